Background: an optimization exercise with open tools, aiming at small area. Do not read the settings as production practice.
Function was checked by simulation only, so behaviour that the tests miss may differ from the original.
Runs are listed by start time; runs that overlapped did not see each other's results, and the first one shown may already differ from the original design.
Not every run is shown, and edits may drop behaviour that the tests do not exercise.
Power figures rest on the tool's default switching activity, not on a simulated workload.

==> flow/design.v <==
module smdec_chip (
    input  wire        clk,
    input  wire        rst,           
    input  wire        cfg_valid,     
    input  wire        cfg_variant,   
    input  wire        cfg_legal,     
    input  wire        chip_valid,
    input  wire        chip,
    output reg         ev_valid,
    output reg  [31:0] ev_time,
    output reg  [3:0]  ev_unit,
    output reg         ev_on,
    output reg         ev_green,
    output reg         ev_left,
    output reg         ev_right,
    output reg         ev_running,
    output reg         ev_unknown,
    output reg  [7:0]  ev_header
);
    localparam [31:0] CNT_MAX        = 32'hFFFF_FFFF;
    localparam [31:0] STD_IDLE_RUN   = 32'd10;
    localparam [31:0] STD_OFF_RUN    = 32'd100;
    localparam [31:0] STD_KA_NSL     = 32'd700;
    localparam [31:0] STD_KA_CLAMP   = 32'd100;
    localparam [31:0] FAST_IDLE_RUN  = 32'd100;
    localparam [31:0] FAST_OFF_RUN   = 32'd1000;
    localparam [31:0] FAST_KA_NSL    = 32'd4000;
    localparam [31:0] FAST_KA_CLAMP  = 32'd1000;
    localparam [7:0]  CHECKSUM_BASE  = 8'd64;
    localparam [7:0]  HDR_IDLE       = 8'h49;   
    localparam [7:0]  HDR_S          = 8'h53;   
    localparam [7:0]  HDR_SPACE      = 8'h20;   
    reg        configured;
    reg        variant;
    reg        last_bit;
    reg [31:0] run;
    reg [31:0] nsl;
    reg        idle_val;
    reg [9:0]  chip_acc;             
    reg [3:0]  chip_cnt;
    reg [7:0]  byte_buf [0:9];       
    reg [3:0]  byte_cnt;
    reg        fast_armed;
    reg        fast_inframe;
    reg [4:0]  fast_cnt;
    reg [23:0] fast_chips;           
    wire step = configured && chip_valid && !cfg_valid;
    wire [31:0] run_inc = (run == CNT_MAX) ? CNT_MAX : run + 32'd1;
    wire [31:0] nsl_inc = (nsl == CNT_MAX) ? CNT_MAX : nsl + 32'd1;
    wire [31:0] run_n   = (chip != last_bit) ? 32'd1 : run_inc;
    reg  [9:0]  acc_n;
    always @(*) begin
        acc_n = chip_acc;
        acc_n[chip_cnt] = chip;
    end
    wire       std_idle    = run_n > STD_IDLE_RUN;
    wire       acc_full    = (chip_cnt == 4'd9);
    wire       frame_ok    = (acc_n[0] != idle_val) && (acc_n[9] == idle_val);
    wire       byte_done   = !std_idle && acc_full && frame_ok;
    reg  [7:0] new_byte;
    integer i;
    always @(*) begin
        for (i = 1; i <= 8; i = i + 1)
            new_byte[i-1] = (acc_n[i] == idle_val);
    end
    wire [3:0] byte_cnt_n = (byte_cnt < 4'd11) ? byte_cnt + 4'd1 : 4'd11;
    reg  [7:0] buf_n [0:9];
    always @(*) begin
        for (i = 0; i < 10; i = i + 1)
            buf_n[i] = byte_buf[i];
        if (byte_cnt < 4'd10)
            buf_n[byte_cnt] = new_byte;
    end
    wire       n9  = (byte_cnt_n == 4'd9);
    wire       n10 = (byte_cnt_n == 4'd10);
    wire [7:0] hdr = buf_n[0];
    wire       hdr_ok = (hdr == 8'h20) || (hdr == 8'h53) || (hdr == 8'h49) ||
                        (hdr == 8'h4C) || (hdr == 8'h52) || (hdr == 8'h43) ||
                        (hdr == 8'h41);
    reg  [31:0] d [1:6];
    reg         is_digit [1:6];
    always @(*) begin
        for (i = 1; i <= 6; i = i + 1) begin
            is_digit[i] = (buf_n[i] >= 8'h30) && (buf_n[i] <= 8'h39);
            d[i]        = {24'd0, buf_n[i] - 8'h30};
        end
    end
    wire digits_ok = is_digit[1] && is_digit[2] && is_digit[3] &&
                     is_digit[4] && is_digit[5] && (n9 || is_digit[6]);
    wire [31:0] dsum   = d[1] + d[2] + d[3] + d[4] + d[5] + (n10 ? d[6] : 32'd0);
    wire [31:0] cksum  = {24'd0, CHECKSUM_BASE} + dsum;
    wire [7:0]  ck_byte = n10 ? buf_n[7] : buf_n[6];
    wire        cksum_ok = (cksum == {24'd0, ck_byte});
    wire [31:0] std_time = n10 ?
        d[1] * 32'd60000 + (d[2] * 32'd10 + d[3]) * 32'd1000 +
            (d[4] * 32'd100 + d[5] * 32'd10 + d[6]) :
        d[1] * 32'd60000 + (d[2] * 32'd10 + d[3]) * 32'd1000 +
            (d[4] * 32'd10 + d[5]) * 32'd10;
    wire [3:0]  std_unit = n10 ? 4'd1 : 4'd10;
    wire std_frame = byte_done && (n9 || n10) && hdr_ok && digits_ok && cksum_ok;
    wire        fast_idle    = run_n > FAST_IDLE_RUN;
    reg  [23:0] fchips_w;
    always @(*) begin
        fchips_w = fast_chips;
        fchips_w[fast_cnt] = chip;
    end
    wire        fast_frame   = !fast_idle && fast_inframe && (fast_cnt == 5'd23);
    reg  [31:0] fast_time;
    always @(*) begin
        fast_time = 32'd0;
        for (i = 0; i < 6; i = i + 1)
            fast_time = fast_time * 32'd10 +
                        {28'd0, fchips_w[4*i+3], fchips_w[4*i+2], fchips_w[4*i+1], fchips_w[4*i]};
    end
    wire        idle     = variant ? fast_idle : std_idle;
    wire [31:0] off_run  = variant ? FAST_OFF_RUN : STD_OFF_RUN;
    wire [31:0] ka_nsl   = variant ? FAST_KA_NSL  : STD_KA_NSL;
    wire [31:0] ka_clamp = variant ? FAST_KA_CLAMP : STD_KA_CLAMP;
    wire do_off   = idle && (run_n > off_run) && ev_on;
    wire do_ka    = idle && !do_off && (nsl_inc > ka_nsl);
    wire do_frame = variant ? fast_frame : std_frame;
    wire [7:0]  f_hdr  = variant ? HDR_S : hdr;
    wire [31:0] f_time = variant ? fast_time : std_time;
    wire [3:0]  f_unit = variant ? 4'd1 : std_unit;
    wire inc = (f_unit == ev_unit) ? (f_time > ev_time)
                                   : ((f_time / 32'd10) > (ev_time / 32'd10));
    wire f_running = ((f_hdr != HDR_S) || (ev_header == HDR_S)) &&
                     ((f_hdr == HDR_SPACE) || inc);
    wire f_green = (f_hdr == 8'h41);
    wire f_left  = (f_hdr == 8'h4C) || (f_hdr == 8'h41) || (f_hdr == 8'h43);
    wire f_right = (f_hdr == 8'h52) || (f_hdr == 8'h41) || (f_hdr == 8'h43);
    always @(posedge clk) begin
        if (rst || cfg_valid) begin
            configured   <= rst ? 1'b0 : cfg_legal;
            variant      <= rst ? 1'b0 : cfg_variant;
            last_bit     <= 1'b0;
            run          <= 32'd0;
            nsl          <= 32'd0;
            idle_val     <= 1'b0;
            chip_acc     <= 10'd0;
            chip_cnt     <= 4'd0;
            for (i = 0; i < 10; i = i + 1)
                byte_buf[i] <= 8'd0;
            byte_cnt     <= 4'd0;
            fast_armed   <= 1'b0;
            fast_inframe <= 1'b0;
            fast_cnt     <= 5'd0;
            fast_chips   <= 24'd0;
            ev_valid     <= 1'b0;
            ev_time      <= 32'd0;
            ev_unit      <= (!rst && cfg_variant) ? 4'd1 : 4'd10;
            ev_on        <= 1'b0;
            ev_green     <= 1'b0;
            ev_left      <= 1'b0;
            ev_right     <= 1'b0;
            ev_running   <= 1'b0;
            ev_unknown   <= 1'b0;
            ev_header    <= HDR_IDLE;
        end else begin
            ev_valid <= 1'b0;
            if (step) begin
                last_bit <= chip;
                run      <= run_n;
                nsl      <= nsl_inc;
                if (!variant) begin
                    if (std_idle) begin
                        idle_val <= chip;
                        chip_cnt <= 4'd0;
                        byte_cnt <= 4'd0;
                    end else if (!acc_full) begin
                        chip_acc <= acc_n;
                        chip_cnt <= chip_cnt + 4'd1;
                    end else if (frame_ok) begin
                        chip_acc <= acc_n;
                        if (byte_cnt < 4'd10)
                            byte_buf[byte_cnt] <= new_byte;
                        byte_cnt <= byte_cnt_n;
                        chip_cnt <= 4'd0;
                    end else begin
                        chip_acc <= {1'b0, acc_n[9:1]};
                        chip_cnt <= 4'd9;
                    end
                end else begin
                    if (fast_idle) begin
                        idle_val     <= chip;
                        fast_inframe <= 1'b0;
                        fast_cnt     <= 5'd0;
                        fast_armed   <= 1'b1;
                    end else if (fast_inframe) begin
                        fast_chips <= fchips_w;
                        fast_cnt   <= fast_cnt + 5'd1;
                        if (fast_cnt == 5'd23) begin
                            fast_inframe <= 1'b0;
                            fast_armed   <= 1'b1;
                        end
                    end else if (fast_armed && (chip != idle_val)) begin
                        fast_inframe <= 1'b1;
                        fast_cnt     <= 5'd0;
                        fast_armed   <= 1'b0;
                    end
                end
                if (do_off) begin
                    ev_valid <= 1'b1;
                    ev_on    <= 1'b0;
                end else if (do_ka) begin
                    ev_valid <= 1'b1;
                    nsl      <= ka_clamp;
                end else if (do_frame) begin
                    ev_valid   <= 1'b1;
                    nsl        <= 32'd0;
                    ev_time    <= f_time;
                    ev_unit    <= f_unit;
                    ev_header  <= f_hdr;
                    ev_on      <= 1'b1;
                    ev_running <= f_running;
                    ev_green   <= f_green;
                    ev_left    <= f_left;
                    ev_right   <= f_right;
                    ev_unknown <= !ev_on;
                end
            end
        end
    end
endmodule
==> flow/run.sh <==
#!/bin/bash
# synth_recipe.tcl (not shown) runs the flow's synth.tcl, then flattens the netlist and writes it again
# the make line also repeats each setting of config.mk as NAME=value (left out here)
make -C /OpenROAD-flow-scripts/flow DESIGN_CONFIG=/design/flow/config.mk WORK_HOME=/design/flow/orfs CLKGATE_MAP_FILE= SYNTH_SCRIPT=/design/flow/synth_recipe.tcl finish
==> flow/config.mk <==
export PLATFORM = sky130hd
export DESIGN_NAME = smdec_chip
export DESIGN_NICKNAME = smdec_chip
export VERILOG_FILES = /design/flow/design.v
export SDC_FILE = /design/flow/constraint.sdc
export NUM_CORES = 4
export LEC_CHECK = 0
export CAP_MARGIN = 20
export CORE_MARGIN = 2
export CORE_UTILIZATION = 40
export PLACE_DENSITY = 0.6
export SLEW_MARGIN = 20
==> flow/constraint.sdc <==
create_clock -name core_clock -period 36.0 [get_ports {clk}]
set_input_delay 7.2000 -clock core_clock [delete_from_list [all_inputs] [get_ports {clk}]]
set_output_delay 7.2000 -clock core_clock [all_outputs]
set_load 0.01 [all_outputs]
==> impl_metrics.json, run 1 <==
{
  "r2r_start": "fast_cnt[0]",
  "die_area_um2": 96500,
  "hp-class": "reg -> reg",
  "diodes": 0,
  "worst_pin_slew_ps": 1100,
  "layout-drive-gt1-share_pct": 5.04,
  "synth_top_area_share_pct": 16.6,
  "clk_latency_ps": 620,
  "synthTopCellsByCount": "ha_1 (498), nor2_1 (450), a21oi_1 (414)",
  "final.period_utilization_pct": 86.1,
  "nFillCells": 9461,
  "cts_buffers": 29,
  "clock_skew_ps": 26.6,
  "min_from": "ev_right",
  "dpl_worst_slack_ps": 4690,
  "via_count": 34803,
  "syn_area_um2": 37600,
  "cts.htree.levels": 1,
  "place_congestion": 0.898,
  "synthFlopType": "dfxtp_1",
  "fmax_mhz": 32.3,
  "multi_input_area_um2": 30000,
  "synth_edf_count": 68,
  "ys_top_cells_by_area": "ha_1 (17%), dfxtp_1 (8.5%), fa_1 (7.1%), a21oi_1 (5.5%), edfxtp_1 (5.4%)",
  "clkTransAtPathRegs_ps": 60,
  "io_pins": 58,
  "cts_tree": "done",
  "finalHoldViolCount": 0,
  "synthCells": 4883,
  "die_x_um": 311,
  "grt.met3_usage_pct": 1.98,
  "grt_max_degree": 76,
  "cts_sinks": 227,
  "fin_cells": 6100,
  "grt.busiest_layer": "met2",
  "grt_setup_unrepaired": "no",
  "first_pass_iters": 6,
  "antenna_found_initial": 2,
  "crit_top_cell": "ha_1",
  "max_cap_violations": 0,
  "crit_path_end_kind": "flip-flop",
  "numPlacedInstances": 6048,
  "ant_nets": 0,
  "cp_slowest_cell": "a2111o_2",
  "grt_first_pass_wirelength_um": 171000,
  "postCtsSetupBuffers": 0,
  "period_needed_ps": 31000,
  "clockBufferDepth": 3,
  "tns_ps": 0,
  "hold_buffers": 0,
  "die_y_um": 311,
  "crit_path_start": "chip",
  "area_growth_pct": 6.97,
  "slew_violations": 0,
  "fp-row-count": 112,
  "setup_viol": 0,
  "met1_usage_pct": 29.0,
  "grt_pass1_vias": 32846,
  "io_buffers": 53,
  "vias_per_cell": 5.71,
  "synth-seq-cells": 227,
  "dp_hpwl_um": 80800,
  "track_usage_pct": 20.9,
  "clockRootBuffer": "clkbuf_16",
  "cts_resized": 0,
  "yosysTopAreaCell": "ha_1",
  "slowest_delay_ps": 600,
  "worst_ep_arrival_time_ps": 31470,
  "status": "no timing/DRC/antenna violations",
  "drt-total-wl_um": 104000,
  "synth.distinct_cells": 148,
  "avgSynthCellArea_um2": 7.70,
  "coreArea_um2": 93200,
  "cp-start-kind": "input port",
  "synthArstFlopShare_pct": 0,
  "timing.max_slew.rel_slack_pct": 26.8,
  "area.sequential_um2": 5230,
  "met2_usage_pct": 34.8,
  "setup_ws_ps": 5000,
  "worstPathMaxFanout": 28,
  "initial_core_util_pct": 40.4,
  "drc": 0,
  "synth-seq-area-share_pct": 13.9,
  "crit_required_ps": 36470,
  "grt_overflow": 0,
  "synth.most_common_cell": "ha_1",
  "synth_warnings": 4,
  "worstSetupPathType": "in -> reg",
  "fin_nets": 5463,
  "drtIter0Drc": 2453,
  "wl_per_cell_um": 17.1
}
-- registers in the layout (all words and copies together) (netlist names), 2 cells and up --
signal,count
chip_cnt,4
fast_cnt,5
ev_time,29
ev_header,8
byte_buf,64
chip_acc,10
nsl,32
byte_cnt,4
run,32
fast_chips,24
ev_unit,2
-- area by class of cell --
class | instances | share of cell area, %
clock inverters | 8 | 0.283
clock buffers | 44 | 2.17
inverters | 419 | 3.93
flip-flops and latches | 227 | 13.0
repair buffers | 103 | 2.25
well taps | 1254 | 3.90
multi-input cells | 4045 | 74.5
-- final timing paths --
kind | slack [ps] | to | depth (start not counted)
worst max-delay path | 5000 | ev_running | 104
worst min-delay path | 460 | ev_right | 2
worst max register to register | 10310 | ev_running | 109
worst min register to register | 460 | ev_right | 2
-- critical path, delay by kind of cell --
family / cells / cell delay [ps]
muxes: 3 / 630
buffers and inverters: 8 / 1290
AOI/OAI and AO/OA: 41 / 9240
adders and majority gates: 13 / 3810
xor gates and xnor gates: 8 / 1690
and+or+nand+nor: 31 / 7540
-- kinds of logic (layout without fill, tap and decap cells) --
kind of cell | count (synthesis) | after routing | share of synthesized area [%]
compound gates | 1357 | 1357 | 24.1
xor+xnor | 347 | 347 | 8.16
fa+ha+maj | 637 | 637 | 23.8
buf+inv | 626 | 574 | 6.66
flops | 227 | 227 | 13.9
mux | 84 | 84 | 2.33
other cells | 2 | 17 | 0.0200
simple gates | 1603 | 1603 | 21.0
-- per-stage QoR --
stage	hold WS [ps]	area, µm²	util (%)
final	459	40200	43.2
after detailed placement	444	39200	42.1
after global placement	446	39200	42.1
after floorplan	441	37700	-
after global routing	480	40200	43.2
after CTS	460	40200	43.2
-- per-layer routing --
metal	routed length (µm)	vias up	share of wire (%)
met1	50000	16461	48
met3	3950	123	3.8
li1	-	17511	-
met4	2250	4	2.2
met2	47700	704	46
met5	27	-	0.026
-- cells in the final DEF (no fill, tap or decap), types with 40 or more instances in the layout --
master,instances
mux2i_1,61
a21o_1,87
clkdlybuf4s50_1,53
nor3_1,175
a31oi_1,40
nor2b_1,51
and3_1,67
edfxtp_1,68
buf_4,50
nand2_1,378
ha_1,498
xor2_1,123
fa_1,133
nand4_1,53
or3_1,42
o21ai_0,250
nand2b_1,51
nand3_1,138
nor2_1,449
inv_1,390
a21oi_1,414
xnor2_1,220
dfxtp_1,159
a211oi_1,67
o21bai_1,65
Power of run 1 is left out: the tool's default activity adds up to more than one toggle a clock period on the data nets, which glitch-free logic cannot reach.
==> inputs of run 2 (changes only) <==
==> flow/design.v (replaced) <==
module smdec_chip (
    input  wire        clk,
    input  wire        rst,           
    input  wire        cfg_valid,     
    input  wire        cfg_variant,   
    input  wire        cfg_legal,     
    input  wire        chip_valid,
    input  wire        chip,
    output reg         ev_valid,
    output wire [31:0] ev_time,
    output wire [3:0]  ev_unit,
    output wire        ev_on,
    output wire        ev_green,
    output wire        ev_left,
    output wire        ev_right,
    output wire        ev_running,
    output wire        ev_unknown,
    output reg  [7:0]  ev_header
);
    localparam [2:0] H_I = 3'd0, H_SP = 3'd1, H_S = 3'd2, H_L = 3'd3,
                     H_R = 3'd4, H_C = 3'd5, H_A = 3'd6;
    reg        configured;
    reg        variant;
    reg        last_bit;
    reg [10:0] run;           
    reg [11:0] nsl;           
    reg        idle_val;
    reg [9:0]  win;           
    reg [3:0]  cc;            
    reg [3:0]  bc;            
    reg        f1;            
    reg        f2;            
    reg [17:0] acc;           
    reg [5:0]  sum;           
    reg [3:0]  d6;            
    reg [2:0]  hdr;           
    reg [20:0] tim;
    reg        u10;
    reg        on_r, run_r, unk_r;
    reg [2:0]  hc;
    wire step = configured && chip_valid;
    wire        same    = (chip == last_bit);
    wire [10:0] run_n   = same ? ((&run) ? run : run + 11'd1) : 11'd1;
    wire [11:0] nsl_inc = (&nsl) ? nsl : nsl + 12'd1;
    wire idle   = same && (variant ? (run >= 11'd100)  : (run >= 11'd10));
    wire offrun = same && (variant ? (run >= 11'd1000) : (run >= 11'd100));
    wire ka_due = variant ? (nsl >= 12'd4000) : (nsl >= 12'd700);
    wire e_in = variant ? chip : (chip == idle_val);
    wire       full      = (cc == 4'd9);
    wire       frame_ok  = !win[1] && e_in;
    wire [7:0] B         = win[9:2];
    wire       byte_done = !variant && !idle && full && frame_ok;
    wire b0 = (bc == 4'd0);
    wire b1 = (bc == 4'd1);
    wire b2 = (bc == 4'd2);
    wire b6 = (bc == 4'd6);
    wire b7 = (bc == 4'd7);
    wire b8 = (bc == 4'd8);
    wire b9 = (bc == 4'd9);
    wire b15 = (bc >= 4'd1) && (bc <= 4'd5);
    wire dig = (B[7:4] == 4'h3) && (B[3:0] <= 4'd9);
    wire cks = (B[7:6] == 2'b01) && (B[5:0] == sum);
    reg        hdr_ok;
    reg  [2:0] hdr_code;
    always @(*) begin
        hdr_ok = 1'b1;
        case (B)
            8'h20: hdr_code = H_SP;
            8'h53: hdr_code = H_S;
            8'h49: hdr_code = H_I;
            8'h4C: hdr_code = H_L;
            8'h52: hdr_code = H_R;
            8'h43: hdr_code = H_C;
            8'h41: hdr_code = H_A;
            default: begin hdr_code = 3'd7; hdr_ok = 1'b0; end
        endcase
    end
    wire last_grp  = (bc == 4'd5);
    wire grp_end   = (cc[1:0] == 2'd3);
    wire fast_adv  = variant && !idle && f2;
    wire fast_frame = fast_adv && last_grp && grp_end;
    wire        h_first = variant ? (bc == 4'd0) : b1;
    wire        h_m6    = !variant && b2;
    wire [17:0] hA      = h_first ? 18'd0 : acc;
    wire [3:0]  hx      = variant ? {chip, win[9:7]} :
                          b9 ? d6 : b8 ? 4'd0 : B[3:0];
    wire [20:0] h_op1   = {hA[17:4], (h_m6 ? {1'b0, hA[3:0]} : {hA[3:0], 1'b0}), 2'b00};
    wire [20:0] horner  = h_op1 + {2'b00, hA, 1'b0} + {17'd0, hx};
    wire gt = horner > tim;
    wire std_frame = byte_done && ((b8 && f2) || (b9 && f1));
    wire do_frame  = variant ? fast_frame : std_frame;
    wire do_off    = offrun && on_r;
    wire do_ka     = idle && !do_off && ka_due;
    wire       inc   = (!variant && b9 && u10) ? f2 : gt;
    wire [2:0] f_hdr = variant ? H_S : hdr;
    wire       f_run = ((f_hdr != H_S) || (hc == H_S)) && ((f_hdr == H_SP) || inc);
    always @(posedge clk) begin
        if (rst || cfg_valid) begin
            configured <= rst ? 1'b0 : cfg_legal;
            variant    <= rst ? 1'b0 : cfg_variant;
            run        <= 11'd0;
            nsl        <= 12'd0;
            idle_val   <= 1'b0;
            cc         <= 4'd0;
            bc         <= 4'd0;
            f1         <= 1'b0;
            f2         <= 1'b0;
            ev_valid   <= 1'b0;
            tim        <= 21'd0;
            u10        <= rst || !cfg_variant;
            on_r       <= 1'b0;
            run_r      <= 1'b0;
            unk_r      <= 1'b0;
            hc         <= H_I;
        end else begin
            ev_valid <= 1'b0;
            if (step) begin
                last_bit <= chip;
                run      <= run_n;
                nsl      <= nsl_inc;
                win      <= {e_in, win[9:1]};
                if (idle) begin
                    idle_val <= chip;
                    cc       <= 4'd0;
                    bc       <= 4'd0;
                    if (variant) begin
                        f1 <= 1'b1;
                        f2 <= 1'b0;
                    end
                end else if (!variant) begin
                    if (!full) begin
                        cc <= cc + 4'd1;
                    end else if (frame_ok) begin
                        cc <= 4'd0;
                        if (bc != 4'd10)
                            bc <= bc + 4'd1;
                        if (b0) begin
                            hdr <= hdr_code;
                            f1  <= hdr_ok;
                        end
                        if (b15)
                            acc <= horner[17:0];
                        if (b15 || b6)
                            sum <= (b1 ? 6'd0 : sum) + {2'b00, B[3:0]};
                        if (b15 || b6)
                            f1  <= f1 && dig;
                        if (b6) begin
                            d6 <= B[3:0];
                            f2 <= f1 && cks;
                        end
                        if (b7)
                            f1 <= f1 && cks;
                        if (b8)
                            f2 <= !f2 && gt;
                    end
                end else begin
                    if (f2) begin
                        cc <= grp_end ? 4'd0 : cc + 4'd1;
                        if (grp_end) begin
                            bc  <= bc + 4'd1;
                            acc <= horner[17:0];
                        end
                        if (grp_end && last_grp) begin
                            f2 <= 1'b0;
                            f1 <= 1'b1;
                        end
                    end else if (f1 && (chip != idle_val)) begin
                        f2 <= 1'b1;
                        f1 <= 1'b0;
                        cc <= 4'd0;
                        bc <= 4'd0;
                    end
                end
                if (do_off) begin
                    ev_valid <= 1'b1;
                    on_r     <= 1'b0;
                end else if (do_ka) begin
                    ev_valid <= 1'b1;
                    nsl      <= variant ? 12'd1000 : 12'd100;
                end else if (do_frame) begin
                    ev_valid <= 1'b1;
                    nsl      <= 12'd0;
                    tim      <= horner;
                    u10      <= !variant && b8;
                    hc       <= f_hdr;
                    on_r     <= 1'b1;
                    run_r    <= f_run;
                    unk_r    <= !on_r;
                end
            end
        end
    end
    assign ev_time    = {11'd0, tim};
    assign ev_unit    = u10 ? 4'd10 : 4'd1;
    assign ev_on      = on_r;
    assign ev_running = run_r;
    assign ev_unknown = unk_r;
    assign ev_green   = (hc == H_A);
    assign ev_left    = (hc == H_L) || (hc == H_A) || (hc == H_C);
    assign ev_right   = (hc == H_R) || (hc == H_A) || (hc == H_C);
    always @(*) begin
        case (hc)
            H_SP:    ev_header = 8'h20;
            H_S:     ev_header = 8'h53;
            H_L:     ev_header = 8'h4C;
            H_R:     ev_header = 8'h52;
            H_C:     ev_header = 8'h43;
            H_A:     ev_header = 8'h41;
            default: ev_header = 8'h49;
        endcase
    end
endmodule
==> impl_metrics.json, run 2 <==
{
  "peakVddDrop_v": 0.0000237,
  "cts_tree": "done",
  "final_cell_mix": "nand2_1 (91), a21oi_1 (74), ha_1 (71)",
  "synthFlopType": "dfxtp_1",
  "grt_first_pass_wirelength_um": 30900,
  "finalHoldViolCount": 0,
  "crit_top_cell": "o21ai_0",
  "slowest_delay_ps": 710,
  "cts.htree.levels": 3,
  "synth_warnings": 1,
  "grt_pass1_vias": 6015,
  "vias_per_cell": 5.68,
  "cts_sinks": 106,
  "drt-total-wl_um": 19200,
  "clock_skew_ps": 8.28,
  "timing.max_slew.rel_slack_pct": 28.5,
  "layout-drive-gt1-share_pct": 4.86,
  "cts_resized": 0,
  "place_congestion": 0.872,
  "synth-seq-area-share_pct": 33.4,
  "area_growth_pct": 11.1,
  "p_per_area_nw_per_um2": 33.0,
  "fmax_mhz": 85.9,
  "diodes": 0,
  "die_x_um": 143,
  "synth_top_area_share_pct": 17.2,
  "clockBufferDepth": 2,
  "worst_ep_arrival_time_ps": 11890,
  "tns_ps": 0,
  "synth_edf_count": 44,
  "cts_buffers": 9,
  "dpl_worst_slack_ps": 24010,
  "io_buffers": 44,
  "synthArstFlopShare_pct": 0,
  "avgSynthCellArea_um2": 8.49,
  "worstPathMaxFanout": 8,
  "synthCells": 904,
  "dp_hpwl_um": 14000,
  "cp-start-kind": "input port",
  "max_cap_violations": 0,
  "final.period_utilization_pct": 32.3,
  "io_pins": 58,
  "period_needed_ps": 11640,
  "largest-register": "tim",
  "fin_nets": 1003,
  "synth-seq-cells": 106,
  "status": "no timing/DRC/antenna violations",
  "largest_reg_flops": 21,
  "clockRootBuffer": "clkbuf_16",
  "cp_slowest_cell": "clkdlybuf4s50_1",
  "final_common_cell": "nand2_1",
  "final_util_pct": 45.4,
  "syn_area_um2": 7670,
  "first_pass_iters": 5,
  "grt_overflow": 0,
  "hp-class": "reg -> reg",
  "critical_path.top_delay_family": "compound AO/OA/AOI/OAI gates",
  "initial_core_util_pct": 40.9,
  "p_leak_nw": 3.15,
  "coreArea_um2": 18800,
  "wl_per_cell_um": 16.5,
  "crit_buf_inv": 2,
  "synthTopCellsByCount": "nand2_1 (91), a21oi_1 (74), ha_1 (71)",
  "worstSetupPathType": "in -> reg",
  "via_count": 6586,
  "postPlaceCellArea_um2": 8210,
  "drtIter0Drc": 475,
  "yosysTopAreaCell": "edfxtp_1",
  "grt_setup_unrepaired": "no",
  "slew_violations": 0,
  "die_y_um": 143,
  "antenna_found_initial": 0,
  "drc": 0,
  "setup_viol": 0,
  "crit_required_ps": 36250,
  "clk_latency_ps": 360,
  "synth.most_common_cell": "nand2_1",
  "ys_top_cells_by_area": "edfxtp_1 (17%), dfxtp_1 (16%), ha_1 (12%), a21oi_1 (4.8%), nand2_1 (4.5%)",
  "worst_pin_slew_ps": 1070,
  "clkTransAtPathRegs_ps": 80,
  "setup_ws_ps": 24360,
  "track_usage_pct": 18.9,
  "synth.distinct_cells": 75,
  "final_area_um2": 8520,
  "crit_path_end_kind": "flip-flop",
  "die_area_um2": 20300,
  "path_cells": "clkdlybuf4s50_1 > o21ai_0 > fa_1 > inv_1 > ha_1 > a21oi_1 > or3b_2 > a21oi_1 > o21ai_0 > o21a_1 > xnor2_1 > ha_1 > and4_1 > a221oi_1 > nor2b_1 > o311a_1 > o21ai_0",
  "r2r_setup_slack_ps": 30070,
  "postCtsSetupBuffers": 0,
  "reg.largest.list": "tim (21), acc (18), nsl (12)",
  "grt_max_degree": 32,
  "ant_nets": 0,
  "hold_buffers": 0,
  "fp-row-count": 50
}
## run 2: changes by cell type in the layout (fill, tap and decap cells not counted), sizes merged, moves of 119 or more
cell / before / now
a21oi: 417 / 74
fa: 133 / 4
ha: 498 / 71
inv: 408 / 58
nand2: 380 / 91
nand3: 139 / 20
nor2: 453 / 55
nor3: 188 / 36
o21ai: 280 / 50
xnor2: 223 / 17
## run 2: cell families (layout without fill, tap and decap cells)
family | Yosys count | after routing | share of synthesized area (%)
other | 1 | 13 | 0.0489
and+or+nand+nor | 325 | 325 | 21.9
xor gates and xnor gates | 37 | 37 | 4.22
adders and majority gates | 75 | 75 | 12.6
AOI/OAI and AO/OA | 243 | 243 | 20.7
DFF | 106 | 106 | 33.4
buffers and inverters | 112 | 122 | 6.41
muxes | 5 | 5 | 0.701
## run 2: final timing paths
path	start	end	depth (start not counted)
setup / recovery	chip	run_r	17
hold / removal	tim[1]	tim[1]	2
hold reg to reg	tim[1]	tim[1]	2
setup reg to reg	bc[1]	run_r	22
## run 2: power breakdown
| part | total [mW] | internal [mW] | leakage (nW) | switching (mW) |
|---|---|---|---|---|
| Clock | 0.103 | 0.0534 | 0.150 | 0.0497 |
| Sequential | 0.128 | 0.126 | 0.892 | 0.00116 |
| Combinational | 0.0509 | 0.0195 | 2.10 | 0.0314 |
| Total | 0.281 | 0.199 | 3.15 | 0.0823 |
## run 2: worst min-delay path: cells and delay by family (launching register included)
kind | cells | cell delay (ps)
flip-flops | 1 | 320
AO/OA/AOI/OAI | 1 | 50
AND/OR/NAND/NOR | 1 | 50
## run 2: through the flow
stage                     power (mW)  std cells  hold slack, ps
after floorplan                0.169        916             424
after global placement         0.180       1143             463
after detailed placement       0.181       1143             464
after CTS                      0.282       1159             475
after global routing           0.293       1160             502
final                          0.281       1160             471
## run 2: final cells by class
class	instances	area, µm²
inverter	57	214
multi-input combinational	698	4680
sequential	106	2560
tap	234	293
timing repair buffer	49	475
fill	1848	10200
clock buffer	12	267
clock inverter	4	32.5
## run 2: routing by layer
metal | vias to the layer above | track usage [%] | wire, µm
met5 | - | 0 | 0
met4 | 0 | 5.11 | 258
met3 | 20 | 2.79 | 633
met2 | 125 | 31.4 | 9030
met1 | 3133 | 25.7 | 9250
li1 | 3308 | - | -
==> inputs of run 3 (changes only) <==
--- a/flow/config.mk
+++ b/flow/config.mk
@@ -7,6 +7,7 @@
 export LEC_CHECK = 0
 export CAP_MARGIN = 20
 export CORE_MARGIN = 2
-export CORE_UTILIZATION = 40
-export PLACE_DENSITY = 0.6
+export CORE_UTILIZATION = 75
+export CTS_BUF_LIST = sky130_fd_sc_hd__clkbuf_8
+export PLACE_DENSITY = 0.85
 export SLEW_MARGIN = 20
==> impl_metrics.json, run 3 <==
{
  "vias_per_cell": 6.66,
  "hp-class": "reg -> reg",
  "crit_path_start": "chip",
  "synth_top_area_share_pct": 17.2,
  "io_buffers": 44,
  "layout-drive-gt1-share_pct": 4.32,
  "nFillCells": 621,
  "timing.max_slew.rel_slack_pct": 20.7,
  "initial_core_util_pct": 77.8,
  "p_per_area_nw_per_um2": 30.2,
  "ys_top_cells_by_area": "edfxtp_1 (17%), dfxtp_1 (16%), ha_1 (12%), a21oi_1 (4.8%), nand2_1 (4.5%)",
  "finalHoldViolCount": 0,
  "coreArea_um2": 9860,
  "ant_nets": 0,
  "max_cap_violations": 0,
  "synthArstFlopShare_pct": 0,
  "synth_warnings": 1,
  "p_leak_nw": 3.08,
  "fin_nets": 1002,
  "cp-start-kind": "input port",
  "place_congestion": 0.967,
  "synthFlopType": "dfxtp_1",
  "postCtsSetupBuffers": 0,
  "synth_edf_count": 44,
  "die_area_um2": 11100,
  "io_pins": 58,
  "clockBufferDepth": 2,
  "status": "no timing/DRC/antenna violations",
  "crit_path_end_kind": "flip-flop",
  "worst_pin_slew_ps": 1180,
  "cts_buffers": 9,
  "setup_viol": 0,
  "r2r_start": "bc[1]",
  "dp_hpwl_um": 14200,
  "wl_per_cell_um": 18.5,
  "worst_ep_arrival_time_ps": 12040,
  "crit_required_ps": 36300,
  "synth.most_common_cell": "nand2_1",
  "fp-row-count": 36,
  "area_growth_pct": 7.57,
  "slew_violations": 0,
  "largest_reg_flops": 21,
  "synthTopCellsByCount": "nand2_1 (91), a21oi_1 (74), ha_1 (71)",
  "drtIter0Drc": 843,
  "cts_sinks": 106,
  "period_needed_ps": 11740,
  "clockRootBuffer": "clkbuf_8",
  "die_y_um": 105,
  "cts.htree.levels": 3,
  "drt-total-wl_um": 19600,
  "drc": 0,
  "grt_setup_unrepaired": "no",
  "syn_area_um2": 7670,
  "dpl_worst_slack_ps": 23940,
  "largest-register": "tim",
  "antenna_found_initial": 0,
  "clk_latency_ps": 420,
  "final_cell_mix": "nand2_1 (91), a21oi_1 (74), ha_1 (71)",
  "worstPathMaxFanout": 8,
  "via_count": 7050,
  "synth.distinct_cells": 75,
  "postPlaceCellArea_um2": 8080,
  "peakVddDrop_v": 0.0000357,
  "min_from": "tim[2]",
  "synth-seq-cells": 106,
  "power_mw": 0.249,
  "cts_resized": 0,
  "grt_overflow": 0,
  "reg.largest.list": "tim (21), acc (18), nsl (12)",
  "die_x_um": 105,
  "cts_tree": "done",
  "track_usage_pct": 36.1,
  "synth-seq-area-share_pct": 33.4,
  "final_common_cell": "nand2_1",
  "diodes": 0,
  "final.period_utilization_pct": 32.6,
  "grt_max_degree": 37,
  "tns_ps": 0,
  "clkTransAtPathRegs_ps": 100,
  "grt_pass1_vias": 6733,
  "avgSynthCellArea_um2": 8.49,
  "hold_buffers": 0,
  "first_pass_iters": 8,
  "yosysTopAreaCell": "edfxtp_1",
  "worstSetupPathType": "in -> reg",
  "clock_skew_ps": 19.2,
  "setup_ws_ps": 24260,
  "synthCells": 904,
  "fmax_mhz": 85.2,
  "final_area_um2": 8250,
  "whs_ps": 482,
  "grt_first_pass_wirelength_um": 32200
}
[run 3: cell counts after synthesis]
No cell type changed its count.
[run 3: power breakdown]
part	total [mW]	switching, mW	internal (mW)	leakage, nW
registers	0.127	0.00109	0.126	0.892
clock network	0.0687	0.0436	0.0250	0.0849
logic	0.0528	0.0331	0.0196	2.10
[run 3: final cells by class]
type,count,area (µm²),share of cell area (%)
multi-input combinational,698,4670,56.6
inverter,57,214,2.59
timing repair buffer,48,470,5.70
sequential,106,2560,31.0
tap,133,166,2.02
clock inverter,7,45.0,0.546
clock buffer,9,124,1.50
[run 3: worst paths after layout]
| path | endpoint | slack [ps] | depth (start not counted) |
|---|---|---|---|
| worst min register to register | tim[2] | 480 | 2 |
| worst max-delay path | run_r | 24260 | 17 |
| worst max register to register | run_r | 29930 | 22 |
| worst min-delay path | tim[2] | 480 | 2 |
[run 3: metal layers]
layer | vias to the layer above | part of all wire (%) | global-route usage [%]
li1 | 3296 | - | -
met1 | 3280 | 38 | 42.9
met2 | 399 | 51 | 62.0
met3 | 75 | 7.8 | 7.67
met4 | 0 | 3.7 | 17.1
met5 | - | 0 | 0
[run 3: per-stage QoR]
stage | std cells | util (%)
final | 1058 | 83.7
after global routing | 1058 | 83.7
after CTS | 1058 | 83.7
after detailed placement | 1042 | 82.0
after global placement | 1042 | 82.0
after floorplan | 916 | -
[run 3: worst max-delay path, stage by stage]
cell	delay (ps)
clkdlybuf4s50_1	670
o21ai_0	230
fa_1	540
inv_1	70
ha_1	290
a21oi_1	80
or3b_2	530
a21oi_1	380
o21ai_0	200
o21a_1	250
xnor2_1	130
ha_1	310
and4_1	210
a221oi_1	480
nor2b_1	210
o311a_1	170
o21ai_0	80
[run 3: cell families (layout without fill, tap and decap cells)]
family,after synthesis,in the layout,share of synthesized area (%)
and+or+nand+nor,325,325,21.9
buffers and inverters,112,121,6.41
other,1,13,0.0489
AOI/OAI and AO/OA,243,243,20.7
DFF,106,106,33.4
xor gates and xnor gates,37,37,4.22
adders and majority gates,75,75,12.6
muxes,5,5,0.701
==> inputs of run 4 (changes only) <==
--- a/flow/design.v
+++ b/flow/design.v
@@ -81,12 +81,57 @@
     wire fast_frame = fast_adv && last_grp && grp_end;
     wire        h_first = variant ? (bc == 4'd0) : b1;
     wire        h_m6    = !variant && b2;
-    wire [17:0] hA      = h_first ? 18'd0 : acc;
     wire [3:0]  hx      = variant ? {chip, win[9:7]} :
                           b9 ? d6 : b8 ? 4'd0 : B[3:0];
-    wire [20:0] h_op1   = {hA[17:4], (h_m6 ? {1'b0, hA[3:0]} : {hA[3:0], 1'b0}), 2'b00};
-    wire [20:0] horner  = h_op1 + {2'b00, hA, 1'b0} + {17'd0, hx};
-    wire gt = horner > tim;
+    wire [17:0] gA      = h_first ? 18'd0 : acc;
+    wire q   = hx[0];
+    wire s0  = h_m6 ? (hx[1] | hx[3]) : hx[1];
+    wire s1  = hx[2];
+    wire hci = h_m6 & hx[3];
+    wire e1  = h_m6 & (hx[2] | hx[3]);
+    wire e2  = !h_m6 & hx[3];
+    wire [19:0] op1;
+    assign op1[0]     = s0;
+    assign op1[1]     = h_m6 ? gA[0] : s1;
+    assign op1[2]     = h_m6 ? gA[1] : gA[0];
+    assign op1[3]     = h_m6 ? gA[2] : gA[1];
+    assign op1[4]     = h_m6 ? gA[3] : gA[2];
+    assign op1[5]     = !h_m6 & gA[3];
+    assign op1[19:6]  = gA[17:4];
+    wire [19:0] op2   = {2'b00, gA};
+    wire [20:0] hcy;             
+    wire [20:0] he;              
+    wire [19:0] R;
+    assign hcy[0] = hci;
+    assign he[0] = 1'b0;
+    assign he[1] = e1;
+    genvar gi;
+    generate
+        for (gi = 0; gi < 20; gi = gi + 1) begin : g_h
+            wire s = op1[gi] ^ op2[gi] ^ hcy[gi];
+            assign hcy[gi+1] = (op1[gi] & op2[gi]) | (op1[gi] & hcy[gi]) | (op2[gi] & hcy[gi]);
+            if (gi == 0) begin : g0
+                assign R[gi] = s;
+            end else begin : gn
+                assign R[gi] = s ^ he[gi];
+                if (gi == 1) begin : g1
+                    assign he[2] = (s & he[1]) | e2;
+                end else begin : g2
+                    assign he[gi+1] = s & he[gi];
+                end
+            end
+        end
+    endgenerate
+    wire [20:0] horner = {R, q};
+    wire [21:0] gk;
+    assign gk[0] = 1'b0;
+    generate
+        for (gi = 0; gi < 21; gi = gi + 1) begin : g_c
+            assign gk[gi+1] = (horner[gi] & ~tim[gi]) | (horner[gi] & gk[gi]) |
+                              (~tim[gi] & gk[gi]);
+        end
+    endgenerate
+    wire gt = gk[21];
     wire std_frame = byte_done && ((b8 && f2) || (b9 && f1));
     wire do_frame  = variant ? fast_frame : std_frame;
     wire do_off    = offrun && on_r;
--- a/flow/config.mk
+++ b/flow/config.mk
@@ -5,6 +5,7 @@
 export SDC_FILE = /design/flow/constraint.sdc
 export NUM_CORES = 4
 export LEC_CHECK = 0
+export ABC_AREA = 1
 export CAP_MARGIN = 20
 export CORE_MARGIN = 2
 export CORE_UTILIZATION = 75
==> impl_metrics.json, run 4 <==
{
  "status": "no timing/DRC/antenna violations",
  "io_pins": 58,
  "place_congestion": 0.920,
  "clockRootBuffer": "clkbuf_8",
  "ys_top_cells_by_area": "edfxtp_1 (20%), dfxtp_1 (19%), inv_1 (8.7%), ha_1 (6.5%), nand2_1 (6.0%)",
  "grt_overflow": 0,
  "synth_edf_count": 44,
  "die_x_um": 97.2,
  "diodes": 0,
  "hp-class": "reg -> reg",
  "grt_setup_unrepaired": "no",
  "synth.distinct_cells": 48,
  "coreArea_um2": 8300,
  "clockBufferDepth": 2,
  "avgSynthCellArea_um2": 8.10,
  "track_usage_pct": 36.4,
  "numPlacedInstances": 939,
  "synthCells": 804,
  "synth-seq-area-share_pct": 39.4,
  "antenna_found_initial": 0,
  "drtIter0Drc": 598,
  "hold_buffers": 0,
  "final_cell_mix": "inv_1 (154), nand2_1 (104), nor2_1 (63)",
  "synthArstFlopShare_pct": 0,
  "peakVddDrop_v": 0.0000190,
  "drt-total-wl_um": 16700,
  "p_leak_nw": 2.98,
  "crit_required_ps": 36300,
  "cts_tree": "done",
  "cts_resized": 0,
  "final.period_utilization_pct": 45.6,
  "cp-start-kind": "input port",
  "worst_pin_slew_ps": 1060,
  "finalHoldViolCount": 0,
  "setup_viol": 0,
  "largest_reg_flops": 21,
  "cts_sinks": 106,
  "via_count": 5975,
  "postCtsSetupBuffers": 0,
  "die_area_um2": 9440,
  "first_pass_iters": 7,
  "cts.htree.levels": 3,
  "tns_ps": 0,
  "slowest_delay_ps": 520,
  "clk_latency_ps": 380,
  "grt_first_pass_wirelength_um": 28100,
  "synth_warnings": 1,
  "wl_per_cell_um": 17.5,
  "fin_nets": 905,
  "crit_path_end_kind": "flip-flop",
  "slew_violations": 0,
  "vias_per_cell": 6.26,
  "grt_pass1_vias": 6049,
  "synth-seq-cells": 106,
  "fp-row-count": 33,
  "worstSetupPathType": "in -> reg",
  "max_cap_violations": 0,
  "synth.most_common_cell": "inv_1",
  "final_common_cell": "inv_1",
  "yosysTopAreaCell": "edfxtp_1",
  "io_buffers": 44,
  "final_util_pct": 86.2,
  "synthFlopType": "dfxtp_1",
  "clock_skew_ps": 16.6,
  "synth_top_area_share_pct": 20.3,
  "area_growth_pct": 9.96,
  "syn_area_um2": 6510,
  "crit_top_cell": "fa_1",
  "dp_hpwl_um": 12600,
  "drc": 0,
  "clkTransAtPathRegs_ps": 110,
  "period_needed_ps": 16400,
  "layout-drive-gt1-share_pct": 6.12,
  "ant_nets": 0,
  "grt_max_degree": 27,
  "fmax_mhz": 61.0,
  "cp_slowest_cell": "clkdlybuf4s50_1",
  "worstPathMaxFanout": 5,
  "worst_ep_arrival_time_ps": 16700,
  "initial_core_util_pct": 78.4,
  "synthTopCellsByCount": "inv_1 (151), nand2_1 (104), nor2_1 (63)",
  "p_per_area_nw_per_um2": 32.7,
  "fin_cells": 955,
  "timing.max_slew.rel_slack_pct": 29.0,
  "cts_buffers": 9,
  "reg.largest.list": "tim (21), acc (18), nsl (12)",
  "largest-register": "tim",
  "die_y_um": 97.2
}
-- run 4: changes by cell type in the layout (fill, tap and decap cells not counted), moves of 14 or more --
cell	previous run	this run
a21o_1	18	1
a21oi_1	74	42
and2_1	23	0
and3_1	17	2
fa_1	4	19
ha_1	71	34
inv_1	57	154
inv_2	0	17
nand3_1	19	33
o21a_1	14	0
o22ai_1	1	38
-- run 4: kinds of logic after synthesis --
| kind of cell | count (synthesis) | synth area share [%] |
|---|---|---|
| adder cells (fa/ha/maj) | 53 | 12.4 |
| other | 1 | 0.0576 |
| AND/OR/NAND/NOR | 261 | 18.1 |
| XOR/XNOR | 18 | 2.42 |
| flip-flops | 106 | 39.4 |
| buffers and inverters | 200 | 12.6 |
| AO/OA/AOI/OAI | 165 | 15.1 |
-- run 4: final cells by class --
| cell class | count | area (µm²) |
|---|---|---|
| clock inverter | 7 | 46.3 |
| fill | 465 | 1140 |
| multi-input combinational | 510 | 3180 |
| clock buffer | 9 | 124 |
| sequential | 106 | 2560 |
| inverter | 169 | 634 |
| timing repair buffer | 49 | 478 |
| tap | 105 | 131 |
-- run 4: power breakdown --
part	leakage [nW]	internal, mW	switching (mW)	total [mW]
Clock	0.0980	0.0253	0.0426	0.0679
Sequential	0.894	0.127	0.00109	0.128
Combinational	1.99	0.0128	0.0255	0.0384
Total	2.98	0.165	0.0693	0.234
-- run 4: through the flow --
step | instance area [µm²] | hold WS [ps] | setup slack, ps | power, mW
floorplan | 6550 | 461 | 20860 | 0.158
global placement | 6990 | 444 | 19970 | 0.164
detailed placement | 6990 | 474 | 19420 | 0.168
CTS | 7160 | 478 | 19750 | 0.232
global route | 7160 | 509 | 19130 | 0.243
finish | 7160 | 484 | 19600 | 0.234
-- run 4: final timing paths --
| kind | start | end | slack (ps) | cells past startpoint |
|---|---|---|---|---|
| max | chip | f2 | 19600 | 35 |
| min | run_r | run_r | 480 | 2 |
| max reg2reg | bc[1] | f2 | 25560 | 41 |
| min reg2reg | run_r | run_r | 480 | 2 |
-- run 4: worst max-delay path: cells and delay by family --
kind | cells | cell delay, ps
and+or+nand+nor | 6 | 610
AOI/OAI and AO/OA | 3 | 640
xor gates and xnor gates | 2 | 430
adders and majority gates | 20 | 7050
buffers and inverters | 4 | 750
-- run 4: metal layers --
metal	wire (µm)	global-route usage, %
met5	0	0
met1	6190	43.2
met4	874	19.7
met3	1390	5.76
met2	8280	63.3
==> inputs of run 5 (changes only) <==
==> flow/flow/run.sh (new file) <==
#!/bin/bash
# Layout flow: the standard synthesis (unchanged, registers and their
# cells kept), then an area-oriented ABC re-mapping of the combinational logic
# between those registers, then the standard layout steps from floorplan on.
# Each tool's output goes to a log file of its own in this folder.
set -euo pipefail
R="$PWD/orfs/results/$FLOW_PLATFORM/smdec_chip/base"
YOSYS="${YOSYS_EXE:-$FLOW_HOME/../tools/install/yosys/bin/yosys}"
command -v "$YOSYS" >/dev/null 2>&1 || YOSYS=yosys

bash standard.sh synth > synth.log 2>&1
cp "$R/1_2_yosys.v" std_1_2_yosys.v

LIB="$FLOW_HOME/platforms/$FLOW_PLATFORM/lib/sky130_fd_sc_hd__tt_025C_1v80.lib" \
IN="$PWD/std_1_2_yosys.v" OUT="$PWD/reabc_1_2_yosys.v" ABC_SCRIPT="$PWD/flow/area.abc" \
    "$YOSYS" -c flow/reabc.tcl > reabc.log 2>&1

cp reabc_1_2_yosys.v "$R/1_2_yosys.v"
rm -f "$R/1_synth.odb"
bash standard.sh > layout.log 2>&1
==> flow/flow/area.abc (new file) <==
strash
dc2
dch -f
map -a
mfs2
strash
dc2
dch -f
map -a
topo
dnsize
==> flow/flow/reabc.tcl (new file) <==
# Re-map the combinational logic of the standard synthesis netlist for area.
# Registers (and tie cells) are kept as they are: same instances, names and cells.
set lib $::env(LIB)
yosys read_liberty -ignore_miss_func $lib
yosys blackbox sky130_fd_sc_hd__dfxtp_1 sky130_fd_sc_hd__edfxtp_1 sky130_fd_sc_hd__conb_1
yosys read_verilog $::env(IN)
yosys hierarchy -top smdec_chip
yosys stat -liberty $lib
yosys flatten
yosys opt_clean
yosys techmap
yosys opt -fast
yosys abc -liberty $lib -dont_use sky130_fd_sc_hd__lpflow_bleeder_1 -dont_use sky130_fd_sc_hd__lpflow_clkbufkapwr_1 -dont_use sky130_fd_sc_hd__lpflow_clkbufkapwr_16 -dont_use sky130_fd_sc_hd__lpflow_clkbufkapwr_2 -dont_use sky130_fd_sc_hd__lpflow_clkbufkapwr_4 -dont_use sky130_fd_sc_hd__lpflow_clkbufkapwr_8 -dont_use sky130_fd_sc_hd__lpflow_clkinvkapwr_1 -dont_use sky130_fd_sc_hd__lpflow_clkinvkapwr_16 -dont_use sky130_fd_sc_hd__lpflow_clkinvkapwr_2 -dont_use sky130_fd_sc_hd__lpflow_clkinvkapwr_4 -dont_use sky130_fd_sc_hd__lpflow_clkinvkapwr_8 -dont_use sky130_fd_sc_hd__lpflow_decapkapwr_12 -dont_use sky130_fd_sc_hd__lpflow_decapkapwr_3 -dont_use sky130_fd_sc_hd__lpflow_decapkapwr_4 -dont_use sky130_fd_sc_hd__lpflow_decapkapwr_6 -dont_use sky130_fd_sc_hd__lpflow_decapkapwr_8 -dont_use sky130_fd_sc_hd__lpflow_inputiso0n_1 -dont_use sky130_fd_sc_hd__lpflow_inputiso0p_1 -dont_use sky130_fd_sc_hd__lpflow_inputiso1n_1 -dont_use sky130_fd_sc_hd__lpflow_inputiso1p_1 -dont_use sky130_fd_sc_hd__lpflow_inputisolatch_1 -dont_use sky130_fd_sc_hd__lpflow_isobufsrc_1 -dont_use sky130_fd_sc_hd__lpflow_isobufsrc_16 -dont_use sky130_fd_sc_hd__lpflow_isobufsrc_2 -dont_use sky130_fd_sc_hd__lpflow_isobufsrc_4 -dont_use sky130_fd_sc_hd__lpflow_isobufsrc_8 -dont_use sky130_fd_sc_hd__lpflow_isobufsrckapwr_16 -dont_use sky130_fd_sc_hd__lpflow_lsbuf_lh_hl_isowell_tap_1 -dont_use sky130_fd_sc_hd__lpflow_lsbuf_lh_hl_isowell_tap_2 -dont_use sky130_fd_sc_hd__lpflow_lsbuf_lh_hl_isowell_tap_4 -dont_use sky130_fd_sc_hd__lpflow_lsbuf_lh_isowell_4 -dont_use sky130_fd_sc_hd__lpflow_lsbuf_lh_isowell_tap_1 -dont_use sky130_fd_sc_hd__lpflow_lsbuf_lh_isowell_tap_2 -dont_use sky130_fd_sc_hd__lpflow_lsbuf_lh_isowell_tap_4 -dont_use sky130_fd_sc_hd__probe_p_8 -dont_use sky130_fd_sc_hd__probec_p_8  -script $::env(ABC_SCRIPT)
yosys opt_clean -purge
yosys splitnets
yosys opt_clean -purge
yosys hilomap -singleton -hicell sky130_fd_sc_hd__conb_1 HI -locell sky130_fd_sc_hd__conb_1 LO
yosys insbuf -buf sky130_fd_sc_hd__buf_4 A X
yosys opt_clean -purge
yosys rename -enumerate
yosys hierarchy -top smdec_chip
yosys check
yosys stat -liberty $lib
yosys write_verilog -noattr -noexpr -nohex -nodec $::env(OUT)
==> flow/standard.sh (new file) <==
#!/bin/bash
# synth_recipe.tcl (not shown) runs the flow's synth.tcl, then flattens the netlist and writes it again
# the make line also repeats each setting of config.mk as NAME=value (left out here)
make -C /OpenROAD-flow-scripts/flow DESIGN_CONFIG=/design/flow/config.mk WORK_HOME=/design/flow/orfs CLKGATE_MAP_FILE= SYNTH_SCRIPT=/design/flow/synth_recipe.tcl "${@:-finish}"
removed: flow/run.sh
==> impl_metrics.json, run 5 <==
{
  "p_seq_share_pct": 54.9,
  "hp-class": "reg -> reg",
  "grt_pass1_vias": 5684,
  "clkTransAtPathRegs_ps": 110,
  "combPwrFrac_pct": 12.2,
  "clockRootBuffer": "clkbuf_8",
  "io_pins": 58,
  "p_leak_nw": 2.41,
  "r2r_start": "bc[3]",
  "final_cell_mix": "nand2_1 (161), clkinv_1 (148), nor2_1 (125)",
  "cts_resized": 0,
  "cts_tree": "done",
  "crit_path_end_kind": "flip-flop",
  "crit_buf_inv": 9,
  "synthCells": 863,
  "avgSynthCellArea_um2": 7.20,
  "min_from": "run[0]",
  "period_needed_ps": 12220,
  "diodes": 0,
  "die_area_um2": 9030,
  "layout-drive-gt1-share_pct": 3.10,
  "wl_per_cell_um": 15.6,
  "p_per_area_nw_per_um2": 34.2,
  "postPlaceCellArea_um2": 6590,
  "internal_power_mw": 0.169,
  "via_count": 6033,
  "vias_per_cell": 5.99,
  "cts.htree.levels": 3,
  "cp_slowest_cell": "clkdlybuf4s50_1",
  "worstPathMaxFanout": 4,
  "hold_buffers": 0,
  "r2r_setup_slack_ps": 27430,
  "ant_nets": 0,
  "syn_area_um2": 6220,
  "fin_cells": 1007,
  "worstSetupPathType": "in -> reg",
  "largest_reg_flops": 21,
  "setup_viol": 0,
  "io_buffers": 44,
  "slowest_delay_ps": 570,
  "setup_ws_ps": 23780,
  "postCtsSetupBuffers": 0,
  "place_congestion": 0.996,
  "fmax_mhz": 81.8,
  "max_cap_violations": 0,
  "largest-register": "tim",
  "final_area_um2": 6800,
  "peakVddDrop_v": 0.0000350,
  "hold_depth": 2,
  "drc": 0,
  "worst_ep_arrival_time_ps": 12520,
  "critical_path.top_delay_family": "simple AND/OR/NAND/NOR gates",
  "die_x_um": 95.0,
  "clk_latency_ps": 370,
  "first_pass_iters": 5,
  "switching_power_mw": 0.0630,
  "clockBufferDepth": 2,
  "grt_setup_unrepaired": "no",
  "reg.largest.list": "tim (21), acc (18), nsl (12)",
  "cp-start-kind": "input port",
  "track_usage_pct": 36.4,
  "status": "no timing/DRC/antenna violations",
  "pwr-share-clk_pct": 33.0,
  "synth_warnings": 1,
  "final.period_utilization_pct": 34.0,
  "numPlacedInstances": 991,
  "die_y_um": 95.0,
  "coreArea_um2": 8130,
  "dpl_worst_slack_ps": 23600,
  "whs_ps": 465,
  "grt_overflow": 0,
  "crit_top_cell": "nor2_1",
  "worst_pin_slew_ps": 805,
  "grt_first_pass_wirelength_um": 25600,
  "cts_buffers": 9,
  "crit_required_ps": 36300,
  "reg2reg_depth": 47,
  "clock_skew_ps": 16.6,
  "cts_sinks": 106,
  "drt-total-wl_um": 15700,
  "min_to": "run[0]",
  "final_common_cell": "nand2_1",
  "area_growth_pct": 9.30,
  "nFillCells": 529,
  "grt_max_degree": 22,
  "initial_core_util_pct": 76.4,
  "fp-row-count": 33,
  "final_util_pct": 83.5,
  "power_switching_share_pct": 27.1,
  "dp_hpwl_um": 11600,
  "drtIter0Drc": 487,
  "finalHoldViolCount": 0,
  "slew_violations": 0,
  "power_mw": 0.232,
  "antenna_found_initial": 0,
  "timing.max_slew.rel_slack_pct": 46.2,
  "tns_ps": 0,
  "rr_endpoint": "f2",
  "fin_nets": 904
}
[run 5: routing by layer]
| metal | GRT usage, % | vias to the layer above | routed length (µm) |
|---|---|---|---|
| met3 | 7.75 | 62 | 1330 |
| met2 | 63.5 | 348 | 7980 |
| met4 | 18.8 | 0 | 636 |
| met1 | 42.0 | 2729 | 5730 |
| li1 | - | 2894 | - |
| met5 | 0 | - | 0 |
[run 5: tightest hold or removal path: cells and delay by family (launching register included)]
family,cells,cell delay [ps]
flops,1,320
compound gates,1,50
buf+inv,1,60
[run 5: final cells by class]
cell class	count	area [µm²]	share of cell area (%)
Multi-Input combinational cell	585	2880	42.4
Sequential cell	106	2560	37.7
Inverter	148	556	8.18
Timing Repair Buffer	47	463	6.81
Clock buffer	10	138	2.03
Tap cell	105	131	1.93
Clock inverter	6	62.6	0.921
[run 5: how the worst max path moves through the flow]
| stage | end | cells past startpoint | start |
|---|---|---|---|
| floorplan | acc[0] | 5 | rst |
| global placement | f2 | 34 | chip |
| CTS | f2 | 34 | chip |
| detailed placement | f2 | 34 | chip |
| finish | f2 | 34 | chip |
| global route | f2 | 34 | chip |
[run 5: power by group through the flow]
stage          logic (mW)  clock network [mW]  registers [mW]
6_report           0.0282              0.0766           0.127
5_1_grt            0.0316              0.0800           0.128
4_1_cts            0.0275              0.0762           0.127
3_5_place_dp       0.0272                   0           0.130
3_3_place_gp       0.0259                   0           0.130
2_1_floorplan      0.0217                   0           0.130
==> inputs of run 6 (changes only) <==
==> flow/flow/area.abc (replaced) <==
&get -n
&st
&deepsyn -T 30
&put
dch -f
amap
mfs2
strash
&get -n
&st
&deepsyn -T 30
&put
dch -f
amap
topo
==> impl_metrics.json, run 6 <==
{
  "status": "no timing/DRC/antenna violations",
  "grt_pass1_vias": 5228,
  "grt_first_pass_wirelength_um": 24200,
  "crit_required_ps": 36300,
  "clockRootBuffer": "clkbuf_8",
  "clock_skew_ps": 10.1,
  "rr_endpoint": "f2",
  "fmax_mhz": 67.6,
  "first_pass_iters": 6,
  "wl_per_cell_um": 16.4,
  "slew_violations": 0,
  "die_y_um": 92.0,
  "reg.largest.list": "tim (21), acc (18), nsl (12)",
  "io_buffers": 44,
  "antenna_found_initial": 0,
  "worstPathMaxFanout": 7,
  "cts_buffers": 9,
  "hold_buffers": 0,
  "final.period_utilization_pct": 41.1,
  "synthCells": 743,
  "slowest_delay_ps": 620,
  "clk_latency_ps": 380,
  "avgSynthCellArea_um2": 7.81,
  "fp-row-count": 32,
  "min_to": "cc[3]",
  "postCtsSetupBuffers": 0,
  "min_from": "cc[3]",
  "grt_overflow": 0,
  "area_growth_pct": 10.3,
  "coreArea_um2": 7610,
  "vias_per_cell": 6.27,
  "whs_ps": 470,
  "setup_viol": 0,
  "period_needed_ps": 14780,
  "drtIter0Drc": 405,
  "syn_area_um2": 5800,
  "layout-drive-gt1-share_pct": 2.81,
  "cts_resized": 0,
  "nFillCells": 477,
  "ant_nets": 0,
  "cts_sinks": 106,
  "cp-start-kind": "input port",
  "max_cap_violations": 0,
  "initial_core_util_pct": 76.3,
  "drc": 0,
  "p_leak_nw": 2.05,
  "track_usage_pct": 35.6,
  "grt_max_degree": 22,
  "via_count": 5545,
  "cp_slowest_cell": "clkdlybuf4s50_1",
  "worst_pin_slew_ps": 1030,
  "power_mw": 0.221,
  "r2r_start": "variant",
  "crit_top_cell": "o21ai_0",
  "final_common_cell": "nor2_1",
  "r2r_setup_slack_ps": 26090,
  "die_area_um2": 8460,
  "grt_setup_unrepaired": "no",
  "tns_ps": 0,
  "place_congestion": 0.984,
  "reg2reg_depth": 40,
  "diodes": 0,
  "dp_hpwl_um": 10500,
  "largest-register": "tim",
  "clkTransAtPathRegs_ps": 110,
  "timing.max_slew.rel_slack_pct": 30.5,
  "crit_path_end_kind": "flip-flop",
  "peakVddDrop_v": 0.0000326,
  "drt-total-wl_um": 14500,
  "io_pins": 58,
  "die_x_um": 92.0,
  "clockBufferDepth": 2,
  "p_per_area_nw_per_um2": 34.5,
  "largest_reg_flops": 21,
  "worst_ep_arrival_time_ps": 15090,
  "finalHoldViolCount": 0,
  "synth_warnings": 1,
  "final_cell_mix": "nor2_1 (106), clkinv_1 (104), o21ai_0 (83)",
  "cts_tree": "done",
  "worstSetupPathType": "in -> reg",
  "hold_depth": 1,
  "fin_nets": 784,
  "hp-class": "reg -> reg",
  "cts.htree.levels": 3
}
## run 6: critical path, delay by kind of cell
kind	cells	cell delay [ps]
simple gates	12	1800
compound gates	25	5060
buf+inv	4	1010
## run 6: final cells by class
class / instances / area (µm²) / area share [%]
repair buffers: 47 / 463 / 7.23
well taps: 102 / 128 / 1.99
clock buffers: 9 / 124 / 1.93
inverters: 104 / 390 / 6.10
flip-flops and latches: 106 / 2560 / 40.0
clock inverters: 7 / 95.1 / 1.48
multi-input cells: 509 / 2640 / 41.2
## run 6: worst max path at each step
stage          depth (start not counted)  startpoint    end
2_1_floorplan                         38        chip  run_r
3_3_place_gp                          39        chip  run_r
3_5_place_dp                          41        chip     f2
4_1_cts                               41        chip     f2
5_1_grt                               41        chip     f2
6_report                              41        chip     f2
## run 6: where the power goes
group | total (mW) | internal, mW | switching, mW | leakage (nW)
Sequential | 0.126 | 0.125 | 0.00104 | 0.896
Clock | 0.0806 | 0.0344 | 0.0462 | 0.111
Combinational | 0.0136 | 0.00404 | 0.00957 | 1.05
Total | 0.221 | 0.164 | 0.0568 | 2.05
## run 6: stage by stage
step | area (µm²) | worst slack [ps] | cells | util (%)
2_1_floorplan | 5850 | 23040 | 755 | -
3_3_place_gp | 6180 | 21900 | 868 | 81.2
3_5_place_dp | 6180 | 21300 | 868 | 81.2
4_1_cts | 6400 | 21440 | 884 | 84.1
5_1_grt | 6400 | 20380 | 884 | 84.2
6_report | 6400 | 21220 | 884 | 84.2
## run 6: per-layer routing
layer	vias to the layer above	GRT usage (%)	wire length, µm
met5	-	0	0
met4	0	14.2	375
met3	43	5.26	1270
met2	329	61.2	7200
met1	2498	45.2	5700
li1	2675	-	-
==> inputs of run 7 (changes only) <==
--- a/flow/config.mk
+++ b/flow/config.mk
@@ -8,7 +8,9 @@
 export ABC_AREA = 1
 export CAP_MARGIN = 20
 export CORE_MARGIN = 2
-export CORE_UTILIZATION = 75
-export CTS_BUF_LIST = sky130_fd_sc_hd__clkbuf_8
-export PLACE_DENSITY = 0.85
+export CORE_UTILIZATION = 85
+export CTS_BUF_LIST = sky130_fd_sc_hd__clkbuf_16
+export CTS_CLUSTER_DIAMETER = 100
+export CTS_CLUSTER_SIZE = 40
+export PLACE_DENSITY = 0.92
 export SLEW_MARGIN = 20
==> impl_metrics.json, run 7 <==
{
  "initial_core_util_pct": 86.9,
  "syn_area_um2": 5800,
  "avgSynthCellArea_um2": 7.81,
  "status": "did not finish",
  "synth_warnings": 1,
  "die_y_um": 86.6,
  "stop_stage": "global placement without I/O",
  "die_x_um": 86.6,
  "fp-row-count": 30,
  "error_line": "[ERROR GPL-0301] Utilization 101.012 % exceeds 100%.",
  "synthCells": 743
}
==> inputs of run 8 (changes only) <==
--- a/flow/flow/run.sh
+++ b/flow/flow/run.sh
@@ -17,4 +17,5 @@
 
 cp reabc_1_2_yosys.v "$R/1_2_yosys.v"
 rm -f "$R/1_synth.odb"
+export BUFFER_PORTS_ARGS="-buffer_cell sky130_fd_sc_hd__buf_1"
 bash standard.sh > layout.log 2>&1
==> flow/config.mk (replaced) <==
export PLATFORM = sky130hd
export DESIGN_NAME = smdec_chip
export DESIGN_NICKNAME = smdec_chip
export VERILOG_FILES = /design/flow/design.v
export SDC_FILE = /design/flow/constraint.sdc
export NUM_CORES = 4
export LEC_CHECK = 0
export ABC_AREA = 1
export CAP_MARGIN = 20
export CORE_MARGIN = 2
export CORE_UTILIZATION = 75
export CTS_BUF_LIST = sky130_fd_sc_hd__clkbuf_8
export PLACE_DENSITY = 0.85
export SLEW_MARGIN = 20
==> impl_metrics.json, run 8 <==
{
  "via_count": 5449,
  "vias_per_cell": 6.16,
  "combPwrFrac_pct": 6.0,
  "max_cap_violations": 0,
  "slowest_delay_ps": 440,
  "period_needed_ps": 14330,
  "largest_reg_flops": 21,
  "layout-drive-gt1-share_pct": 2.68,
  "drc": 0,
  "dp_hpwl_um": 10200,
  "nFillCells": 545,
  "grt_max_degree": 22,
  "pwr-share-clk_pct": 35.2,
  "area_growth_pct": 5.41,
  "die_x_um": 92.0,
  "route.layer.met1.wl_um": 5760,
  "clk_latency_ps": 370,
  "status": "no timing/DRC/antenna violations",
  "worstPathMaxFanout": 7,
  "setup_ws_ps": 21670,
  "die_area_um2": 8460,
  "final.period_utilization_pct": 39.8,
  "synth_warnings": 1,
  "hp-class": "reg -> reg",
  "peakVddDrop_v": 0.0000291,
  "io_buffers": 44,
  "highest_layer": "met4",
  "cts_tree": "done",
  "clockRootBuffer": "clkbuf_8",
  "worst_ep_arrival_time_ps": 14580,
  "timing.max_slew.rel_slack_pct": 32.4,
  "crit_top_cell": "o21ai_0",
  "grt_setup_unrepaired": "no",
  "io_pins": 58,
  "cts_buffers": 9,
  "cp-start-kind": "input port",
  "drt-total-wl_um": 14000,
  "switching_power_mw": 0.0529,
  "cts.htree.levels": 3,
  "postCtsSetupBuffers": 0,
  "avgSynthCellArea_um2": 7.81,
  "cts_sinks": 106,
  "crit_path_end_kind": "flip-flop",
  "first_pass_iters": 5,
  "drtIter0Drc": 399,
  "power_switching_share_pct": 24.6,
  "worst_pin_slew_ps": 1010,
  "die_y_um": 92.0,
  "hold_buffers": 0,
  "coreArea_um2": 7610,
  "reg.largest.list": "tim (21), acc (18), nsl (12)",
  "antenna_found_initial": 0,
  "whs_ps": 472,
  "p_leak_nw": 1.95,
  "initial_core_util_pct": 76.3,
  "synthCells": 743,
  "ant_nets": 0,
  "final_cell_mix": "nor2_1 (107), clkinv_1 (104), o21ai_0 (82)",
  "power_mw": 0.215,
  "dpl_worst_slack_ps": 21620,
  "wl_met2_um": 6710,
  "fp-row-count": 32,
  "grt_first_pass_wirelength_um": 23500,
  "fin_nets": 785,
  "p_per_area_nw_per_um2": 35.2,
  "internal_power_mw": 0.162,
  "clkTransAtPathRegs_ps": 110,
  "syn_area_um2": 5800,
  "p_seq_share_pct": 58.8,
  "cts_resized": 0,
  "diodes": 0,
  "track_usage_pct": 34.2,
  "clock_skew_ps": 14.0,
  "worstSetupPathType": "in -> reg",
  "finalHoldViolCount": 0,
  "crit_required_ps": 36260,
  "final_common_cell": "nor2_1",
  "slew_violations": 0,
  "wl_per_cell_um": 15.8,
  "place_congestion": 0.928,
  "clockBufferDepth": 2,
  "grt_pass1_vias": 5189,
  "tns_ps": 0,
  "largest-register": "tim",
  "grt_overflow": 0,
  "wl_met3_um": 1180,
  "cp_slowest_cell": "o32ai_1",
  "fmax_mhz": 69.8,
  "setup_viol": 0
}
==> run 8: through the flow <==
step,instance area [µm²],util (%),instances
3_3_place_gp,5900,77.6,868
6_report,6120,80.4,885
4_1_cts,6110,80.3,884
3_5_place_dp,5900,77.6,868
5_1_grt,6120,80.4,885
2_1_floorplan,5850,-,755
==> run 8: worst paths after layout <==
| kind | slack [ps] | cells past startpoint | from | endpoint |
|---|---|---|---|---|
| min | 470 | 1 | cc[3] | cc[3] |
| max reg2reg | 26110 | 38 | variant | run_r |
| min reg2reg | 470 | 1 | cc[3] | cc[3] |
| max | 21670 | 39 | chip | run_r |
==> run 8: metal layers <==
layer | global-route usage [%] | up-vias
met2 | 58.3 | 274
met4 | 10.9 | 0
li1 | - | 2669
met5 | 0 | -
met1 | 44.8 | 2474
met3 | 5.92 | 32
==> run 8: critical path, delay by kind of cell <==
family | cells | cell delay, ps
buf+inv | 3 | 410
compound gates | 26 | 5810
simple gates | 10 | 1200
==> run 8: area by class of cell <==
class                           count  area, µm²  area share [%]
Multi-Input combinational cell    509       2640            43.1
Sequential cell                   106       2560            41.9
Inverter                          104        390            6.38
Timing Repair Buffer               48        195            3.19
Tap cell                          102        128            2.09
Clock buffer                        9        124            2.02
Clock inverter                      7       80.1            1.31
==> run 8: power groups by stage <==
| stage | sequential, mW | combinational, mW | clock (mW) |
|---|---|---|---|
| 6_report | 0.126 | 0.0129 | 0.0757 |
| 3_3_place_gp | 0.129 | 0.0118 | 0 |
| 3_5_place_dp | 0.129 | 0.0124 | 0 |
| 4_1_cts | 0.126 | 0.0124 | 0.0763 |
| 5_1_grt | 0.127 | 0.0143 | 0.0802 |
| 2_1_floorplan | 0.129 | 0.0101 | 0 |
==> inputs of run 9 (changes only) <==
--- a/flow/flow/run.sh
+++ b/flow/flow/run.sh
@@ -17,5 +17,4 @@
 
 cp reabc_1_2_yosys.v "$R/1_2_yosys.v"
 rm -f "$R/1_synth.odb"
-export BUFFER_PORTS_ARGS="-buffer_cell sky130_fd_sc_hd__buf_1"
 bash standard.sh > layout.log 2>&1
--- a/flow/config.mk
+++ b/flow/config.mk
@@ -9,6 +9,8 @@
 export CAP_MARGIN = 20
 export CORE_MARGIN = 2
 export CORE_UTILIZATION = 75
-export CTS_BUF_LIST = sky130_fd_sc_hd__clkbuf_8
+export CTS_BUF_LIST = sky130_fd_sc_hd__clkbuf_16
+export CTS_CLUSTER_DIAMETER = 100
+export CTS_CLUSTER_SIZE = 40
 export PLACE_DENSITY = 0.85
 export SLEW_MARGIN = 20
==> impl_metrics.json, run 9 <==
{
  "worst_pin_slew_ps": 1070,
  "setup_viol": 0,
  "fp-row-count": 32,
  "syn_area_um2": 5800,
  "fin_nets": 784,
  "worst_ep_arrival_time_ps": 15140,
  "postCtsSetupBuffers": 0,
  "drt-total-wl_um": 14900,
  "route.layer.met1.wl_um": 5740,
  "highest_layer": "met4",
  "largest_reg_flops": 21,
  "cts_sinks": 106,
  "crit_top_cell": "o21ai_0",
  "area_growth_pct": 12.1,
  "setup_ws_ps": 21120,
  "initial_core_util_pct": 76.3,
  "status": "no timing/DRC/antenna violations",
  "first_pass_iters": 6,
  "io_buffers": 44,
  "track_usage_pct": 36.4,
  "crit_required_ps": 36260,
  "cp_slowest_cell": "clkdlybuf4s50_1",
  "p_per_area_nw_per_um2": 37.5,
  "final.period_utilization_pct": 41.3,
  "grt_first_pass_wirelength_um": 24700,
  "hold_buffers": 0,
  "cts_resized": 0,
  "crit_buf_inv": 4,
  "timing.max_slew.rel_slack_pct": 28.1,
  "io_pins": 58,
  "worstPathMaxFanout": 7,
  "critical_path.top_delay_family": "compound AO/OA/AOI/OAI gates",
  "diodes": 0,
  "clockBufferDepth": 2,
  "drc": 0,
  "largest-register": "tim",
  "hp-class": "reg -> reg",
  "clk_latency_ps": 350,
  "antenna_found_initial": 0,
  "fmax_mhz": 67.2,
  "clockRootBuffer": "clkbuf_16",
  "final_common_cell": "nor2_1",
  "grt_setup_unrepaired": "no",
  "via_count": 5681,
  "wl_per_cell_um": 16.9,
  "slew_violations": 0,
  "fin_cells": 884,
  "period_needed_ps": 14880,
  "slowest_delay_ps": 600,
  "synth_warnings": 1,
  "p_leak_nw": 2.10,
  "synthCells": 743,
  "wl_met2_um": 7300,
  "coreArea_um2": 7610,
  "place_congestion": 0.984,
  "reg.largest.list": "tim (21), acc (18), nsl (12)",
  "layout-drive-gt1-share_pct": 2.81,
  "cp-start-kind": "input port",
  "die_area_um2": 8460,
  "numPlacedInstances": 868,
  "grt_pass1_vias": 5337,
  "vias_per_cell": 6.43,
  "clkTransAtPathRegs_ps": 70,
  "avgSynthCellArea_um2": 7.81,
  "peakVddDrop_v": 0.0000318,
  "max_cap_violations": 0,
  "wl_met3_um": 1350,
  "power_mw": 0.244,
  "finalHoldViolCount": 0,
  "crit_path_end_kind": "flip-flop",
  "grt_max_degree": 22,
  "drtIter0Drc": 489,
  "cts_tree": "done",
  "clock_skew_ps": 8.58,
  "dpl_worst_slack_ps": 21300,
  "grt_overflow": 0,
  "final_cell_mix": "nor2_1 (106), clkinv_1 (104), o21ai_0 (83)",
  "dp_hpwl_um": 10500,
  "die_y_um": 92.0,
  "cts.htree.levels": 3,
  "worstSetupPathType": "in -> reg",
  "cts_buffers": 9,
  "ant_nets": 0,
  "tns_ps": 0,
  "die_x_um": 92.0
}
[run 9: cell types whose count changed in the layout (fill, tap and decap cells not counted), moves of 2 or more]
| cell | change |
|---|---|
| clkbuf_8 | -9 |
| clkbuf_16 | +9 |
| buf_1 | -44 |
| inv_6 | -2 |
| clkdlybuf4s50_1 | +44 |
[run 9: stage by stage]
stage,util [%],hold WS (ps),area (µm²)
3_5_place_dp,81.2,447,6180
4_1_cts,85.4,465,6500
5_1_grt,85.5,494,6500
6_report,85.5,466,6500
2_1_floorplan,-,435,5850
3_3_place_gp,81.2,439,6180
[run 9: path summary, 6_finish.rpt]
| check | from | end | slack [ps] | cells after the start |
|---|---|---|---|---|
| min reg2reg | win[7] | win[6] | 470 | 0 |
| min | win[7] | win[6] | 470 | 0 |
| max | chip | f2 | 21120 | 41 |
| max reg2reg | variant | f2 | 26050 | 40 |
[run 9: cell type report]
| class | instances | area, µm² |
|---|---|---|
| Clock inverter | 7 | 95.1 |
| Sequential cell | 106 | 2560 |
| Multi-Input combinational cell | 509 | 2640 |
| Tap cell | 102 | 128 |
| Timing Repair Buffer | 47 | 463 |
| Fill cell | 451 | 1100 |
| Clock buffer | 9 | 225 |
| Inverter | 104 | 390 |
[run 9: per-layer routing]
layer / global-route usage (%) / vias to the layer above
met5: 0 / -
met4: 14.3 / 0
met3: 7.81 / 74
met2: 62.0 / 359
met1: 45.4 / 2572
li1: - / 2676
[run 9: worst register-to-register path: cells and delay by family (launching register included)]
| family | cells | cell delay [ps] |
|---|---|---|
| buffers and inverters | 5 | 1460 |
| DFF | 1 | 730 |
| and+or+nand+nor | 11 | 2160 |
| AOI/OAI and AO/OA | 24 | 5550 |
[run 9: report_power, final]
group          internal [mW]  leakage (nW)  switching, mW
sequential             0.125         0.896        0.00104
clock                 0.0562         0.157         0.0480
combinational        0.00404          1.05        0.00960
total                  0.186          2.10         0.0586
==> inputs of run 10 (changes only) <==
--- a/flow/design.v
+++ b/flow/design.v
@@ -17,13 +17,16 @@
     output wire        ev_unknown,
     output reg  [7:0]  ev_header
 );
-    localparam [2:0] H_I = 3'd0, H_SP = 3'd1, H_S = 3'd2, H_L = 3'd3,
-                     H_R = 3'd4, H_C = 3'd5, H_A = 3'd6;
+    localparam [2:0] H_I = 3'b011, H_SP = 3'b000, H_S = 3'b111, H_L = 3'b010,
+                     H_R = 3'b110, H_C = 3'b101, H_A = 3'b001;
     reg        configured;
     reg        variant;
     reg        last_bit;
-    reg [10:0] run;           
+    reg [9:0]  run;           
+    reg        run_lo;        
+    reg        run_hi;        
     reg [11:0] nsl;           
+    reg        nsl_hi;        
     reg        idle_val;
     reg [9:0]  win;           
     reg [3:0]  cc;            
@@ -40,11 +43,17 @@
     reg [2:0]  hc;
     wire step = configured && chip_valid;
     wire        same    = (chip == last_bit);
-    wire [10:0] run_n   = same ? ((&run) ? run : run + 11'd1) : 11'd1;
-    wire [11:0] nsl_inc = (&nsl) ? nsl : nsl + 12'd1;
-    wire idle   = same && (variant ? (run >= 11'd100)  : (run >= 11'd10));
-    wire offrun = same && (variant ? (run >= 11'd1000) : (run >= 11'd100));
-    wire ka_due = variant ? (nsl >= 12'd4000) : (nsl >= 12'd700);
+    wire [9:0]  run_inc = {run[8:0], ~(run[9] ^ run[6])};
+    wire [11:0] nsl_inc = {nsl[10:0], ~(nsl[11] ^ nsl[5] ^ nsl[3] ^ nsl[0])};
+    wire run_9   = (run == 10'h1fc);          
+    wire run_99  = (run == 10'h2f9);          
+    wire run_999 = (run == 10'h2b2);          
+    wire nsl_699  = (nsl == 12'hce0);         
+    wire nsl_3999 = (nsl == 12'h834);         
+    localparam [11:0] NSL_100 = 12'h81a, NSL_1000 = 12'hd92;
+    wire idle   = same && run_lo;
+    wire offrun = same && run_hi;
+    wire ka_due = nsl_hi;
     wire e_in = variant ? chip : (chip == idle_val);
     wire       full      = (cc == 4'd9);
     wire       frame_ok  = !win[1] && e_in;
@@ -60,21 +69,9 @@
     wire b15 = (bc >= 4'd1) && (bc <= 4'd5);
     wire dig = (B[7:4] == 4'h3) && (B[3:0] <= 4'd9);
     wire cks = (B[7:6] == 2'b01) && (B[5:0] == sum);
-    reg        hdr_ok;
-    reg  [2:0] hdr_code;
-    always @(*) begin
-        hdr_ok = 1'b1;
-        case (B)
-            8'h20: hdr_code = H_SP;
-            8'h53: hdr_code = H_S;
-            8'h49: hdr_code = H_I;
-            8'h4C: hdr_code = H_L;
-            8'h52: hdr_code = H_R;
-            8'h43: hdr_code = H_C;
-            8'h41: hdr_code = H_A;
-            default: begin hdr_code = 3'd7; hdr_ok = 1'b0; end
-        endcase
-    end
+    wire       hdr_ok   = (B == 8'h20) || (B == 8'h53) || (B == 8'h49) || (B == 8'h4C) ||
+                          (B == 8'h52) || (B == 8'h43) || (B == 8'h41);
+    wire [2:0] hdr_code = {B[1], B[4] | B[3], B[0]};
     wire last_grp  = (bc == 4'd5);
     wire grp_end   = (cc[1:0] == 2'd3);
     wire fast_adv  = variant && !idle && f2;
@@ -143,8 +140,11 @@
         if (rst || cfg_valid) begin
             configured <= rst ? 1'b0 : cfg_legal;
             variant    <= rst ? 1'b0 : cfg_variant;
-            run        <= 11'd0;
+            run        <= 10'd0;
+            run_lo     <= 1'b0;
+            run_hi     <= 1'b0;
             nsl        <= 12'd0;
+            nsl_hi     <= 1'b0;
             idle_val   <= 1'b0;
             cc         <= 4'd0;
             bc         <= 4'd0;
@@ -161,8 +161,11 @@
             ev_valid <= 1'b0;
             if (step) begin
                 last_bit <= chip;
-                run      <= run_n;
+                run      <= same ? run_inc : 10'd1;
+                run_lo   <= same && (run_lo || (variant ? run_99 : run_9));
+                run_hi   <= same && (run_hi || (variant ? run_999 : run_99));
                 nsl      <= nsl_inc;
+                nsl_hi   <= nsl_hi || (variant ? nsl_3999 : nsl_699);
                 win      <= {e_in, win[9:1]};
                 if (idle) begin
                     idle_val <= chip;
@@ -221,10 +224,12 @@
                     on_r     <= 1'b0;
                 end else if (do_ka) begin
                     ev_valid <= 1'b1;
-                    nsl      <= variant ? 12'd1000 : 12'd100;
+                    nsl      <= variant ? NSL_1000 : NSL_100;
+                    nsl_hi   <= 1'b0;
                 end else if (do_frame) begin
                     ev_valid <= 1'b1;
                     nsl      <= 12'd0;
+                    nsl_hi   <= 1'b0;
                     tim      <= horner;
                     u10      <= !variant && b8;
                     hc       <= f_hdr;
@@ -240,18 +245,21 @@
     assign ev_on      = on_r;
     assign ev_running = run_r;
     assign ev_unknown = unk_r;
-    assign ev_green   = (hc == H_A);
-    assign ev_left    = (hc == H_L) || (hc == H_A) || (hc == H_C);
-    assign ev_right   = (hc == H_R) || (hc == H_A) || (hc == H_C);
+    wire hx_ = hc[2], hy_ = hc[1], hz_ = hc[0];
+    wire h_sp = !(hx_ || hy_ || hz_);
+    wire h_l  = !hx_ && hy_ && !hz_;
+    wire h_ac = !hy_ && hz_;                      
+    assign ev_green   = h_ac && !hx_;
+    assign ev_left    = h_l || h_ac;
+    assign ev_right   = (hx_ && hy_ && !hz_) || h_ac;
     always @(*) begin
-        case (hc)
-            H_SP:    ev_header = 8'h20;
-            H_S:     ev_header = 8'h53;
-            H_L:     ev_header = 8'h4C;
-            H_R:     ev_header = 8'h52;
-            H_C:     ev_header = 8'h43;
-            H_A:     ev_header = 8'h41;
-            default: ev_header = 8'h49;
-        endcase
+        ev_header[7] = 1'b0;
+        ev_header[6] = !h_sp;
+        ev_header[5] = h_sp;
+        ev_header[4] = hx_ && hy_;
+        ev_header[3] = !hx_ && hy_;
+        ev_header[2] = h_l;
+        ev_header[1] = hx_;
+        ev_header[0] = hz_;
     end
 endmodule
--- a/flow/config.mk
+++ b/flow/config.mk
@@ -9,8 +9,6 @@
 export CAP_MARGIN = 20
 export CORE_MARGIN = 2
 export CORE_UTILIZATION = 75
-export CTS_BUF_LIST = sky130_fd_sc_hd__clkbuf_16
-export CTS_CLUSTER_DIAMETER = 100
-export CTS_CLUSTER_SIZE = 40
+export CTS_BUF_LIST = sky130_fd_sc_hd__clkbuf_8
 export PLACE_DENSITY = 0.85
 export SLEW_MARGIN = 20
==> impl_metrics.json, run 10 <==
{
  "synthCells": 713,
  "crit_required_ps": 36290,
  "worst_pin_slew_ps": 1070,
  "grt_max_degree": 30,
  "clockRootBuffer": "clkbuf_8",
  "drtIter0Drc": 576,
  "via_count": 5441,
  "final_area_um2": 6270,
  "fin_cells": 849,
  "worst_ep_arrival_time_ps": 15890,
  "slew_violations": 0,
  "tns_ps": 0,
  "finalHoldViolCount": 0,
  "cts_buffers": 9,
  "worstSetupPathType": "in -> reg",
  "cts.htree.levels": 3,
  "drc": 0,
  "crit_path_end_kind": "flip-flop",
  "fmax_mhz": 64.1,
  "grt_setup_unrepaired": "no",
  "postPlaceCellArea_um2": 6050,
  "timing.max_slew.rel_slack_pct": 28.2,
  "die_y_um": 91.2,
  "peakVddDrop_v": 0.0000271,
  "reg.largest.list": "tim (21), acc (18), nsl (12)",
  "vias_per_cell": 6.41,
  "fin_nets": 752,
  "io_pins": 58,
  "synth_warnings": 1,
  "syn_area_um2": 5710,
  "clkTransAtPathRegs_ps": 110,
  "p_leak_nw": 2.05,
  "cts_resized": 0,
  "area_growth_pct": 9.91,
  "wl_per_cell_um": 16.4,
  "combPwrFrac_pct": 6.4,
  "drt-total-wl_um": 13900,
  "status": "no timing/DRC/antenna violations",
  "io_buffers": 44,
  "cp_slowest_cell": "clkdlybuf4s50_1",
  "die_x_um": 91.2,
  "coreArea_um2": 7290,
  "cts_tree": "done",
  "pwr-share-clk_pct": 36.0,
  "switching_power_mw": 0.0573,
  "final_cell_mix": "clkinv_1 (119), nor2_1 (106), dfxtp_1 (64)",
  "cp-start-kind": "input port",
  "track_usage_pct": 34.3,
  "fp-row-count": 31,
  "power_switching_share_pct": 25.6,
  "hold_buffers": 0,
  "cts_sinks": 108,
  "clockBufferDepth": 2,
  "final_util_pct": 86.0,
  "p_seq_share_pct": 57.6,
  "grt_overflow": 0,
  "antenna_found_initial": 0,
  "layout-drive-gt1-share_pct": 2.53,
  "dp_hpwl_um": 9900,
  "max_cap_violations": 0,
  "clock_skew_ps": 12.2,
  "setup_viol": 0,
  "period_needed_ps": 15590,
  "largest-register": "tim",
  "die_area_um2": 8320,
  "crit_top_cell": "nor2_1",
  "final_common_cell": "clkinv_1",
  "diodes": 0,
  "first_pass_iters": 7,
  "hp-class": "reg -> reg",
  "worstPathMaxFanout": 5,
  "clk_latency_ps": 380,
  "numPlacedInstances": 833,
  "grt_first_pass_wirelength_um": 23300,
  "slowest_delay_ps": 540,
  "p_per_area_nw_per_um2": 35.6,
  "final.period_utilization_pct": 43.3,
  "avgSynthCellArea_um2": 8.00,
  "grt_pass1_vias": 5203,
  "ant_nets": 0,
  "place_congestion": 0.942,
  "postCtsSetupBuffers": 0,
  "largest_reg_flops": 21,
  "initial_core_util_pct": 78.2,
  "internal_power_mw": 0.166
}
-- run 10: critical path, delay by kind of cell --
kind,cells,cell delay (ps)
compound gates,24,4990
simple gates,24,2830
buf+inv,3,850
-- run 10: cell type report --
| cell class | instances | area [µm²] |
|---|---|---|
| Tap cell | 99 | 124 |
| Multi-Input combinational cell | 460 | 2420 |
| Fill cell | 444 | 1020 |
| Sequential cell | 108 | 2600 |
| Timing Repair Buffer | 47 | 463 |
| Inverter | 119 | 447 |
| Clock buffer | 9 | 124 |
| Clock inverter | 7 | 95.1 |
-- run 10: metal layers --
layer  track usage [%]  share of wire, %  wire, µm  vias to the layer above
met4              14.1               3.2       451                        0
met2              59.7                50      6930                      340
met3              6.14               8.5      1180                       58
met1              42.2                38      5360                     2482
met5                 0                 0         0                        -
li1                  -                 -         -                     2561
-- run 10: power groups by stage --
stage	Combinational [mW]	Clock, mW	Sequential [mW]
floorplan	0.0107	0	0.131
global placement	0.0132	0	0.131
detailed placement	0.0137	0	0.131
CTS	0.0139	0.0805	0.129
global route	0.0156	0.0854	0.129
finish	0.0144	0.0804	0.129
-- run 10: worst paths after layout --
kind | startpoint | endpoint | slack, ps | depth (start not counted)
min reg2reg | run_hi | run_hi | 460 | 2
max | chip | f2 | 20410 | 51
max reg2reg | variant | f2 | 24310 | 58
min | run_hi | run_hi | 460 | 2
-- run 10: metrics by stage --
stage	setup WS (ps)	power [mW]	hold slack, ps
floorplan	22320	0.142	426
global placement	21190	0.145	437
detailed placement	20430	0.145	442
CTS	20650	0.223	466
global route	19250	0.230	490
finish	20410	0.223	463
==> inputs of run 11 (changes only) <==
--- a/flow/config.mk
+++ b/flow/config.mk
@@ -9,6 +9,7 @@
 export CAP_MARGIN = 20
 export CORE_MARGIN = 2
 export CORE_UTILIZATION = 75
-export CTS_BUF_LIST = sky130_fd_sc_hd__clkbuf_8
+export CTS_BUF_LIST = sky130_fd_sc_hd__clkbuf_4 sky130_fd_sc_hd__clkbuf_8
+export CTS_CLUSTER_SIZE = 25
 export PLACE_DENSITY = 0.85
 export SLEW_MARGIN = 20
==> impl_metrics.json, run 11 <==
{
  "status": "no timing/DRC/antenna violations",
  "first_pass_iters": 7,
  "cts_buffers": 9,
  "clockBufferDepth": 2,
  "setup_viol": 0,
  "final_cell_mix": "clkinv_1 (119), nor2_1 (106), dfxtp_1 (64)",
  "track_usage_pct": 34.3,
  "final_common_cell": "clkinv_1",
  "cts_resized": 0,
  "hold_buffers": 0,
  "die_area_um2": 8320,
  "avgSynthCellArea_um2": 8.00,
  "crit_required_ps": 36290,
  "p_leak_nw": 2.05,
  "slowest_delay_ps": 540,
  "worstSetupPathType": "in -> reg",
  "p_per_area_nw_per_um2": 35.6,
  "dp_hpwl_um": 9900,
  "worstPathMaxFanout": 5,
  "wl_per_cell_um": 16.4,
  "reg.largest.list": "tim (21), acc (18), nsl (12)",
  "area_growth_pct": 9.91,
  "place_congestion": 0.942,
  "cp-start-kind": "input port",
  "vias_per_cell": 6.41,
  "cts.htree.levels": 3,
  "crit_path_end_kind": "flip-flop",
  "antenna_found_initial": 0,
  "clk_latency_ps": 380,
  "cts_tree": "done",
  "largest_reg_flops": 21,
  "worst_ep_arrival_time_ps": 15890,
  "die_x_um": 91.2,
  "postPlaceCellArea_um2": 6050,
  "die_y_um": 91.2,
  "nFillCells": 444,
  "grt_setup_unrepaired": "no",
  "via_count": 5441,
  "finalHoldViolCount": 0,
  "drtIter0Drc": 576,
  "clkTransAtPathRegs_ps": 110,
  "synth_warnings": 1,
  "timing.max_slew.rel_slack_pct": 28.2,
  "fin_nets": 752,
  "worst_pin_slew_ps": 1070,
  "slew_violations": 0,
  "cp_slowest_cell": "clkdlybuf4s50_1",
  "tns_ps": 0,
  "diodes": 0,
  "postCtsSetupBuffers": 0,
  "area.sequential_um2": 2600,
  "synthCells": 713,
  "syn_area_um2": 5710,
  "grt_pass1_vias": 5203,
  "fmax_mhz": 64.1,
  "fin_cells": 849,
  "largest-register": "tim",
  "initial_core_util_pct": 78.2,
  "final.period_utilization_pct": 43.3,
  "period_needed_ps": 15590,
  "coreArea_um2": 7290,
  "io_pins": 58,
  "max_cap_violations": 0,
  "whs_ps": 463,
  "grt_overflow": 0,
  "multi_input_area_um2": 2420,
  "drt-total-wl_um": 13900,
  "clockRootBuffer": "clkbuf_8",
  "hp-class": "reg -> reg",
  "cts_sinks": 108,
  "ant_nets": 0,
  "clock_skew_ps": 12.2,
  "grt_first_pass_wirelength_um": 23300,
  "numPlacedInstances": 833,
  "peakVddDrop_v": 0.0000271,
  "io_buffers": 44,
  "layout-drive-gt1-share_pct": 2.53,
  "fp-row-count": 31,
  "grt_max_degree": 30,
  "drc": 0,
  "crit_top_cell": "nor2_1",
  "final_util_pct": 86.0,
  "final_area_um2": 6270
}
[run 11: area by class of cell]
cell class                      instances  share of cell area (%)
Multi-Input combinational cell        460                    38.5
Tap cell                               99                    1.98
Sequential cell                       108                    41.5
Timing Repair Buffer                   47                    7.38
Inverter                              119                    7.12
Clock buffer                            9                    1.98
Clock inverter                          7                    1.52
[run 11: critical path, delay by kind of cell]
family | cells | cell delay (ps)
AO/OA/AOI/OAI | 24 | 4990
buffers and inverters | 3 | 850
AND/OR/NAND/NOR | 24 | 2830
[run 11: through the flow]
| step | worst slack, ps | total power [mW] |
|---|---|---|
| 2_1_floorplan | 22320 | 0.142 |
| 3_3_place_gp | 21190 | 0.145 |
| 3_5_place_dp | 20430 | 0.145 |
| 4_1_cts | 20650 | 0.223 |
| 5_1_grt | 19250 | 0.230 |
| 6_report | 20410 | 0.223 |
[run 11: layer usage]
metal	track usage (%)	part of all wire, %
met4	14.1	3.2
met3	6.14	8.5
met2	59.7	50
met5	0	0
met1	42.2	38
[run 11: power breakdown]
group	switching, mW	internal, mW	total, mW
combinational	0.0102	0.00412	0.0144
clock	0.0461	0.0342	0.0804
sequential	0.000905	0.128	0.129
[run 11: path summary, 6_finish.rpt]
kind	from	to	slack, ps	cells after the start
worst max-delay path	chip	f2	20410	51
worst min-delay path	run_hi	run_hi	460	2
worst max register to register	variant	f2	24310	58
worst min register to register	run_hi	run_hi	460	2
==> inputs of run 12 (changes only) <==
==> flow/config.mk (replaced) <==
export PLATFORM = sky130hd
export DESIGN_NAME = smdec_chip
export DESIGN_NICKNAME = smdec_chip
export VERILOG_FILES = /design/flow/design.v
export SDC_FILE = /design/flow/constraint.sdc
export NUM_CORES = 4
export LEC_CHECK = 0
export ABC_AREA = 1
export CAP_MARGIN = 20
export CELL_PAD_IN_SITES_DETAIL_PLACEMENT = 0
export CELL_PAD_IN_SITES_GLOBAL_PLACEMENT = 0
export CORE_MARGIN = 2
export CORE_UTILIZATION = 85
export CTS_BUF_LIST = sky130_fd_sc_hd__clkbuf_8
export PLACE_DENSITY = 0.9
export SLEW_MARGIN = 20
==> impl_metrics.json, run 12 <==
{
  "fp-row-count": 29,
  "avgSynthCellArea_um2": 8.00,
  "die_y_um": 85.9,
  "die_x_um": 85.9,
  "stop_stage": "global placement without I/O",
  "status": "did not finish",
  "error_line": "[ERROR GPL-0301] Utilization 102.447 % exceeds 100%.",
  "synthCells": 713,
  "synth_warnings": 1,
  "syn_area_um2": 5710,
  "initial_core_util_pct": 88.8
}
==> inputs of run 13 (changes only) <==
==> flow/flow/run.sh (replaced) <==
#!/bin/bash
# Layout flow: the standard synthesis (unchanged, registers and their
# cells kept), then an area-oriented ABC re-mapping of the combinational logic
# between those registers (a few random seeds of ABC's &deepsyn, the smallest
# result kept), then the standard layout steps from floorplan on.
# Each tool's output goes to a log file of its own in this folder.
set -euo pipefail
R="$PWD/orfs/results/$FLOW_PLATFORM/smdec_chip/base"
YOSYS="${YOSYS_EXE:-$FLOW_HOME/../tools/install/yosys/bin/yosys}"
command -v "$YOSYS" >/dev/null 2>&1 || YOSYS=yosys
LIB="$FLOW_HOME/platforms/$FLOW_PLATFORM/lib/sky130_fd_sc_hd__tt_025C_1v80.lib"

bash standard.sh synth > synth.log 2>&1
cp "$R/1_2_yosys.v" std_1_2_yosys.v

best=""; best_area=""
for seed in 0 1 2 3; do
    sed "s/&deepsyn -T 30/\&deepsyn -T 30 -S $seed/" flow/area.abc > "area_s$seed.abc"
    LIB="$LIB" IN="$PWD/std_1_2_yosys.v" OUT="$PWD/reabc_s$seed.v" ABC_SCRIPT="$PWD/area_s$seed.abc" \
        timeout 900 "$YOSYS" -c flow/reabc.tcl > "reabc_s$seed.log" 2>&1 &
done
wait || true
for seed in 0 1 2 3; do
    [[ -s "reabc_s$seed.v" ]] || continue
    a=$(grep "Chip area for module" "reabc_s$seed.log" | tail -1 | awk '{print $NF}')
    [[ -n "$a" ]] || continue
    if [[ -z "$best_area" ]] || awk -v a="$a" -v b="$best_area" 'BEGIN{exit !(a<b)}'; then
        best="reabc_s$seed.v"; best_area="$a"
    fi
done
echo "kept $best ($best_area)" > reabc_choice.log
if [[ -n "$best" ]]; then
    cp "$best" "$R/1_2_yosys.v"
    rm -f "$R/1_synth.odb"
fi
bash standard.sh > layout.log 2>&1
==> flow/config.mk (replaced) <==
export PLATFORM = sky130hd
export DESIGN_NAME = smdec_chip
export DESIGN_NICKNAME = smdec_chip
export VERILOG_FILES = /design/flow/design.v
export SDC_FILE = /design/flow/constraint.sdc
export NUM_CORES = 4
export LEC_CHECK = 0
export ABC_AREA = 1
export CAP_MARGIN = 20
export CORE_MARGIN = 2
export CORE_UTILIZATION = 75
export CTS_BUF_LIST = sky130_fd_sc_hd__clkbuf_8
export PLACE_DENSITY = 0.85
export SLEW_MARGIN = 20
==> impl_metrics.json, run 13 <==
{
  "final_common_cell": "clkinv_1",
  "cts.htree.levels": 3,
  "io_buffers": 44,
  "status": "no timing/DRC/antenna violations",
  "fin_nets": 752,
  "io_pins": 58,
  "timing.max_slew.rel_slack_pct": 28.2,
  "slew_violations": 0,
  "drc": 0,
  "die_area_um2": 8320,
  "nFillCells": 444,
  "rr_endpoint": "f2",
  "final.period_utilization_pct": 43.3,
  "clockRootBuffer": "clkbuf_8",
  "reg2reg_depth": 58,
  "setup_viol": 0,
  "syn_area_um2": 5710,
  "crit_path_end_kind": "flip-flop",
  "finalHoldViolCount": 0,
  "synth_warnings": 1,
  "largest-register": "tim",
  "final_cell_mix": "clkinv_1 (119), nor2_1 (106), dfxtp_1 (64)",
  "worst_pin_slew_ps": 1070,
  "peakVddDrop_v": 0.0000271,
  "cts_resized": 0,
  "worstSetupPathType": "in -> reg",
  "diodes": 0,
  "grt.busiest_layer": "met2",
  "grt_overflow": 0,
  "postCtsSetupBuffers": 0,
  "fmax_mhz": 64.1,
  "antenna_found_initial": 0,
  "first_pass_iters": 7,
  "reg.largest.list": "tim (21), acc (18), nsl (12)",
  "drtIter0Drc": 576,
  "setup_ws_ps": 20410,
  "synthCells": 713,
  "dpl_worst_slack_ps": 20430,
  "vias_per_cell": 6.41,
  "grt_pass1_vias": 5203,
  "initial_core_util_pct": 78.2,
  "layout-drive-gt1-share_pct": 2.53,
  "clockBufferDepth": 2,
  "via_count": 5441,
  "avgSynthCellArea_um2": 8.00,
  "cts_buffers": 9,
  "r2r_start": "variant",
  "tns_ps": 0,
  "die_y_um": 91.2,
  "area_growth_pct": 9.91,
  "place_congestion": 0.942,
  "grt_max_degree": 30,
  "worst_ep_arrival_time_ps": 15890,
  "p_per_area_nw_per_um2": 35.6,
  "crit_required_ps": 36290,
  "largest_reg_flops": 21,
  "worstPathMaxFanout": 5,
  "p_leak_nw": 2.05,
  "wl_per_cell_um": 16.4,
  "track_usage_pct": 34.3,
  "met1_usage_pct": 42.2,
  "cp-start-kind": "input port",
  "cp_slowest_cell": "clkdlybuf4s50_1",
  "hp-class": "reg -> reg",
  "clock_skew_ps": 12.2,
  "met2_usage_pct": 59.7,
  "slowest_delay_ps": 540,
  "grt.met3_usage_pct": 6.14,
  "period_needed_ps": 15590,
  "coreArea_um2": 7290,
  "crit_path_start": "chip",
  "crit_top_cell": "nor2_1",
  "fp-row-count": 31,
  "ant_nets": 0,
  "clk_latency_ps": 380,
  "cp-endpoint": "f2",
  "dp_hpwl_um": 9900,
  "clkTransAtPathRegs_ps": 110,
  "drt-total-wl_um": 13900,
  "cts_tree": "done",
  "grt_setup_unrepaired": "no",
  "grt_first_pass_wirelength_um": 23300,
  "cts_sinks": 108,
  "max_cap_violations": 0,
  "r2r_setup_slack_ps": 24310,
  "hold_buffers": 0,
  "die_x_um": 91.2
}
## run 13: critical path: cells and delay by family
family	cells	cell delay [ps]
AND/OR/NAND/NOR	24	2830
buffers and inverters	3	850
AO/OA/AOI/OAI	24	4990
## run 13: layer usage
layer  share of wire (%)  up-vias
met5                   0        -
met4                 3.2        0
met3                 8.5       58
met2                  50      340
met1                  38     2482
li1                    -     2561
## run 13: cell type report
cell class                 instances  area, µm²  area share (%)
clock buffer                       9        124            1.98
clock inverter                     7       95.1            1.52
inverter                         119        447            7.12
multi-input combinational        460       2420            38.5
sequential                       108       2600            41.5
tap                               99        124            1.98
timing repair buffer              47        463            7.38
## run 13: how the worst min path moves through the flow
stage / from / to / slack, ps / depth (start not counted)
2_1_floorplan: run_hi / run_hi / 430 / 2
3_3_place_gp: run_hi / run_hi / 440 / 2
3_5_place_dp: run_hi / run_hi / 440 / 2
4_1_cts: run_hi / run_hi / 470 / 2
5_1_grt: run_r / run_r / 490 / 2
6_report: run_hi / run_hi / 460 / 2
## run 13: report_power, final
part           total [mW]  internal, mW  switching, mW  leakage, nW
clock              0.0804        0.0342         0.0461        0.111
combinational      0.0144       0.00412         0.0102         1.02
sequential          0.129         0.128       0.000905        0.917
total               0.223         0.166         0.0573         2.05
## run 13: per-stage QoR
step	power (mW)	utilization [%]	instance area (µm²)	hold WS, ps	instances
floorplan	0.142	-	5750	426	725
global placement	0.145	83.0	6050	437	833
detailed placement	0.145	83.0	6050	442	833
CTS	0.223	86.0	6270	466	849
global route	0.230	86.0	6270	490	849
finish	0.223	86.0	6270	463	849
==> inputs of run 14 (changes only) <==
--- a/flow/design.v
+++ b/flow/design.v
@@ -76,11 +76,10 @@
     wire grp_end   = (cc[1:0] == 2'd3);
     wire fast_adv  = variant && !idle && f2;
     wire fast_frame = fast_adv && last_grp && grp_end;
-    wire        h_first = variant ? (bc == 4'd0) : b1;
     wire        h_m6    = !variant && b2;
     wire [3:0]  hx      = variant ? {chip, win[9:7]} :
                           b9 ? d6 : b8 ? 4'd0 : B[3:0];
-    wire [17:0] gA      = h_first ? 18'd0 : acc;
+    wire [17:0] gA      = acc;            
     wire q   = hx[0];
     wire s0  = h_m6 ? (hx[1] | hx[3]) : hx[1];
     wire s1  = hx[2];
@@ -146,6 +145,8 @@
             nsl        <= 12'd0;
             nsl_hi     <= 1'b0;
             idle_val   <= 1'b0;
+            acc        <= 18'd0;
+            sum        <= 6'd0;
             cc         <= 4'd0;
             bc         <= 4'd0;
             f1         <= 1'b0;
@@ -169,6 +170,8 @@
                 win      <= {e_in, win[9:1]};
                 if (idle) begin
                     idle_val <= chip;
+                    acc      <= 18'd0;
+                    sum      <= 6'd0;
                     cc       <= 4'd0;
                     bc       <= 4'd0;
                     if (variant) begin
@@ -189,7 +192,7 @@
                         if (b15)
                             acc <= horner[17:0];
                         if (b15 || b6)
-                            sum <= (b1 ? 6'd0 : sum) + {2'b00, B[3:0]};
+                            sum <= sum + {2'b00, B[3:0]};        
                         if (b15 || b6)
                             f1  <= f1 && dig;
                         if (b6) begin
@@ -206,7 +209,7 @@
                         cc <= grp_end ? 4'd0 : cc + 4'd1;
                         if (grp_end) begin
                             bc  <= bc + 4'd1;
-                            acc <= horner[17:0];
+                            acc <= last_grp ? 18'd0 : horner[17:0];
                         end
                         if (grp_end && last_grp) begin
                             f2 <= 1'b0;
==> flow/flow/run.sh (replaced) <==
#!/bin/bash
# Layout flow: the standard synthesis (unchanged, registers and their
# cells kept), then an area-oriented ABC re-mapping of the combinational logic
# between those registers, then the standard layout steps from floorplan on.
# Each tool's output goes to a log file of its own in this folder.
set -euo pipefail
R="$PWD/orfs/results/$FLOW_PLATFORM/smdec_chip/base"
YOSYS="${YOSYS_EXE:-$FLOW_HOME/../tools/install/yosys/bin/yosys}"
command -v "$YOSYS" >/dev/null 2>&1 || YOSYS=yosys

bash standard.sh synth > synth.log 2>&1
cp "$R/1_2_yosys.v" std_1_2_yosys.v

LIB="$FLOW_HOME/platforms/$FLOW_PLATFORM/lib/sky130_fd_sc_hd__tt_025C_1v80.lib" \
IN="$PWD/std_1_2_yosys.v" OUT="$PWD/reabc_1_2_yosys.v" ABC_SCRIPT="$PWD/flow/area.abc" \
    "$YOSYS" -c flow/reabc.tcl > reabc.log 2>&1

cp reabc_1_2_yosys.v "$R/1_2_yosys.v"
rm -f "$R/1_synth.odb"
bash standard.sh > layout.log 2>&1
==> impl_metrics.json, run 14 <==
{
  "status": "no timing/DRC/antenna violations",
  "cts.htree.levels": 3,
  "finalHoldViolCount": 0,
  "numPlacedInstances": 855,
  "pwr-share-clk_pct": 36.3,
  "largest_reg_flops": 21,
  "grt_max_degree": 26,
  "final_cell_mix": "nor2_1 (123), clkinv_1 (113), dfxtp_1 (88)",
  "synth_warnings": 1,
  "diodes": 0,
  "vias_per_cell": 6.27,
  "worstPathMaxFanout": 5,
  "slew_violations": 0,
  "place_congestion": 0.988,
  "r2r_start": "variant",
  "reg2reg_depth": 52,
  "drt-total-wl_um": 14100,
  "cts_tree": "done",
  "io_buffers": 44,
  "crit_top_cell": "nor2_1",
  "switching_power_mw": 0.0549,
  "worstSetupPathType": "in -> reg",
  "fin_nets": 774,
  "crit_path_end_kind": "flip-flop",
  "worst_pin_slew_ps": 963,
  "slowest_delay_ps": 540,
  "wl_per_cell_um": 16.2,
  "track_usage_pct": 34.8,
  "r2r_setup_slack_ps": 27200,
  "whs_ps": 471,
  "grt_pass1_vias": 5161,
  "final.period_utilization_pct": 38.7,
  "clk_latency_ps": 370,
  "peakVddDrop_v": 0.0000324,
  "layout-drive-gt1-share_pct": 2.46,
  "postPlaceCellArea_um2": 5880,
  "power_switching_share_pct": 25.1,
  "fin_cells": 871,
  "drtIter0Drc": 394,
  "final_util_pct": 84.4,
  "crit_required_ps": 36270,
  "rr_endpoint": "f2",
  "antenna_found_initial": 0,
  "dp_hpwl_um": 10200,
  "grt_setup_unrepaired": "no",
  "clockRootBuffer": "clkbuf_8",
  "clkTransAtPathRegs_ps": 100,
  "syn_area_um2": 5530,
  "ant_nets": 0,
  "period_needed_ps": 13930,
  "cp_slowest_cell": "clkdlybuf4s50_1",
  "worst_ep_arrival_time_ps": 14200,
  "p_seq_share_pct": 57.2,
  "tns_ps": 0,
  "p_per_area_nw_per_um2": 35.9,
  "grt_overflow": 0,
  "clock_skew_ps": 14.8,
  "io_pins": 58,
  "setup_viol": 0,
  "coreArea_um2": 7210,
  "area_growth_pct": 10.1,
  "p_leak_nw": 2.02,
  "cts_resized": 0,
  "clockBufferDepth": 2,
  "first_pass_iters": 7,
  "fmax_mhz": 71.8,
  "cp-endpoint": "f2",
  "die_x_um": 89.9,
  "drc": 0,
  "die_y_um": 89.9,
  "combPwrFrac_pct": 6.5,
  "avgSynthCellArea_um2": 7.52,
  "cp-start-kind": "input port",
  "crit_path_start": "chip",
  "postCtsSetupBuffers": 0,
  "final_area_um2": 6090,
  "fp-row-count": 31,
  "cts_sinks": 108,
  "max_cap_violations": 0,
  "synthCells": 735,
  "via_count": 5461,
  "timing.max_slew.rel_slack_pct": 35.6,
  "final_common_cell": "nor2_1",
  "die_area_um2": 8080,
  "reg.largest.list": "tim (21), acc (18), nsl (12)",
  "hold_buffers": 0,
  "internal_power_mw": 0.164,
  "cts_buffers": 9,
  "initial_core_util_pct": 76.7,
  "largest-register": "tim",
  "grt_first_pass_wirelength_um": 23400,
  "hp-class": "reg -> reg"
}
run 14: worst min path at each step:
| stage | startpoint | to | slack (ps) | cells past startpoint |
|---|---|---|---|---|
| 2_1_floorplan | run_lo | run_lo | 440 | 2 |
| 3_3_place_gp | tim[0] | tim[0] | 450 | 2 |
| 3_5_place_dp | cc[3] | cc[3] | 460 | 1 |
| 4_1_cts | cc[3] | cc[3] | 480 | 1 |
| 5_1_grt | cc[3] | cc[3] | 510 | 1 |
| 6_report | cc[3] | cc[3] | 470 | 1 |
run 14: per-layer routing:
metal	part of all wire [%]	track usage, %
met5	0	0
met2	50	63.5
met4	1.9	10.8
met1	39	41.7
met3	8.2	6.45
run 14: worst max-delay path, delay by kind of cell:
kind	cells	cell delay, ps
buffers and inverters	9	1510
AO/OA/AOI/OAI	14	2350
AND/OR/NAND/NOR	24	3150
run 14: cell type report:
class	count	area, µm²
timing repair buffer	47	463
clock buffer	10	138
clock inverter	6	76.3
tap	99	124
sequential	108	2360
fill	452	1120
inverter	113	424
multi-input combinational	488	2500
run 14: through the flow:
| stage | setup slack, ps | power [mW] |
|---|---|---|
| after detailed placement | 22100 | 0.142 |
| after global placement | 22500 | 0.141 |
| after CTS | 22260 | 0.218 |
| final | 22070 | 0.219 |
| after floorplan | 23620 | 0.138 |
| after global routing | 21320 | 0.224 |
run 14: power by group through the flow:
| stage | clock (mW) | sequential [mW] | combinational, mW |
|---|---|---|---|
| 2_1_floorplan | 0 | 0.127 | 0.0103 |
| 3_3_place_gp | 0 | 0.128 | 0.0133 |
| 3_5_place_dp | 0 | 0.128 | 0.0137 |
| 4_1_cts | 0.0793 | 0.125 | 0.0137 |
| 5_1_grt | 0.0832 | 0.125 | 0.0155 |
| 6_report | 0.0793 | 0.125 | 0.0142 |
==> inputs of run 15 (changes only) <==
--- a/flow/config.mk
+++ b/flow/config.mk
@@ -8,7 +8,7 @@
 export ABC_AREA = 1
 export CAP_MARGIN = 20
 export CORE_MARGIN = 2
-export CORE_UTILIZATION = 75
+export CORE_UTILIZATION = 80
 export CTS_BUF_LIST = sky130_fd_sc_hd__clkbuf_8
-export PLACE_DENSITY = 0.85
+export PLACE_DENSITY = 0.88
 export SLEW_MARGIN = 20
==> impl_metrics.json, run 15 <==
{
  "grt_first_pass_wirelength_um": 23700,
  "clk_latency_ps": 380,
  "slowest_delay_ps": 540,
  "wl_per_cell_um": 17.0,
  "p_per_area_nw_per_um2": 35.1,
  "cts_buffers": 9,
  "track_usage_pct": 39.2,
  "period_needed_ps": 14070,
  "fin_cells": 851,
  "p_leak_nw": 2.00,
  "cts_sinks": 108,
  "worst_ep_arrival_time_ps": 14360,
  "whs_ps": 470,
  "diodes": 0,
  "grt_pass1_vias": 5316,
  "initial_core_util_pct": 81.9,
  "final_cell_mix": "nor2_1 (123), clkinv_1 (113), dfxtp_1 (88)",
  "via_count": 5706,
  "vias_per_cell": 6.71,
  "avgSynthCellArea_um2": 7.52,
  "grt_max_degree": 26,
  "slew_violations": 0,
  "synthCells": 735,
  "fin_nets": 773,
  "final_common_cell": "nor2_1",
  "postCtsSetupBuffers": 0,
  "peakVddDrop_v": 0.0000322,
  "io_buffers": 44,
  "clkTransAtPathRegs_ps": 90,
  "crit_buf_inv": 9,
  "dp_hpwl_um": 10200,
  "hold_buffers": 0,
  "coreArea_um2": 6760,
  "crit_path_end_kind": "flip-flop",
  "drt-total-wl_um": 14500,
  "status": "no timing/DRC/antenna violations",
  "worst_pin_slew_ps": 956,
  "grt_setup_unrepaired": "no",
  "tns_ps": 0,
  "cts.htree.levels": 3,
  "die_y_um": 87.1,
  "fp-row-count": 30,
  "antenna_found_initial": 0,
  "crit_top_cell": "nor2_1",
  "syn_area_um2": 5530,
  "max_cap_violations": 0,
  "cts_resized": 0,
  "drc": 0,
  "setup_viol": 0,
  "nFillCells": 323,
  "cts_tree": "done",
  "first_pass_iters": 5,
  "numPlacedInstances": 835,
  "clock_skew_ps": 16.8,
  "synth_warnings": 1,
  "cp_slowest_cell": "clkdlybuf4s50_1",
  "largest_reg_flops": 21,
  "worstPathMaxFanout": 5,
  "die_area_um2": 7590,
  "place_congestion": 0.983,
  "clockBufferDepth": 2,
  "finalHoldViolCount": 0,
  "io_pins": 58,
  "fmax_mhz": 71.1,
  "final.period_utilization_pct": 39.1,
  "hp-class": "reg -> reg",
  "largest-register": "tim",
  "critical_path.top_delay_family": "simple AND/OR/NAND/NOR gates",
  "die_x_um": 87.1,
  "crit_required_ps": 36290,
  "worstSetupPathType": "in -> reg",
  "layout-drive-gt1-share_pct": 1.95,
  "clockRootBuffer": "clkbuf_8",
  "grt_overflow": 0,
  "timing.max_slew.rel_slack_pct": 36.1,
  "drtIter0Drc": 630,
  "cp-start-kind": "input port",
  "area_growth_pct": 9.10,
  "ant_nets": 0,
  "reg.largest.list": "tim (21), acc (18), nsl (12)"
}
## run 15: changes by cell type in the layout (fill, tap and decap cells not counted), sizes merged
cell / delta
clkbuf: -1
inv: -2
clkinvlp: +3
buf: -1
## run 15: worst paths after layout
kind                               to  cells past startpoint  slack [ps]    start
worst max-delay path               f2                     47       21930     chip
worst min-delay path            cc[3]                      1         470    cc[3]
worst max register to register     f2                     52       26950  variant
worst min register to register  cc[3]                      1         470    cc[3]
## run 15: per-layer routing
| layer | wire length (µm) | GRT usage, % | share of wire, % |
|---|---|---|---|
| met2 | 6950 | 65.3 | 48 |
| met4 | 724 | 24.1 | 5.0 |
| met5 | 0 | 0 | 0 |
| met3 | 1620 | 7.96 | 11 |
| met1 | 5210 | 46.5 | 36 |
## run 15: metrics by stage
step	util (%)	power [mW]	instance area, µm²	setup slack [ps]
floorplan	-	0.138	5580	23620
global placement	86.5	0.141	5850	22530
detailed placement	86.5	0.141	5850	22020
CTS	89.3	0.210	6030	22120
global route	89.3	0.216	6030	21150
finish	89.3	0.212	6030	21930
## run 15: power breakdown
group	total, mW	switching (mW)	internal [mW]
sequential	0.125	0.00137	0.124
combinational	0.0142	0.0100	0.00423
clock	0.0726	0.0412	0.0315
total	0.212	0.0526	0.159
## run 15: layout make-up
type	instances	area, µm²	area share, %
Clock inverter	7	63.8	1.06
Tap cell	80	100	1.66
Timing Repair Buffer	46	455	7.55
Multi-Input combinational cell	488	2500	41.5
Inverter	113	424	7.03
Sequential cell	108	2360	39.2
Clock buffer	9	124	2.05
==> inputs of run 16 (changes only) <==
--- a/flow/config.mk
+++ b/flow/config.mk
@@ -8,7 +8,7 @@
 export ABC_AREA = 1
 export CAP_MARGIN = 20
 export CORE_MARGIN = 2
-export CORE_UTILIZATION = 80
+export CORE_UTILIZATION = 83
 export CTS_BUF_LIST = sky130_fd_sc_hd__clkbuf_8
-export PLACE_DENSITY = 0.88
+export PLACE_DENSITY = 0.9
 export SLEW_MARGIN = 20
==> impl_metrics.json, run 16 <==
{
  "synthCells": 735,
  "fp-row-count": 29,
  "status": "did not finish",
  "die_x_um": 85.6,
  "syn_area_um2": 5530,
  "stop_stage": "global placement without I/O",
  "initial_core_util_pct": 86.6,
  "synth_warnings": 1,
  "die_y_um": 85.6,
  "avgSynthCellArea_um2": 7.52,
  "error_line": "[ERROR GPL-0301] Utilization 101.105 % exceeds 100%."
}
==> inputs of run 17 (changes only) <==
--- a/flow/flow/run.sh
+++ b/flow/flow/run.sh
@@ -17,4 +17,6 @@
 
 cp reabc_1_2_yosys.v "$R/1_2_yosys.v"
 rm -f "$R/1_synth.odb"
-bash standard.sh > layout.log 2>&1
+# CTS as the standard flow runs it (its arguments with the clock buffer
+# from config.mk), but without the dummy loads it adds to balance the leaves
+bash standard.sh "CTS_ARGS=-sink_clustering_enable -repair_clock_nets -buf_list sky130_fd_sc_hd__clkbuf_8 -dont_use_dummy_load" finish > layout.log 2>&1
--- a/flow/config.mk
+++ b/flow/config.mk
@@ -8,7 +8,7 @@
 export ABC_AREA = 1
 export CAP_MARGIN = 20
 export CORE_MARGIN = 2
-export CORE_UTILIZATION = 83
+export CORE_UTILIZATION = 80
 export CTS_BUF_LIST = sky130_fd_sc_hd__clkbuf_8
-export PLACE_DENSITY = 0.9
+export PLACE_DENSITY = 0.88
 export SLEW_MARGIN = 20
==> impl_metrics.json, run 17 <==
{
  "cp_slowest_cell": "clkdlybuf4s50_1",
  "period_needed_ps": 13940,
  "coreArea_um2": 6760,
  "largest-register": "tim",
  "fp-row-count": 30,
  "setup_viol": 0,
  "grt_pass1_vias": 5238,
  "fmax_mhz": 71.7,
  "die_y_um": 87.1,
  "r2r_setup_slack_ps": 26940,
  "track_usage_pct": 38.8,
  "io_buffers": 44,
  "largest_reg_flops": 21,
  "clock_skew_ps": 26.2,
  "initial_core_util_pct": 81.9,
  "clockBufferDepth": 2,
  "diodes": 0,
  "critical_path.top_delay_family": "simple AND/OR/NAND/NOR gates",
  "min_from": "cc[3]",
  "final_cell_mix": "nor2_1 (123), clkinv_1 (113), dfxtp_1 (88)",
  "fin_cells": 844,
  "finalHoldViolCount": 0,
  "drc": 0,
  "worstSetupPathType": "in -> reg",
  "cts_resized": 0,
  "hp-class": "reg -> reg",
  "grt_overflow": 0,
  "synth_warnings": 1,
  "layout-drive-gt1-share_pct": 1.44,
  "crit_path_start": "chip",
  "reg.largest.list": "tim (21), acc (18), nsl (12)",
  "cts.htree.levels": 3,
  "drt-total-wl_um": 14400,
  "cp-start-kind": "input port",
  "crit_buf_inv": 9,
  "worst_ep_arrival_time_ps": 14220,
  "crit_top_cell": "nor2_1",
  "reg2reg_depth": 52,
  "wl_per_cell_um": 17.0,
  "cts_sinks": 108,
  "cts_buffers": 9,
  "slowest_delay_ps": 540,
  "ant_nets": 0,
  "final_common_cell": "nor2_1",
  "clockRootBuffer": "clkbuf_8",
  "fin_nets": 773,
  "die_area_um2": 7590,
  "worstPathMaxFanout": 5,
  "area_growth_pct": 7.94,
  "final.period_utilization_pct": 38.7,
  "avgSynthCellArea_um2": 7.52,
  "max_cap_violations": 0,
  "vias_per_cell": 6.74,
  "place_congestion": 0.983,
  "syn_area_um2": 5530,
  "grt_first_pass_wirelength_um": 23400,
  "dp_hpwl_um": 10200,
  "hold_depth": 1,
  "clkTransAtPathRegs_ps": 90,
  "numPlacedInstances": 835,
  "peakVddDrop_v": 0.0000393,
  "status": "no timing/DRC/antenna violations",
  "timing.max_slew.rel_slack_pct": 37.6,
  "crit_path_end_kind": "flip-flop",
  "worst_pin_slew_ps": 934,
  "drtIter0Drc": 526,
  "grt_setup_unrepaired": "no",
  "first_pass_iters": 8,
  "io_pins": 58,
  "p_per_area_nw_per_um2": 33.4,
  "min_to": "cc[3]",
  "antenna_found_initial": 0,
  "via_count": 5686,
  "die_x_um": 87.1,
  "cts_tree": "done",
  "clk_latency_ps": 380,
  "area.sequential_um2": 2360,
  "nFillCells": 344,
  "synthCells": 735,
  "postCtsSetupBuffers": 0,
  "r2r_start": "variant",
  "multi_input_area_um2": 2500,
  "slew_violations": 0,
  "hold_buffers": 0,
  "cp.depth": 47,
  "rr_endpoint": "f2",
  "whs_ps": 471,
  "tns_ps": 0,
  "grt_max_degree": 26,
  "crit_required_ps": 36280,
  "p_leak_nw": 1.97
}
run 17: cell type report:
cell class / instances / area share, %
multi-input combinational: 488 / 41.9
sequential: 108 / 39.6
timing repair buffer: 46 / 7.63
inverter: 113 / 7.11
clock buffer: 9 / 2.08
tap: 80 / 1.68
run 17: worst max-delay path by stage:
stage | to
floorplan | f2
global placement | f2
detailed placement | f2
CTS | run_r
global route | run_r
finish | f2
run 17: routing by layer:
metal	up-vias	wire length, µm	track usage (%)
li1	2611	-	-
met1	2518	5090	45.1
met2	464	6860	64.5
met3	93	1690	9.67
met4	0	724	23.4
met5	-	0	0
run 17: report_power, final:
group          switching, mW  internal (mW)  total (mW)
Clock                 0.0373         0.0226      0.0599
Combinational         0.0102        0.00423      0.0144
Sequential           0.00136          0.124       0.125
Total                 0.0488          0.151       0.199
run 17: stage by stage:
step | setup slack (ps) | util [%] | cell area (µm²) | power [mW]
floorplan | 23620 | - | 5580 | 0.138
global placement | 22530 | 86.5 | 5850 | 0.141
detailed placement | 22020 | 86.5 | 5850 | 0.141
CTS | 22310 | 88.4 | 5970 | 0.198
global route | 21330 | 88.4 | 5970 | 0.203
finish | 22060 | 88.4 | 5970 | 0.199
==> inputs of run 18 (changes only) <==
--- a/flow/flow/run.sh
+++ b/flow/flow/run.sh
@@ -19,4 +19,4 @@
 rm -f "$R/1_synth.odb"
 # CTS as the standard flow runs it (its arguments with the clock buffer
 # from config.mk), but without the dummy loads it adds to balance the leaves
-bash standard.sh "CTS_ARGS=-sink_clustering_enable -repair_clock_nets -buf_list sky130_fd_sc_hd__clkbuf_8 -dont_use_dummy_load" finish > layout.log 2>&1
+bash standard.sh SKIP_REPAIR_TIE_FANOUT=1 "CTS_ARGS=-sink_clustering_enable -repair_clock_nets -buf_list sky130_fd_sc_hd__clkbuf_8 -dont_use_dummy_load" finish > layout.log 2>&1
==> impl_metrics.json, run 18 <==
{
  "status": "no timing/DRC/antenna violations",
  "cts_tree": "done",
  "crit_path_end_kind": "flip-flop",
  "reg2reg_depth": 52,
  "cts_sinks": 108,
  "met1_usage_pct": 44.9,
  "final_common_cell": "nor2_1",
  "syn_area_um2": 5530,
  "cts_buffers": 9,
  "vias_per_cell": 6.65,
  "coreArea_um2": 6760,
  "drt-total-wl_um": 13900,
  "timing.max_slew.rel_slack_pct": 36.4,
  "crit_path_start": "chip",
  "postCtsSetupBuffers": 0,
  "dpl_worst_slack_ps": 22090,
  "drtIter0Drc": 621,
  "finalHoldViolCount": 0,
  "p_per_area_nw_per_um2": 33.3,
  "clkTransAtPathRegs_ps": 100,
  "clockBufferDepth": 2,
  "die_y_um": 87.1,
  "place_congestion": 0.941,
  "grt_overflow": 0,
  "die_area_um2": 7590,
  "fin_nets": 762,
  "power_mw": 0.198,
  "hold_buffers": 0,
  "clock_skew_ps": 31.0,
  "r2r_setup_slack_ps": 27360,
  "grt.busiest_layer": "met2",
  "tns_ps": 0,
  "dp_hpwl_um": 9930,
  "cts.htree.levels": 3,
  "largest-register": "tim",
  "grt.met3_usage_pct": 7.20,
  "max_cap_violations": 0,
  "period_needed_ps": 13830,
  "cts_resized": 0,
  "first_pass_iters": 7,
  "avgSynthCellArea_um2": 7.52,
  "setup_viol": 0,
  "numPlacedInstances": 824,
  "track_usage_pct": 37.3,
  "worst_pin_slew_ps": 952,
  "via_count": 5541,
  "final_cell_mix": "nor2_1 (123), clkinv_1 (113), dfxtp_1 (88)",
  "fin_cells": 833,
  "whs_ps": 468,
  "worstPathMaxFanout": 5,
  "synth_warnings": 1,
  "r2r_start": "variant",
  "cp_slowest_cell": "clkdlybuf4s50_1",
  "layout-drive-gt1-share_pct": 1.59,
  "grt_max_degree": 26,
  "io_pins": 58,
  "clk_latency_ps": 370,
  "final.period_utilization_pct": 38.4,
  "wl_per_cell_um": 16.7,
  "ant_nets": 0,
  "met2_usage_pct": 65.3,
  "hp-class": "reg -> reg",
  "worstSetupPathType": "in -> reg",
  "fp-row-count": 30,
  "crit_top_cell": "nor2_1",
  "largest_reg_flops": 21,
  "reg.largest.list": "tim (21), acc (18), nsl (12)",
  "p_leak_nw": 1.94,
  "synthCells": 735,
  "io_buffers": 44,
  "peakVddDrop_v": 0.0000308,
  "diodes": 0,
  "slew_violations": 0,
  "crit_required_ps": 36280,
  "worst_ep_arrival_time_ps": 14110,
  "drc": 0,
  "rr_endpoint": "f2",
  "cp-start-kind": "input port",
  "area_growth_pct": 7.26,
  "setup_ws_ps": 22170,
  "fmax_mhz": 72.3,
  "grt_pass1_vias": 5052,
  "cp-endpoint": "f2",
  "initial_core_util_pct": 81.9,
  "slowest_delay_ps": 550,
  "grt_setup_unrepaired": "no",
  "grt_first_pass_wirelength_um": 22500,
  "clockRootBuffer": "clkbuf_8",
  "die_x_um": 87.1,
  "nFillCells": 368,
  "antenna_found_initial": 0
}
==> run 18: metal layers <==
| layer | up-vias | part of all wire (%) |
|---|---|---|
| met5 | - | 0 |
| met3 | 72 | 10 |
| met4 | 0 | 3.4 |
| li1 | 2596 | - |
| met2 | 383 | 49 |
| met1 | 2490 | 38 |
==> run 18: final cells by class <==
class                      count  area (µm²)  share of cell area, %
inverter                     113         424                   7.15
sequential                   108        2360                   39.8
multi-input combinational    476        2460                   41.4
timing repair buffer          47         463                   7.80
clock buffer                   9         124                   2.09
tap                           80         100                   1.69
==> run 18: where the power goes <==
part	internal (mW)	total, mW	switching (mW)
sequential	0.124	0.125	0.00128
combinational	0.00430	0.0141	0.00982
clock	0.0225	0.0584	0.0359
total	0.151	0.198	0.0470
==> run 18: stage by stage <==
| step | instance area [µm²] | util [%] |
|---|---|---|
| finish | 5930 | 87.8 |
| global route | 5930 | 87.8 |
| CTS | 5930 | 87.8 |
| detailed placement | 5810 | 86.0 |
| global placement | 5810 | 86.0 |
| floorplan | 5530 | - |
==> run 18: critical path: cells and delay by family <==
kind / cells / cell delay [ps]
simple gates: 24 / 3130
compound gates: 14 / 2310
buf+inv: 9 / 1490
==> run 18: how the worst min path moves through the flow <==
stage / end / startpoint / slack [ps] / cells past startpoint
final: run_lo / run_lo / 470 / 2
after detailed placement: run_lo / run_lo / 460 / 2
after CTS: run_lo / run_lo / 470 / 2
after floorplan: run_lo / run_lo / 440 / 2
after global routing: cc[3] / cc[3] / 480 / 1
after global placement: cc[3] / cc[3] / 450 / 1

-- port drivers added, routing unchanged --
The flow's constraints put no driver on any port. The routed layouts listed below were extracted and timed again, unchanged, in two steps.
Step 1 sets driving cells, clkbuf_16 on the clock port and buf_2 on the other inputs (assumed; they add their load-dependent delay and slew).
Step 2, shift: input delay + t, output delay - t, t = (earliest + latest rising clock arrival at the registers) / 2. This alone moves slack from input paths to output paths.
Three values: ideal, step 1, step 2; two values: the first two.
run | t, ns | slack for setup (ns) | slew at the worst register clock pin (ns)
run 1 | 0.674 | 4.997 / 5.040 / 4.365 | 0.08 / 0.08
run 2 | 0.400 | 24.356 / 24.375 / 23.975 | 0.08 / 0.08
run 3 | 0.440 | 24.260 / 24.271 / 23.832 | 0.11 / 0.11
run 4 | 0.407 | 19.601 / 19.612 / 19.205 | 0.11 / 0.11
run 5 | 0.398 | 23.775 / 23.784 / 23.386 | 0.11 / 0.11
run 6 | 0.414 | 21.215 / 21.228 / 20.814 | 0.11 / 0.11
run 8 | 0.395 | 21.673 / 21.684 / 21.289 | 0.11 / 0.11
run 9 | 0.379 | 21.121 / 21.135 / 20.757 | 0.08 / 0.08
run 10 | 0.412 | 20.406 / 20.415 / 20.003 | 0.11 / 0.11
run 11 | 0.412 | 20.406 / 20.415 / 20.003 | 0.11 / 0.11
run 13 | 0.412 | 20.406 / 20.415 / 20.003 | 0.11 / 0.11
run 14 | 0.402 | 22.068 / 22.081 / 21.678 | 0.11 / 0.11
run 15 | 0.410 | 21.926 / 21.938 / 21.527 | 0.11 / 0.11
run 17 | 0.408 | 22.058 / 22.072 / 21.664 | 0.10 / 0.10
run 18 | 0.393 | 22.170 / 22.175 / 21.781 | 0.10 / 0.10
After both steps setup and hold are still met in every run listed. The setup slack of run 1, which loses most, moves by +0.043 ns with the drivers and by -0.632 ns with both steps.
